What follows belongs to an exercise in optimizing a design on an open flow for small area, a short achievable clock period and few clock cycles; a production flow would make more cautious choices.
RTL that was checked went through simulation tests only; none was proved equivalent to the original.
Runs are listed by start time; runs that overlapped did not see each other's results, and the first one shown may already differ from the original design.
Not every run is shown, and edits may drop behaviour that the tests do not exercise.
Function not checked in runs 3 and 4: the RTL went through the layout flow alone.
Power figures rest on the tool's default switching activity, not on a simulated workload.

$ cat flow/run.sh
#!/bin/bash
# synth_recipe.tcl (not shown) runs the flow's synth.tcl, then flattens the netlist and writes it again
# the make line also repeats each setting of config.mk as NAME=value (left out here)
make -C /OpenROAD-flow-scripts/flow DESIGN_CONFIG=/design/flow/config.mk WORK_HOME=/design/flow/orfs CLKGATE_MAP_FILE= SYNTH_SCRIPT=/design/flow/synth_recipe.tcl finish
$ cat flow/config.mk
export PLATFORM = sky130hd
export DESIGN_NAME = morton_codec
export DESIGN_NICKNAME = morton_codec
export VERILOG_FILES = /design/flow/design.v
export SDC_FILE = /design/flow/constraint.sdc
export NUM_CORES = 4
export LEC_CHECK = 0
export CAP_MARGIN = 20
export CORE_MARGIN = 2
export CORE_UTILIZATION = 18
export PLACE_DENSITY = 0.22
export SLEW_MARGIN = 20
$ cat flow/constraint.sdc
create_clock -name core_clock -period 12.0 [get_ports {clk}]
set_input_delay 2.4000 -clock core_clock [delete_from_list [all_inputs] [get_ports {clk}]]
set_output_delay 2.4000 -clock core_clock [all_outputs]
set_load 0.01 [all_outputs]
$ cat flow/design.v
module morton_codec (
    input  wire        clk,
    input  wire        rst,
    input  wire        cmd_valid,
    output wire        cmd_ready,
    input  wire [31:0] cmd,
    input  wire [63:0] cmd_wdata,
    output wire        rsp_valid,
    input  wire        rsp_ready,
    output reg         rsp_ok,
    output reg  [3:0]  rsp_code,
    output reg  [63:0] rsp_rdata
);
    localparam [5:0] OP_NOP   = 6'h00, OP_KWR  = 6'h01, OP_KRD  = 6'h02,
                     OP_RDST  = 6'h03, OP_CLRST = 6'h04,
                     OP_NEWR  = 6'h08, OP_NEWSC = 6'h09, OP_NEWA = 6'h0A,
                     OP_NEWAC = 6'h0B, OP_GET  = 6'h10, OP_DECA = 6'h11,
                     OP_INC   = 6'h14, OP_DEC  = 6'h15,
                     OP_MOD   = 6'h18, OP_MASK = 6'h19, OP_ADD  = 6'h1A,
                     OP_SUB   = 6'h1B, OP_MUL  = 6'h1C, OP_MULS = 6'h1D,
                     OP_EQ    = 6'h20, OP_EQT  = 6'h21;
    localparam [3:0] EC_NONE = 4'd0, EC_ILLEGAL = 4'd1, EC_RANGE = 4'd2;
    localparam [63:0] M0_K2 = 64'h0000_0000_5555_5555;
    localparam [63:0] M1_K2 = 64'h0000_0000_AAAA_AAAA;
    localparam [63:0] M0_K3S = 64'h0000_0000_0924_9249;
    localparam [63:0] M1_K3S = 64'h0000_0000_1249_2492;
    localparam [63:0] M2_K3S = 64'h0000_0000_2492_4924;
    localparam [63:0] M0_K3L = 64'h1249_2492_4924_9249;
    localparam [63:0] M1_K3L = 64'h2492_4924_9249_2492;
    localparam [63:0] M2_K3L = 64'h4924_9249_2492_4924;
    function [63:0] encode;
        input [1:0]  inst;
        input [63:0] t0, t1, t2;
        integer k;
        begin
            encode = 64'd0;
            case (inst)
                2'd0: for (k = 0; k < 16; k = k + 1) begin
                          encode[2*k]   = t0[k];
                          encode[2*k+1] = t1[k];
                      end
                2'd1: for (k = 0; k < 10; k = k + 1) begin
                          encode[3*k]   = t0[k];
                          encode[3*k+1] = t1[k];
                          encode[3*k+2] = t2[k];
                      end
                default: for (k = 0; k < 21; k = k + 1) begin
                          encode[3*k]   = t0[k];
                          encode[3*k+1] = t1[k];
                          encode[3*k+2] = t2[k];
                      end
            endcase
        end
    endfunction
    function [20:0] decode_axis;
        input [1:0]  inst;
        input [63:0] w;
        input [1:0]  axis;
        integer k;
        begin
            decode_axis = 21'd0;
            case (inst)
                2'd0: for (k = 0; k < 16; k = k + 1)
                          decode_axis[k] = w[2*k + {30'd0, axis}];
                2'd1: for (k = 0; k < 10; k = k + 1)
                          decode_axis[k] = w[3*k + {30'd0, axis}];
                default: for (k = 0; k < 21; k = k + 1)
                          decode_axis[k] = w[3*k + {30'd0, axis}];
            endcase
        end
    endfunction
    localparam [1:0] S_IDLE = 2'd0, S_EXEC = 2'd1, S_DIV = 2'd2, S_RESP = 2'd3;
    reg  [1:0]  state;
    reg  [31:0] cmd_q;
    reg  [63:0] wdata_q;
    reg  [63:0] status;
    wire [63:0] k [0:7];
    reg  [7:0]  k_we;
    reg  [63:0] k_wd [0:7];
    genvar g;
    generate
        for (g = 0; g < 8; g = g + 1) begin : kreg
            reg [63:0] q;
            always @(posedge clk) begin
                if (rst)
                    q <= 64'd0;
                else if (k_we[g])
                    q <= k_wd[g];
            end
            assign k[g] = q;
        end
    endgenerate
    assign cmd_ready = (state == S_IDLE) && !rst;
    assign rsp_valid = (state == S_RESP) && !rst;
    wire [5:0]  op   = cmd_q[31:26];
    wire [1:0]  inst = cmd_q[25:24];
    wire [2:0]  rd   = cmd_q[23:21];
    wire [2:0]  rs1  = cmd_q[20:18];
    wire [2:0]  rs2  = cmd_q[17:15];
    wire [2:0]  axm  = cmd_q[14:12];
    wire        n3     = (inst != 2'd0);             
    wire        w64    = (inst == 2'd2);             
    wire [5:0]  bbits  = (inst == 2'd0) ? 6'd16 : (inst == 2'd1) ? 6'd10 : 6'd21;
    wire [3:0]  grp_last = n3 ? 4'd2 : 4'd1;         
    reg illegal;
    always @(*) begin
        illegal = 1'b0;
        case (op)
            OP_NOP, OP_RDST, OP_CLRST: illegal = (cmd_q[25:0] != 26'd0);
            OP_KWR:  illegal = (cmd_q[25:24] != 2'd0) || (cmd_q[20:0] != 21'd0);
            OP_KRD:  illegal = (cmd_q[25:21] != 5'd0) || (cmd_q[17:0] != 18'd0);
            OP_NEWR, OP_NEWSC:
                     illegal = (inst == 2'd3) || (cmd_q[17:0] != 18'd0);
            OP_NEWA, OP_NEWAC:
                     illegal = (inst == 2'd3) || (cmd_q[17:0] != 18'd0) ||
                               ({1'b0, rs1} + grp_last > 4'd7);
            OP_DECA: illegal = (inst == 2'd3) || (cmd_q[17:0] != 18'd0) ||
                               ({1'b0, rd} + grp_last > 4'd7);
            OP_GET:  illegal = (inst == 2'd3) || (cmd_q[17:15] != 3'd0) ||
                               (cmd_q[11:0] != 12'd0) ||
                               !(axm == 3'b001 || axm == 3'b010 || axm == 3'b100) ||
                               (inst == 2'd0 && axm[2]);
            OP_INC, OP_DEC:
                     illegal = (inst == 2'd3) || (cmd_q[17:15] != 3'd0) ||
                               (cmd_q[11:0] != 12'd0) || (axm == 3'b000) ||
                               (inst == 2'd0 && axm[2]);
            OP_MOD, OP_MASK, OP_ADD, OP_SUB, OP_MUL, OP_MULS, OP_EQ:
                     illegal = (inst == 2'd3) || (cmd_q[14:0] != 15'd0);
            OP_EQT:  illegal = (inst == 2'd3) || (cmd_q[14:0] != 15'd0) ||
                               ({1'b0, rs2} + grp_last > 4'd7);
            default: illegal = 1'b1;
        endcase
    end
    wire [63:0] wmask = w64 ? 64'hFFFF_FFFF_FFFF_FFFF : 64'h0000_0000_FFFF_FFFF;
    wire [63:0] opa  = k[rs1] & wmask;
    wire [63:0] opb  = k[rs2] & wmask;
    wire [2:0]  gbase = (op == OP_EQT) ? rs2 : rs1;
    wire [63:0] g0   = (op == OP_EQT) ? opb : opa;
    wire [63:0] g1   = k[gbase + 3'd1] & wmask;
    wire [63:0] g2   = k[gbase + 3'd2] & wmask;
    reg [63:0] m0, m1, m2;
    always @(*) begin
        case (inst)
            2'd0:    begin m0 = M0_K2;  m1 = M1_K2;  m2 = 64'd0;  end
            2'd1:    begin m0 = M0_K3S; m1 = M1_K3S; m2 = M2_K3S; end
            default: begin m0 = M0_K3L; m1 = M1_K3L; m2 = M2_K3L; end
        endcase
    end
    wire [63:0] f0 = (m1 | m2);
    wire [63:0] f1 = (m0 | m2);
    wire [63:0] f2 = (m0 | m1);
    wire        is_step = (op == OP_INC) || (op == OP_DEC);
    wire [63:0] step_w  = {61'd0, axm[2], axm[1], axm[0]};
    wire [63:0] addend  = is_step ? step_w : opb;
    wire [63:0] sum0 = ((opa | f0) + (addend & m0)) & m0;
    wire [63:0] sum1 = ((opa | f1) + (addend & m1)) & m1;
    wire [63:0] sum2 = ((opa | f2) + (addend & m2)) & m2;
    wire [63:0] dif0 = ((opa & m0) - (addend & m0)) & m0;
    wire [63:0] dif1 = ((opa & m1) - (addend & m1)) & m1;
    wire [63:0] dif2 = ((opa & m2) - (addend & m2)) & m2;
    wire [63:0] add_res = (sum0 | sum1 | sum2) & wmask;
    wire [63:0] sub_res = (dif0 | dif1 | dif2) & wmask;
    wire [20:0] xa0 = decode_axis(inst, opa, 2'd0);
    wire [20:0] xa1 = decode_axis(inst, opa, 2'd1);
    wire [20:0] xa2 = decode_axis(inst, opa, 2'd2);
    wire [20:0] xb0 = decode_axis(inst, opb, 2'd0);
    wire [20:0] xb1 = decode_axis(inst, opb, 2'd1);
    wire [20:0] xb2 = decode_axis(inst, opb, 2'd2);
    wire        is_muls = (op == OP_MULS);
    wire [20:0] y0 = is_muls ? opb[20:0] : xb0;
    wire [20:0] y1 = is_muls ? opb[20:0] : xb1;
    wire [20:0] y2 = is_muls ? opb[20:0] : xb2;
    wire [20:0] p0 = xa0 * y0;
    wire [20:0] p1 = xa1 * y1;
    wire [20:0] p2 = xa2 * y2;
    wire [63:0] mul_res = encode(inst, {43'd0, p0}, {43'd0, p1}, {43'd0, p2});
    wire [63:0] newa_res = encode(inst, g0, g1, g2);
    wire        g0_bad = (g0 >> bbits) != 64'd0;
    wire        g1_bad = (g1 >> bbits) != 64'd0;
    wire        g2_bad = n3 && ((g2 >> bbits) != 64'd0);
    wire        sc_neg = w64 ? opa[63] : opa[31];
    wire [20:0] get_val = axm[0] ? xa0 : axm[1] ? xa1 : xa2;
    wire        eq_res  = (opa == opb);
    wire        eqt_res = ({43'd0, xa0} == g0) && ({43'd0, xa1} == g1) &&
                          (!n3 || ({43'd0, xa2} == g2));
    reg  [63:0] div_a;        
    reg  [63:0] div_rem;      
    reg  [63:0] div_b;        
    reg  [5:0]  div_cnt;
    wire [64:0] rem_sh  = {div_rem, w64 ? div_a[63] : div_a[31]};
    wire        rem_ge  = rem_sh >= {1'b0, div_b};
    wire [64:0] rem_nxt = rem_ge ? (rem_sh - {1'b0, div_b}) : rem_sh;
    reg         ex_ok;
    reg  [3:0]  ex_code;
    reg  [1:0]  ex_axis;
    reg  [5:0]  ex_bits;
    reg  [63:0] ex_rdata;
    reg  [63:0] ex_res;
    reg         ex_wr;        
    reg         ex_deca;      
    reg         ex_clrst;
    always @(*) begin
        ex_ok    = 1'b1;
        ex_code  = EC_NONE;
        ex_axis  = 2'd0;
        ex_bits  = 6'd0;
        ex_rdata = 64'd0;
        ex_res   = 64'd0;
        ex_wr    = 1'b0;
        ex_deca  = 1'b0;
        ex_clrst = 1'b0;
        if (illegal) begin
            ex_ok   = 1'b0;
            ex_code = EC_ILLEGAL;
        end else begin
            case (op)
                OP_KWR:   begin ex_wr = 1'b1; ex_res = wdata_q; end
                OP_KRD:   ex_rdata = k[rs1];
                OP_RDST:  ex_rdata = status;
                OP_CLRST: ex_clrst = 1'b1;
                OP_NEWR:  begin ex_wr = 1'b1; ex_res = opa; end
                OP_NEWSC: begin
                    if (sc_neg) begin
                        ex_ok   = 1'b0;
                        ex_code = EC_RANGE;
                        ex_axis = 2'd3;
                        ex_bits = w64 ? 6'd63 : 6'd31;
                    end else begin
                        ex_wr  = 1'b1;
                        ex_res = opa;
                    end
                end
                OP_NEWA:  begin ex_wr = 1'b1; ex_res = newa_res; end
                OP_NEWAC: begin
                    if (g0_bad || g1_bad || g2_bad) begin
                        ex_ok   = 1'b0;
                        ex_code = EC_RANGE;
                        ex_axis = g0_bad ? 2'd0 : g1_bad ? 2'd1 : 2'd2;
                        ex_bits = bbits;
                    end else begin
                        ex_wr  = 1'b1;
                        ex_res = newa_res;
                    end
                end
                OP_GET:   begin ex_wr = 1'b1; ex_res = {43'd0, get_val}; end
                OP_DECA:  ex_deca = 1'b1;
                OP_INC:   begin ex_wr = 1'b1; ex_res = add_res; end
                OP_DEC:   begin ex_wr = 1'b1; ex_res = sub_res; end
                OP_MOD:   begin ex_wr = 1'b1; ex_res = div_rem; end
                OP_MASK:  begin ex_wr = 1'b1; ex_res = opa & opb; end
                OP_ADD:   begin ex_wr = 1'b1; ex_res = add_res; end
                OP_SUB:   begin ex_wr = 1'b1; ex_res = sub_res; end
                OP_MUL, OP_MULS: begin ex_wr = 1'b1; ex_res = mul_res; end
                OP_EQ:    begin ex_wr = 1'b1; ex_res = {63'd0, eq_res}; end
                OP_EQT:   begin ex_wr = 1'b1; ex_res = {63'd0, eqt_res}; end
                default:  ;
            endcase
        end
    end
    wire is_mod  = (op == OP_MOD) && !illegal;
    wire finish  = (state == S_EXEC && !is_mod) || (state == S_DIV && div_cnt == 6'd0);
    integer r;
    always @(*) begin
        for (r = 0; r < 8; r = r + 1) begin
            k_we[r]  = 1'b0;
            k_wd[r]  = ex_res;
        end
        if (finish) begin
            if (ex_wr)
                k_we[rd] = 1'b1;
            if (ex_deca) begin
                k_we[rd]        = 1'b1;
                k_wd[rd]        = {43'd0, xa0};
                k_we[rd + 3'd1] = 1'b1;
                k_wd[rd + 3'd1] = {43'd0, xa1};
                if (n3) begin
                    k_we[rd + 3'd2] = 1'b1;
                    k_wd[rd + 3'd2] = {43'd0, xa2};
                end
            end
            if (state == S_DIV)
                k_wd[rd] = rem_nxt[63:0];
        end
    end
    always @(posedge clk) begin
        if (rst) begin
            state     <= S_IDLE;
            cmd_q     <= 32'd0;
            wdata_q   <= 64'd0;
            status    <= 64'd0;
            rsp_ok    <= 1'b0;
            rsp_code  <= 4'd0;
            rsp_rdata <= 64'd0;
            div_a     <= 64'd0;
            div_rem   <= 64'd0;
            div_b     <= 64'd0;
            div_cnt   <= 6'd0;
        end else begin
            case (state)
                S_IDLE: begin
                    if (cmd_valid) begin
                        cmd_q   <= cmd;
                        wdata_q <= cmd_wdata;
                        state   <= S_EXEC;
                    end
                end
                S_EXEC: begin
                    rsp_ok    <= ex_ok;
                    rsp_code  <= ex_code;
                    rsp_rdata <= ex_rdata;
                    if (is_mod) begin
                        div_a   <= opa;
                        div_b   <= opb;
                        div_rem <= 64'd0;
                        div_cnt <= w64 ? 6'd63 : 6'd31;
                        state   <= S_DIV;
                    end else begin
                        state   <= S_RESP;
                    end
                    if (ex_clrst)
                        status <= 64'd0;
                    if (!ex_ok) begin
                        if (!status[0]) begin
                            status        <= 64'd0;
                            status[0]     <= 1'b1;
                            status[7:4]   <= ex_code;
                            status[9:8]   <= ex_axis;
                            status[15:10] <= ex_bits;
                            status[21:16] <= cmd_q[31:26];
                            status[23:22] <= cmd_q[25:24];
                        end else begin
                            status[1]     <= 1'b1;
                        end
                    end
                end
                S_DIV: begin
                    div_rem <= rem_nxt[63:0];
                    div_a   <= div_a << 1;
                    div_cnt <= div_cnt - 6'd1;
                    if (div_cnt == 6'd0)
                        state <= S_RESP;
                end
                S_RESP: begin
                    if (rsp_ready)
                        state <= S_IDLE;
                end
            endcase
        end
    end
endmodule
==> run notes, run 1 <==
status - complete, no violations
layout cell share with drive strength beyond 1 - 14.1%
setup bufs post-CTS - 0
flop2flop setup slack - 120 ps
die area - 567000 um2
vias in the first global route - 120000
Worst Hold Path EP - div_a[6]
number of buffers created by CTS - 152
Crit-path slowest cell - mux2i_2
CP startpoint kind - flop
CTS tree - done
commonest non-fill, non-tap cells in the layout - nor2_1, nand2_1, a21oi_1, buf_4, inv_1
RSZ-0062 raised after global routing - no
fin crit period - 11880 ps
gp weighted congestion - 1.00
Reg clk slew, reported paths - 60 ps
gr ovfl total - 0
CTS sink cnt - 947
Data required, critical path - 12810 ps
#FFs+latches synth - 947
final setup fails - 0
r2r worst-path depth - 33
fillcell total - 62900
I/O pins - 171
TNS Setup - 0 ps
FF-to-FF End - kreg[4].q[58]
register area share after synthesis - 18.8%
WL per Instance - 51.6 um
Die Width - 753 um
Ys Warns - 2
Critical Path Most Common Cell - fa_1
drt drc - 0
synth top area cells - dfxtp_1, fa_1, ha_1
HPWL after detailed placement - 877000 um
achievable frequency - 84.2 MHz
Starting Density - 18.0%
post-synth top area cell - dfxtp_1
Hold Startpoint - div_a[6]
Setup Crit Path Kind - reg2reg
Layout area overhead - 22.6%
total power - 0.0513 W
first-pass GRT wire length - 1400000 um
Routed WL - 1120000 um
max cap viols - 0
Worst VDD drop - 1.01 mV
Post-synth EDFFs - 0
Hold Vio Cnt, Final - 0
CP Data Arrival Time - 12680 ps
Buffers on Ports - 168
vias after detailed routing - 127000
Hold WS - 454 ps
Synth Cell Area - 101000 um2
leakage power - 47.5 nW
Clock Tree Buf Depth - 4
CP Capture Type - flop
# rows - 275
Hold Path Stages - 2
fin. max-slew vios - 0
core area - 560000 um2
slew at the pin closest to its max-slew limit - 1380 ps
Synth Instances - 13700
CP Max Fanout - 26
drt initial violations - 19100
register area - 19000 um2
largest net degree at the start of global routing - 119
final worst-path cycle share - 99.0%
top cell type's share of synthesized area - 18.8%
final clock skew - 84.2 ps
Clk Latency, worst-skew pair - 950 ps
post-synthesis cell type count - 123
die height - 753 um
Worst Hold Class - reg2reg
worst rel slew slack - 7.70%
remaining antenna violation count - 0
H-tree depth - 4
area occupied by multi-input gates - 76300 um2
Vias/cell - 5.86
asr flop ratio synth - 0%
drt first pass iters - 10
Mean Syn Cell Area - 7.38 um2
slowest cell delay on critical path - 1000 ps
Main synth FF type - dfxtp_1
clock root buffer - clkbuf_16
pwr dens - 414 nW/um2
nets - 15000
initial antenna violation count - 238
commonest non-fill, non-tap cell in the layout - nor2_1
r2r startpoint - cmd_q[20]
total track usage - 37.8%
## sequential cells by signal, summed over array words and instances (netlist names), 32 cells and up, named ones only
signal     flops
kreg.q       512
div_a         64
div_b         64
div_rem       64
rsp_rdata     64
status        64
wdata_q       64
cmd_q         32
## synthesized netlist by cell type (174+ instances only)
master    instances
nand3_1         251
o221ai_1        314
a221oi_1        259
ha_1            510
clkbuf_1        822
fa_1            471
a21oi_1        1111
xnor2_1         249
dfxtp_1         947
mux2i_1         267
inv_1           946
o22ai_1         248
buf_2           174
nor3_1          413
nor2_1         1577
nand2_1        1443
a211oi_1        352
o21ai_0         737
## worst max path at each step
stage	startpoint	to	slack, ps	depth (start not counted)
final	cmd_q[20]	kreg[4].q[58]	120	33
after CTS	cmd_q[20]	kreg[1].q[61]	10	34
after detailed placement	cmd_q[20]	kreg[1].q[61]	50	34
after floorplan	cmd_q[24]	kreg[4].q[61]	1810	40
after global placement	cmd_q[20]	kreg[6].q[15]	-480	26
after global routing	cmd_q[20]	kreg[1].q[61]	80	34
## logic make-up after synthesis
logic type,share of synthesized area (%)
DFF,18.8
and+or+nand+nor,20.0
muxes,3.83
buffers and inverters,8.22
AOI/OAI and AO/OA,30.2
other,0.00371
xor gates and xnor gates,3.41
adders and majority gates,15.6
## what timing repair did
| item | 4_1_cts | 5_1_grt |
|---|---|---|
| hold buffers | 0 | 0 |
| endpoints found under the setup margin | 0 | 7 |
| resized for setup | 0 | 1 |
| endpoints found under the hold margin | 0 | 0 |
## cell type report
| class | instances | area share, % |
|---|---|---|
| multi-input cells | 10600 | 61.6 |
| flip-flops and latches | 947 | 15.3 |
| repair buffers | 1254 | 8.50 |
| well taps | 7479 | 7.55 |
| clock buffers | 215 | 3.54 |
| inverters | 962 | 2.92 |
| clock inverters | 49 | 0.387 |
| diodes | 96 | 0.194 |
## metal layers
layer | vias up | GRT usage, % | routed length (um)
met5 | - | 0 | 621
met1 | 66500 | 50.2 | 480000
li1 | 50100 | - | -
met4 | 50 | 20.8 | 73100
met3 | 1887 | 10.2 | 104000
met2 | 8477 | 55.0 | 459000
## report_power, final
part,switching [W],internal [W],leakage [nW]
sequential,0.000391,0.00341,7.66
clock,0.00205,0.00263,2.39
combinational,0.0323,0.0105,37.4
## through the flow
stage                     instances  cell area (um2)  setup slack (ps)  util (%)
after detailed placement      21300           119000              51.6      21.2
after floorplan               13700           101000              1810         -
after global routing          21600           124000              77.7      22.1
after CTS                     21600           123000              13.8      22.0
after global placement        21300           118000              -476      21.1
final                         21700           124000               125      22.1
## worst max-delay path, delay by kind of cell, from the launching register on
family / cells / cell delay, ps
AND/OR/NAND/NOR: 5 / 1980
flip-flops: 1 / 490
multiplexers: 1 / 1000
adder cells (fa/ha/maj): 8 / 3810
buffers and inverters: 9 / 1120
AO/OA/AOI/OAI: 10 / 3320
Testbench counts, summed over its fixed seeds: cycles 73,440.
==> inputs of run 2 (changes only) <==
==> flow/design.v (replaced) <==
module morton_codec (
    input  wire        clk,
    input  wire        rst,
    input  wire        cmd_valid,
    output wire        cmd_ready,
    input  wire [31:0] cmd,
    input  wire [63:0] cmd_wdata,
    output wire        rsp_valid,
    input  wire        rsp_ready,
    output wire        rsp_ok,
    output wire [3:0]  rsp_code,
    output wire [63:0] rsp_rdata
);
    localparam [5:0] OP_NOP   = 6'h00, OP_KWR  = 6'h01, OP_KRD  = 6'h02,
                     OP_RDST  = 6'h03, OP_CLRST = 6'h04,
                     OP_NEWR  = 6'h08, OP_NEWSC = 6'h09, OP_NEWA = 6'h0A,
                     OP_NEWAC = 6'h0B, OP_GET  = 6'h10, OP_DECA = 6'h11,
                     OP_INC   = 6'h14, OP_DEC  = 6'h15,
                     OP_MOD   = 6'h18, OP_MASK = 6'h19, OP_ADD  = 6'h1A,
                     OP_SUB   = 6'h1B, OP_MUL  = 6'h1C, OP_MULS = 6'h1D,
                     OP_EQ    = 6'h20, OP_EQT  = 6'h21;
    localparam [2:0] S_IDLE = 3'd0, S_EX = 3'd1, S_DECA = 3'd2, S_MUL = 3'd3,
                     S_WB = 3'd4, S_MODA = 3'd5, S_MODB = 3'd6, S_RESP = 3'd7;
    function [63:0] encode;
        input [1:0]  inst;
        input [20:0] t0, t1, t2;
        integer k;
        begin
            encode = 64'd0;
            case (inst)
                2'd0: for (k = 0; k < 16; k = k + 1) begin
                          encode[2*k]   = t0[k];
                          encode[2*k+1] = t1[k];
                      end
                2'd1: for (k = 0; k < 10; k = k + 1) begin
                          encode[3*k]   = t0[k];
                          encode[3*k+1] = t1[k];
                          encode[3*k+2] = t2[k];
                      end
                default: for (k = 0; k < 21; k = k + 1) begin
                          encode[3*k]   = t0[k];
                          encode[3*k+1] = t1[k];
                          encode[3*k+2] = t2[k];
                      end
            endcase
        end
    endfunction
    function [20:0] decode_axis;
        input [1:0]  inst;
        input [63:0] w;
        input integer axis;
        integer k;
        begin
            decode_axis = 21'd0;
            case (inst)
                2'd0: for (k = 0; k < 16; k = k + 1)
                          decode_axis[k] = w[2*k + axis];
                2'd1: for (k = 0; k < 10; k = k + 1)
                          decode_axis[k] = w[3*k + axis];
                default: for (k = 0; k < 21; k = k + 1)
                          decode_axis[k] = w[3*k + axis];
            endcase
        end
    endfunction
    function illegal_f;
        input [31:0] c;
        reg [5:0] op;
        reg [1:0] inst;
        reg [3:0] gl;
        begin
            op   = c[31:26];
            inst = c[25:24];
            gl   = (inst != 2'd0) ? 4'd2 : 4'd1;
            case (op)
                OP_NOP, OP_RDST, OP_CLRST: illegal_f = (c[25:0] != 26'd0);
                OP_KWR:  illegal_f = (c[25:24] != 2'd0) || (c[20:0] != 21'd0);
                OP_KRD:  illegal_f = (c[25:21] != 5'd0) || (c[17:0] != 18'd0);
                OP_NEWR, OP_NEWSC:
                         illegal_f = (inst == 2'd3) || (c[17:0] != 18'd0);
                OP_NEWA, OP_NEWAC:
                         illegal_f = (inst == 2'd3) || (c[17:0] != 18'd0) ||
                                     ({1'b0, c[20:18]} + gl > 4'd7);
                OP_DECA: illegal_f = (inst == 2'd3) || (c[17:0] != 18'd0) ||
                                     ({1'b0, c[23:21]} + gl > 4'd7);
                OP_GET:  illegal_f = (inst == 2'd3) || (c[17:15] != 3'd0) ||
                                     (c[11:0] != 12'd0) ||
                                     !(c[14:12] == 3'b001 || c[14:12] == 3'b010 ||
                                       c[14:12] == 3'b100) ||
                                     (inst == 2'd0 && c[14]);
                OP_INC, OP_DEC:
                         illegal_f = (inst == 2'd3) || (c[17:15] != 3'd0) ||
                                     (c[11:0] != 12'd0) || (c[14:12] == 3'b000) ||
                                     (inst == 2'd0 && c[14]);
                OP_MOD, OP_MASK, OP_ADD, OP_SUB, OP_MUL, OP_MULS, OP_EQ:
                         illegal_f = (inst == 2'd3) || (c[14:0] != 15'd0);
                OP_EQT:  illegal_f = (inst == 2'd3) || (c[14:0] != 15'd0) ||
                                     ({1'b0, c[17:15]} + gl > 4'd7);
                default: illegal_f = 1'b1;
            endcase
        end
    endfunction
    reg  [63:0] kq   [0:7];
    reg  [7:0]  nz10;            
    reg  [7:0]  nz16;            
    reg  [7:0]  nz21;            
    wire [63:0] r0;              
    reg  [7:0]  ken;             
    integer r;
    always @(posedge clk) begin
        for (r = 0; r < 8; r = r + 1)
            if (ken[r]) begin
                kq[r]   <= r0;
                nz10[r] <= |r0[31:10];
                nz16[r] <= |r0[31:16];
                nz21[r] <= |r0[63:21];
            end
    end
    reg  [2:0]  state;
    reg  [5:0]  op;
    reg  [1:0]  inst;
    reg  [2:0]  rd, rs1, rs2, axm;
    reg         ill_q, rng_q;
    reg  [1:0]  eax_q;
    reg  [5:0]  cnt;
    reg  [1:0]  dax;
    reg  [63:0] dreg;            
    reg  [23:0] status;          
    wire idle   = (state == S_IDLE);
    assign cmd_ready = idle && !rst;
    wire accept = cmd_valid && idle && !rst;
    wire [5:0] i_op   = cmd[31:26];
    wire [1:0] i_inst = cmd[25:24];
    wire [2:0] i_rs1  = cmd[20:18];
    wire       i_ill  = illegal_f(cmd);
    reg  [7:0] i_hz;
    reg  [7:0] i_sg;
    always @(*) begin
        for (r = 0; r < 8; r = r + 1) begin
            i_hz[r] = (i_inst == 2'd0) ? nz16[r] : (i_inst == 2'd1) ? nz10[r] : nz21[r];
            i_sg[r] = (i_inst == 2'd2) ? kq[r][63] : kq[r][31];
        end
    end
    wire       i_bad0 = i_hz[i_rs1];
    wire       i_bad1 = i_hz[i_rs1 + 3'd1];
    wire       i_bad2 = i_hz[i_rs1 + 3'd2] && (i_inst != 2'd0);
    wire       i_sc   = (i_op == OP_NEWSC);
    wire       i_rng  = !i_ill && ((i_sc && i_sg[i_rs1]) ||
                                   ((i_op == OP_NEWAC) && (i_bad0 || i_bad1 || i_bad2)));
    wire [1:0] i_eax  = i_sc ? 2'd3 : i_bad0 ? 2'd0 : i_bad1 ? 2'd1 : 2'd2;
    wire       i_kwr  = accept && (i_op == OP_KWR) && !i_ill;
    wire        legal = !ill_q;
    wire        n3    = (inst != 2'd0);
    wire        w64   = (inst == 2'd2);
    wire [63:0] wmask = w64 ? 64'hFFFF_FFFF_FFFF_FFFF : 64'h0000_0000_FFFF_FFFF;
    wire        mod_ph = (state == S_MODA) || (state == S_MODB);
    wire is_krd  = (op == OP_KRD);
    wire is_rdst = (op == OP_RDST);
    wire is_clr  = (op == OP_CLRST);
    wire is_newa = (op == OP_NEWA) || (op == OP_NEWAC);
    wire is_get  = (op == OP_GET);
    wire is_deca = (op == OP_DECA);
    wire is_step = (op == OP_INC) || (op == OP_DEC);
    wire is_sub  = (op == OP_DEC) || (op == OP_SUB);
    wire is_mod  = (op == OP_MOD);
    wire is_muls = (op == OP_MULS);
    wire is_mul  = (op == OP_MUL) || is_muls;
    wire is_eqt  = (op == OP_EQT);
    wire [2:0]  addr_a = mod_ph ? rd : rs1;
    wire [2:0]  gbase  = is_eqt ? rs2 : rs1;
    wire [63:0] a_raw  = kq[addr_a];
    wire [63:0] b_raw  = kq[rs2];
    wire [20:0] g1     = kq[gbase + 3'd1][20:0];
    wire [20:0] g2     = kq[gbase + 3'd2][20:0];
    wire [63:0] opa    = a_raw & wmask;
    wire [63:0] opb    = b_raw & wmask;
    wire [20:0] g0     = is_eqt ? opb[20:0] : opa[20:0];
    reg  [7:0] hz;
    always @(*)
        for (r = 0; r < 8; r = r + 1)
            hz[r] = (inst == 2'd0) ? nz16[r] : (inst == 2'd1) ? nz10[r] : nz21[r];
    wire [20:0] xa0 = decode_axis(inst, opa, 0);
    wire [20:0] xa1 = decode_axis(inst, opa, 1);
    wire [20:0] xa2 = decode_axis(inst, opa, 2);
    wire [20:0] xb0 = decode_axis(inst, opb, 0);
    wire [20:0] xb1 = decode_axis(inst, opb, 1);
    wire [20:0] xb2 = decode_axis(inst, opb, 2);
    wire [20:0] y0 = is_step ? {20'd0, axm[0]} : xb0;
    wire [20:0] y1 = is_step ? {20'd0, axm[1]} : xb1;
    wire [20:0] y2 = is_step ? {20'd0, axm[2]} : xb2;
    wire [20:0] ar0 = xa0 + (y0 ^ {21{is_sub}}) + {20'd0, is_sub};
    wire [20:0] ar1 = xa1 + (y1 ^ {21{is_sub}}) + {20'd0, is_sub};
    wire [20:0] ar2 = xa2 + (y2 ^ {21{is_sub}}) + {20'd0, is_sub};
    wire [2:0]  top   = (inst == 2'd0) ? 3'd5 : (inst == 2'd1) ? 3'd3 : 3'd6;
    wire [2:0]  chunk = (state == S_EX) ? top : cnt[2:0];
    wire [20:0] ym0 = is_muls ? opb[20:0] : xb0;
    wire [20:0] ym1 = is_muls ? opb[20:0] : xb1;
    wire [20:0] ym2 = is_muls ? opb[20:0] : xb2;
    wire [23:0] ye0 = {3'd0, ym0};
    wire [23:0] ye1 = {3'd0, ym1};
    wire [23:0] ye2 = {3'd0, ym2};
    wire [2:0]  yc0 = ye0[3*chunk +: 3];
    wire [2:0]  yc1 = ye1[3*chunk +: 3];
    wire [2:0]  yc2 = ye2[3*chunk +: 3];
    wire        first = (state == S_EX);
    wire [20:0] acc0 = first ? 21'd0 : dreg[20:0];
    wire [20:0] acc1 = first ? 21'd0 : dreg[41:21];
    wire [20:0] acc2 = first ? 21'd0 : dreg[62:42];
    function [20:0] mstep;
        input [20:0] acc, x;
        input [2:0]  yc;
        reg   [20:0] p0, p1, p2, p3, s1, c1, s2, c2;
        begin
            p0 = acc << 3;
            p1 = yc[0] ? x : 21'd0;
            p2 = yc[1] ? (x << 1) : 21'd0;
            p3 = yc[2] ? (x << 2) : 21'd0;
            s1 = p0 ^ p1 ^ p2;
            c1 = ((p0 & p1) | (p0 & p2) | (p1 & p2)) << 1;
            s2 = s1 ^ c1 ^ p3;
            c2 = ((s1 & c1) | (s1 & p3) | (c1 & p3)) << 1;
            mstep = s2 + c2;
        end
    endfunction
    wire [20:0] mn0 = mstep(acc0, xa0, yc0);
    wire [20:0] mn1 = mstep(acc1, xa1, yc1);
    wire [20:0] mn2 = mstep(acc2, xa2, yc2);
    wire        wb = (state == S_WB);
    wire [20:0] t0 = is_newa ? g0 : wb ? dreg[20:0]  : ar0;
    wire [20:0] t1 = is_newa ? g1 : wb ? dreg[41:21] : ar1;
    wire [20:0] t2 = is_newa ? g2 : wb ? dreg[62:42] : ar2;
    wire [63:0] enc = encode(inst, t0, t1, t2);
    wire [2:0]  jst  = rs1 - rd;                          
    wire        jin  = n3 ? (jst <= 3'd2) : (jst <= 3'd1);
    wire [1:0]  dax0 = !jin ? 2'd0 :
                       (jst == 3'd0) ? 2'd1 :
                       (jst == 3'd1) ? (n3 ? 2'd2 : 2'd0) : 2'd0;
    wire [1:0]  dax_c = (state == S_EX) ? dax0 : dax;
    wire [1:0]  dax_n = (dax_c == 2'd0) ? 2'd1 : (dax_c == 2'd1) ? (n3 ? 2'd2 : 2'd0) : 2'd0;
    wire [1:0]  gsel = is_deca ? dax_c : (axm[0] ? 2'd0 : axm[1] ? 2'd1 : 2'd2);
    wire [20:0] xsel = (gsel == 2'd0) ? xa0 : (gsel == 2'd1) ? xa1 : xa2;
    wire        eq_res  = (opa == opb);
    wire        eqt_res = (xa0 == g0) && !hz[rs2] &&
                          (xa1 == g1) && !hz[rs2 + 3'd1] &&
                          (!n3 || ((xa2 == g2) && !hz[rs2 + 3'd2]));
    wire [64:0] mdiff = {1'b0, a_raw} - {1'b0, dreg};
    wire        ge    = !mdiff[64];
    wire        dtop  = w64 ? dreg[63] : dreg[31];
    wire        dz    = (dreg == 64'd0);
    wire ok_ex = legal && !rng_q;
    reg  [63:0] res;
    reg         we;
    always @(*) begin
        res = 64'd0;
        we  = 1'b0;
        case (state)
            S_EX: begin
                case (op)
                    OP_NEWR, OP_NEWSC, OP_MOD: res = opa;
                    OP_NEWA, OP_NEWAC, OP_INC, OP_DEC, OP_ADD, OP_SUB: res = enc;
                    OP_GET, OP_DECA: res = {43'd0, xsel};
                    OP_MASK: res = opa & opb;
                    OP_EQ:   res = {63'd0, eq_res};
                    OP_EQT:  res = {63'd0, eqt_res};
                    default: res = 64'd0;
                endcase
                case (op)
                    OP_NEWR, OP_NEWSC, OP_MOD, OP_NEWA, OP_NEWAC, OP_INC, OP_DEC,
                    OP_ADD, OP_SUB, OP_GET, OP_DECA, OP_MASK, OP_EQ, OP_EQT:
                        we = ok_ex;
                    default: we = 1'b0;
                endcase
            end
            S_DECA: begin res = {43'd0, xsel}; we = 1'b1; end
            S_WB:   begin res = enc;           we = 1'b1; end
            S_MODB: begin res = mdiff[63:0];   we = ge;   end
            default: ;
        endcase
    end
    wire [2:0] waddr = idle ? cmd[23:21] : (rd + (is_deca ? {1'b0, dax_c} : 3'd0));
    wire       wen   = idle ? i_kwr : we;
    assign r0 = rst ? 64'd0 : (idle ? cmd_wdata : res);
    always @(*)
        for (r = 0; r < 8; r = r + 1)
            ken[r] = rst || (wen && (waddr == r));
    wire multi   = legal && (is_deca || is_mul || is_mod);
    wire deca_end = n3 ? (cnt[1:0] == 2'd2) : (cnt[1:0] == 2'd1);
    wire last    = ((state == S_EX) && !multi) ||
                   ((state == S_DECA) && deca_end) ||
                   (state == S_WB) ||
                   ((state == S_MODB) && (cnt == 6'd0));
    assign rsp_valid = !rst && ((state == S_RESP) || last);
    assign rsp_ok    = !(ill_q || rng_q);
    assign rsp_code  = {2'b00, rng_q, ill_q};
    assign rsp_rdata = (legal && is_krd) ? a_raw :
                       (legal && is_rdst) ? {40'd0, status} : 64'd0;
    always @(posedge clk) begin
        if (rst) begin
            state  <= S_IDLE;
            status <= 24'd0;
        end else begin
            case (state)
                S_IDLE: if (cmd_valid) begin
                    op    <= cmd[31:26];
                    inst  <= cmd[25:24];
                    rd    <= cmd[23:21];
                    rs1   <= cmd[20:18];
                    rs2   <= cmd[17:15];
                    axm   <= cmd[14:12];
                    ill_q <= i_ill;
                    rng_q <= i_rng;
                    eax_q <= i_eax;
                    state <= S_EX;
                end
                S_EX: begin
                    if (legal && is_clr)
                        status <= 24'd0;
                    if (!ok_ex) begin
                        if (!status[0]) begin
                            status        <= 24'd0;
                            status[0]     <= 1'b1;
                            status[7:4]   <= {2'b00, rng_q, ill_q};
                            status[9:8]   <= ill_q ? 2'd0 : eax_q;
                            status[15:10] <= ill_q ? 6'd0 :
                                             (op == OP_NEWSC) ? (w64 ? 6'd63 : 6'd31) :
                                             (inst == 2'd0) ? 6'd16 : (inst == 2'd1) ? 6'd10 : 6'd21;
                            status[21:16] <= op;
                            status[23:22] <= inst;
                        end else begin
                            status[1]     <= 1'b1;
                        end
                    end
                    if (multi) begin
                        if (is_deca) begin
                            dax   <= dax_n;
                            cnt   <= 6'd1;
                            state <= S_DECA;
                        end else if (is_mul) begin
                            dreg  <= {1'b0, mn2, mn1, mn0};
                            cnt   <= {3'd0, top - 3'd1};
                            state <= S_MUL;
                        end else begin
                            dreg  <= opb;
                            cnt   <= 6'd0;
                            state <= S_MODA;
                        end
                    end else begin
                        state <= rsp_ready ? S_IDLE : S_RESP;
                    end
                end
                S_DECA: begin
                    dax <= dax_n;
                    cnt <= cnt + 6'd1;
                    if (deca_end)
                        state <= rsp_ready ? S_IDLE : S_RESP;
                end
                S_MUL: begin
                    dreg <= {1'b0, mn2, mn1, mn0};
                    cnt  <= cnt - 6'd1;
                    if (cnt[2:0] == 3'd0)
                        state <= S_WB;
                end
                S_WB: state <= rsp_ready ? S_IDLE : S_RESP;
                S_MODA: begin
                    if (dz)
                        state <= S_RESP;
                    else if (ge && !dtop) begin
                        dreg <= dreg << 1;
                        cnt  <= cnt + 6'd1;
                    end else if (!ge) begin
                        if (cnt == 6'd0)
                            state <= S_RESP;
                        else begin
                            dreg  <= dreg >> 1;
                            cnt   <= cnt - 6'd1;
                            state <= S_MODB;
                        end
                    end else
                        state <= S_MODB;
                end
                S_MODB: begin
                    if (cnt == 6'd0)
                        state <= rsp_ready ? S_IDLE : S_RESP;
                    else begin
                        dreg <= dreg >> 1;
                        cnt  <= cnt - 6'd1;
                    end
                end
                S_RESP: if (rsp_ready) state <= S_IDLE;
            endcase
        end
    end
endmodule
==> run notes, run 2 <==
Data required, critical path - 12610 ps
TNS Setup - 0 ps
HPWL after detailed placement - 441000 um
total track usage - 32.2%
top cell type's share of synthesized area - 31.9%
Setup Crit Path Kind - reg2reg
Synth Instances - 6910
count leader, synth - nand2_1
CP Max Fanout - 32
most frequent cells after synthesis - nand2_1, edfxtp_1, nor2_1, a21oi_1, o21ai_0
fillcell total - 36100
CTS tree - done
Placed Area - 70500 um2
Clock Tree Buf Depth - 4
vias in the first global route - 62600
core area - 330000 um2
register area share after synthesis - 32.8%
achievable frequency - 87.0 MHz
Main synth FF type - edfxtp_1
vias after detailed routing - 65700
die height - 579 um
die area - 335000 um2
#FFs+latches synth - 659
FF-to-FF End - nz10[0]
flop2flop setup slack - 510 ps
Starting Density - 18.1%
r2r worst-path depth - 26
Routed WL - 556000 um
Clk Latency, worst-skew pair - 900 ps
setup bufs post-CTS - 0
final clock skew - 89.9 ps
pwr dens - 224 nW/um2
Setup crit end - nz10[0]
worst rel slew slack - 12.3%
Worst Hold Class - reg2reg
H-tree depth - 3
CTS sink cnt - 659
fin. max-slew vios - 0
Post-synth EDFFs - 632
CP startpoint kind - flop
r2r startpoint - rs2[0]
nets - 7738
asr flop ratio synth - 0%
drt drc - 0
# rows - 211
Ys Warns - 2
gr ovfl total - 0
final setup fails - 0
fin crit period - 11490 ps
Die Width - 579 um
Hold WS - 456 ps
gp weighted congestion - 0.970
max reg flops - 512
remaining antenna violation count - 0
clock root buffer - clkbuf_16
RSZ-0062 raised after global routing - no
Top reg by flops - kq
CP Data Arrival Time - 12100 ps
largest net degree at the start of global routing - 72
post-synth top area cell - edfxtp_1
layout cell share with drive strength beyond 1 - 14.9%
synth top area cells - edfxtp_1, ha_1, nand2_1
I/O pins - 171
Buffers on Ports - 168
Vias/cell - 5.60
Hold Vio Cnt, Final - 0
number of buffers created by CTS - 102
status - complete, no violations
WL per Instance - 47.3 um
initial antenna violation count - 86
Layout area overhead - 24.2%
drt initial violations - 8846
drt first pass iters - 14
crit path from - rs2[0]
Synth Cell Area - 59500 um2
Hold Path Stages - 1
slew at the pin closest to its max-slew limit - 1310 ps
Reg clk slew, reported paths - 60 ps
Mean Syn Cell Area - 8.61 um2
first-pass GRT wire length - 704000 um
CTS resizes - 0
largest registers - kq: 512 flops, dreg: 64 flops, status: 24 flops
post-synthesis cell type count - 102
final worst-path cycle share - 95.7%
max cap viols - 0
leakage power - 27.7 nW
Post-CTS Hold Fix Bufs - 0
commonest non-fill, non-tap cell in the layout - nand2_1
commonest non-fill, non-tap cells in the layout - nand2_1, edfxtp_1, nor2_1, a21oi_1, buf_4
final cell area excluding filler cells - 74000 um2
Worst VDD drop - 0.118 mV
CP Capture Type - flop
-- run 2: cell count changes in the layout (fill, tap and decap cells not counted), sizes merged, moves of 357 or more --
cell	previous run	this run
a21oi	1112	542
nand2	1446	789
nor2	1578	606
buf	1086	562
edfxtp	0	632
dfxtp	947	27
inv	956	396
fa	471	114
-- run 2: worst min path at each step --
stage	from	end	slack, ps
finish	status[7]	status[7]	460
global placement	status[7]	status[7]	440
floorplan	status[3]	status[3]	430
detailed placement	status[7]	status[7]	450
CTS	status[7]	status[7]	460
global route	status[12]	status[12]	480
-- run 2: per-stage QoR --
stage | total power (W) | util (%) | setup WS, ps | cells
finish | 0.0165 | 22.4 | 512 | 11800
global placement | 0.0133 | 21.4 | 883 | 11500
detailed placement | 0.0132 | 21.4 | 907 | 11500
global route | 0.0170 | 22.4 | 566 | 11700
floorplan | 0.00784 | - | 4000 | 6911
CTS | 0.0164 | 22.4 | 897 | 11700
-- run 2: routing by layer --
layer	share of wire, %	vias up	track usage (%)
li1	-	26900	-
met1	44	34600	43.2
met2	44	3492	50.1
met3	6.1	749	4.42
met4	6.0	16	16.9
met5	0.020	-	0
-- run 2: cell type report --
cell class / instances / area, um2 / area share (%)
tap: 4366 / 5460 / 7.39
clock buffer: 123 / 2680 / 3.63
antenna: 39 / 97.6 / 0.132
timing repair buffer: 729 / 6290 / 8.51
sequential: 659 / 19500 / 26.4
clock inverter: 60 / 603 / 0.816
multi-input combinational: 5380 / 37800 / 51.1
inverter: 394 / 1480 / 2.00
-- run 2: report_power, final --
group | switching, W | total [W] | leakage [nW] | internal (W)
sequential | 0.000361 | 0.00334 | 6.55 | 0.00298
clock | 0.00133 | 0.00313 | 1.60 | 0.00180
combinational | 0.00725 | 0.0101 | 19.6 | 0.00281
-- run 2: worst max-delay path: stages, from the launching register on --
cell and delay (ps):
edfxtp_1 670, inv_2 380, ha_1 660, and2_4 460, buf_4 550, o21ai_0 180, o22ai_1 490, inv_1 500
a21boi_0 350, and2_1 290, nor2_1 120, fa_1 480, a211oi_1 470, o21ai_0 520, a41oi_1 390, xnor2_1 100
a21oi_1 840, a41oi_1 270, a211oi_1 700, o211ai_1 190, buf_4 260, a211oi_1 230, nand4_1 300, or3_1 390
or4_1 530, or4_1 550, buf_4 240
-- run 2: cells by family (layout without fill, tap and decap cells) --
kind of cell	after synthesis	after routing	synth area share [%]
buf+inv	872	1306	5.58
fa+ha+maj	372	372	9.26
xor+xnor	264	264	3.90
other cells	1	41	0.00630
flops	659	659	32.8
mux	315	315	5.85
simple gates	2144	2144	16.4
compound gates	2283	2283	26.2
Testbench counts for the RTL of run 2, summed over its fixed seeds: cycles 52,101.
==> inputs of run 3 (changes only) <==
--- a/flow/design.v
+++ b/flow/design.v
@@ -190,8 +190,7 @@
     wire [20:0] ar0 = xa0 + (y0 ^ {21{is_sub}}) + {20'd0, is_sub};
     wire [20:0] ar1 = xa1 + (y1 ^ {21{is_sub}}) + {20'd0, is_sub};
     wire [20:0] ar2 = xa2 + (y2 ^ {21{is_sub}}) + {20'd0, is_sub};
-    wire [2:0]  top   = (inst == 2'd0) ? 3'd5 : (inst == 2'd1) ? 3'd3 : 3'd6;
-    wire [2:0]  chunk = (state == S_EX) ? top : cnt[2:0];
+    wire [2:0]  chunk = (state == S_EX) ? ytop : cnt[2:0];
     wire [20:0] ym0 = is_muls ? opb[20:0] : xb0;
     wire [20:0] ym1 = is_muls ? opb[20:0] : xb1;
     wire [20:0] ym2 = is_muls ? opb[20:0] : xb2;
@@ -205,6 +204,10 @@
     wire [20:0] acc0 = first ? 21'd0 : dreg[20:0];
     wire [20:0] acc1 = first ? 21'd0 : dreg[41:21];
     wire [20:0] acc2 = first ? 21'd0 : dreg[62:42];
+    wire [20:0] bmsk = (inst == 2'd0) ? 21'h00FFFF : (inst == 2'd1) ? 21'h0003FF : 21'h1FFFFF;
+    wire [20:0] yor  = (ym0 | ym1 | (n3 ? ym2 : 21'd0)) & bmsk;
+    wire [2:0]  ytop = (|yor[20:18]) ? 3'd6 : (|yor[17:15]) ? 3'd5 : (|yor[14:12]) ? 3'd4 :
+                       (|yor[11:9])  ? 3'd3 : (|yor[8:6])   ? 3'd2 : (|yor[5:3])   ? 3'd1 : 3'd0;
     function [20:0] mstep;
         input [20:0] acc, x;
         input [2:0]  yc;
@@ -225,9 +228,9 @@
     wire [20:0] mn1 = mstep(acc1, xa1, yc1);
     wire [20:0] mn2 = mstep(acc2, xa2, yc2);
     wire        wb = (state == S_WB);
-    wire [20:0] t0 = is_newa ? g0 : wb ? dreg[20:0]  : ar0;
-    wire [20:0] t1 = is_newa ? g1 : wb ? dreg[41:21] : ar1;
-    wire [20:0] t2 = is_newa ? g2 : wb ? dreg[62:42] : ar2;
+    wire [20:0] t0 = is_newa ? g0 : is_mul ? (wb ? dreg[20:0]  : mn0) : ar0;
+    wire [20:0] t1 = is_newa ? g1 : is_mul ? (wb ? dreg[41:21] : mn1) : ar1;
+    wire [20:0] t2 = is_newa ? g2 : is_mul ? (wb ? dreg[62:42] : mn2) : ar2;
     wire [63:0] enc = encode(inst, t0, t1, t2);
     wire [2:0]  jst  = rs1 - rd;                          
     wire        jin  = n3 ? (jst <= 3'd2) : (jst <= 3'd1);
@@ -272,6 +275,7 @@
             end
             S_DECA: begin res = {43'd0, xsel}; we = 1'b1; end
             S_WB:   begin res = enc;           we = 1'b1; end
+            S_MUL:  begin res = enc;           we = (cnt[2:0] == 3'd0); end
             S_MODB: begin res = mdiff[63:0];   we = ge;   end
             default: ;
         endcase
@@ -287,6 +291,7 @@
     wire last    = ((state == S_EX) && !multi) ||
                    ((state == S_DECA) && deca_end) ||
                    (state == S_WB) ||
+                   ((state == S_MUL) && (cnt[2:0] == 3'd0)) ||
                    ((state == S_MODB) && (cnt == 6'd0));
     assign rsp_valid = !rst && ((state == S_RESP) || last);
     assign rsp_ok    = !(ill_q || rng_q);
@@ -336,8 +341,8 @@
                             state <= S_DECA;
                         end else if (is_mul) begin
                             dreg  <= {1'b0, mn2, mn1, mn0};
-                            cnt   <= {3'd0, top - 3'd1};
-                            state <= S_MUL;
+                            cnt   <= {3'd0, ytop - 3'd1};
+                            state <= (ytop == 3'd0) ? S_WB : S_MUL;
                         end else begin
                             dreg  <= opb;
                             cnt   <= 6'd0;
@@ -357,7 +362,7 @@
                     dreg <= {1'b0, mn2, mn1, mn0};
                     cnt  <= cnt - 6'd1;
                     if (cnt[2:0] == 3'd0)
-                        state <= S_WB;
+                        state <= rsp_ready ? S_IDLE : S_RESP;
                 end
                 S_WB: state <= rsp_ready ? S_IDLE : S_RESP;
                 S_MODA: begin
--- a/flow/config.mk
+++ b/flow/config.mk
@@ -7,6 +7,7 @@
 export LEC_CHECK = 0
 export CAP_MARGIN = 20
 export CORE_MARGIN = 2
-export CORE_UTILIZATION = 18
-export PLACE_DENSITY = 0.22
+export CORE_UTILIZATION = 45
+export PLACE_DENSITY = 0.6
+export SETUP_SLACK_MARGIN = 5
 export SLEW_MARGIN = 20
==> run notes, run 3 <==
# rows - 134
Clock Tree Buf Depth - 3
gr ovfl total - 1
#FFs+latches synth - 659
die height - 369 um
Die Width - 369 um
largest net degree at the start of global routing - 70
gp weighted congestion - 1.20
asr flop ratio synth - 0%
Post-synth EDFFs - 632
top cell type's share of synthesized area - 31.6%
post-synth top area cell - edfxtp_1
synth top area cells - edfxtp_1, nand2_1, ha_1
status - stopped before the end
Buffers on Ports - 168
Main synth FF type - edfxtp_1
H-tree depth - 3
Synth Instances - 7041
register area share after synthesis - 32.5%
clock root buffer - clkbuf_16
post-synthesis cell type count - 116
most frequent cells after synthesis - nand2_1, nor2_1, edfxtp_1, a21oi_1, o21ai_0
HPWL after detailed placement - 314000 um
number of buffers created by CTS - 76
Log Error - [ERROR GRT-0232] Routing congestion too high. Check the congestion heatmap in the GUI.
count leader, synth - nand2_1
Placed Area - 67400 um2
CTS sink cnt - 659
I/O pins - 171
Mean Syn Cell Area - 8.53 um2
Post-CTS Hold Fix Bufs - 0
Ys Warns - 2
Starting Density - 45.2%
Synth Cell Area - 60000 um2
Fail Step - global routing (5_1_grt)
total track usage - 65.9%
[run 3: cell count changes after synthesis, sizes merged, moves of 65 or more]
cell    previous run  this run
nand2            789       925
nor2             606       718
inv              392       308
a222oi           158        79
mux2             144        73
buf              107       174
a22o              27        92
[run 3: timing repair]
item	4_1_cts
resized for setup	173
gates cloned	8
pin swaps	45
endpoints found under the setup margin	1279
setup buffers	79
[run 3: worst max path at each step]
stage	startpoint	cells after the start	slack, ps	to
after floorplan	rs2[1]	38	2430	nz10[0]
after global placement	rs2[0]	45	-450	nz10[0]
after detailed placement	rs2[0]	45	-410	nz10[1]
after CTS	rs2[0]	48	1360	nz21[0]
[run 3: metrics by stage]
step           worst slack, ps  instances
4_1_cts                   1360       9229
3_5_place_dp              -411       9000
3_3_place_gp              -453       9000
2_1_floorplan             2430       7042
[run 3: power by group through the flow]
stage	clock network, W	logic, W	registers [W]
3_3_place_gp	0	0.0178	0.00387
4_1_cts	0.00260	0.0185	0.00385
2_1_floorplan	0	0.00994	0.00365
3_5_place_dp	0	0.0178	0.00389
[run 3: cell families after synthesis]
group                    Yosys count  share of synthesized area [%]
XOR/XNOR                         257                           3.85
flip-flops                       659                           32.5
multiplexers                     284                           5.59
buffers and inverters            816                           5.46
other                              1                        0.00625
AND/OR/NAND/NOR                 2388                           17.8
adder cells (fa/ha/maj)          375                           9.24
AO/OA/AOI/OAI                   2261                           25.5
[run 3: routing by layer]
layer	global-route usage, %	GRT overflow
met1	69.4	0
met2	83.6	0
met3	45.3	0
met4	64.5	1
met5	12.1	0
==> inputs of run 4 (changes only) <==
--- a/flow/design.v
+++ b/flow/design.v
@@ -62,6 +62,30 @@
             endcase
         end
     endfunction
+    function [64:0] skadd;
+        input [63:0] a, b;
+        input        cin;
+        reg   [63:0] g, p, gg, pp;
+        integer d, i, j;
+        begin
+            g  = a & b;
+            p  = a ^ b;
+            gg = g;
+            pp = p;
+            gg[0] = g[0] | (p[0] & cin);
+            for (d = 1; d < 64; d = d * 2)
+                for (i = 0; i < 64; i = i + 1)
+                    if (((i / d) % 2) == 1) begin
+                        j = (i / d) * d - 1;
+                        gg[i] = gg[i] | (pp[i] & gg[j]);
+                        pp[i] = pp[i] & pp[j];
+                    end
+            skadd[0] = p[0] ^ cin;
+            for (i = 1; i < 64; i = i + 1)
+                skadd[i] = p[i] ^ gg[i-1];
+            skadd[64] = gg[63];
+        end
+    endfunction
     function illegal_f;
         input [31:0] c;
         reg [5:0] op;
@@ -108,19 +132,22 @@
     integer r;
     always @(posedge clk) begin
         for (r = 0; r < 8; r = r + 1)
-            if (ken[r]) begin
-                kq[r]   <= r0;
-                nz10[r] <= |r0[31:10];
-                nz16[r] <= |r0[31:16];
-                nz21[r] <= |r0[63:21];
-            end
+            if (ken[r])
+                kq[r] <= r0;
     end
+    always @(*)
+        for (r = 0; r < 8; r = r + 1) begin
+            nz10[r] = |kq[r][31:10];
+            nz16[r] = |kq[r][31:16];
+            nz21[r] = |kq[r][63:21];
+        end
     reg  [2:0]  state;
     reg  [5:0]  op;
     reg  [1:0]  inst;
     reg  [2:0]  rd, rs1, rs2, axm;
     reg         ill_q, rng_q;
     reg  [1:0]  eax_q;
+    reg  [2:0]  g1a, g2a;        
     reg  [5:0]  cnt;
     reg  [1:0]  dax;
     reg  [63:0] dreg;            
@@ -166,11 +193,10 @@
     wire is_mul  = (op == OP_MUL) || is_muls;
     wire is_eqt  = (op == OP_EQT);
     wire [2:0]  addr_a = mod_ph ? rd : rs1;
-    wire [2:0]  gbase  = is_eqt ? rs2 : rs1;
     wire [63:0] a_raw  = kq[addr_a];
     wire [63:0] b_raw  = kq[rs2];
-    wire [20:0] g1     = kq[gbase + 3'd1][20:0];
-    wire [20:0] g2     = kq[gbase + 3'd2][20:0];
+    wire [20:0] g1     = kq[g1a][20:0];
+    wire [20:0] g2     = kq[g2a][20:0];
     wire [63:0] opa    = a_raw & wmask;
     wire [63:0] opb    = b_raw & wmask;
     wire [20:0] g0     = is_eqt ? opb[20:0] : opa[20:0];
@@ -187,16 +213,21 @@
     wire [20:0] y0 = is_step ? {20'd0, axm[0]} : xb0;
     wire [20:0] y1 = is_step ? {20'd0, axm[1]} : xb1;
     wire [20:0] y2 = is_step ? {20'd0, axm[2]} : xb2;
-    wire [20:0] ar0 = xa0 + (y0 ^ {21{is_sub}}) + {20'd0, is_sub};
-    wire [20:0] ar1 = xa1 + (y1 ^ {21{is_sub}}) + {20'd0, is_sub};
-    wire [20:0] ar2 = xa2 + (y2 ^ {21{is_sub}}) + {20'd0, is_sub};
-    wire [2:0]  chunk = (state == S_EX) ? ytop : cnt[2:0];
+    wire [64:0] as0 = skadd({43'd0, xa0}, {43'd0, y0 ^ {21{is_sub}}}, is_sub);
+    wire [20:0] ar0 = as0[20:0];
+    wire [64:0] as1 = skadd({43'd0, xa1}, {43'd0, y1 ^ {21{is_sub}}}, is_sub);
+    wire [20:0] ar1 = as1[20:0];
+    wire [64:0] as2 = skadd({43'd0, xa2}, {43'd0, y2 ^ {21{is_sub}}}, is_sub);
+    wire [20:0] ar2 = as2[20:0];
+    wire [2:0]  top   = (inst == 2'd0) ? 3'd5 : (inst == 2'd1) ? 3'd3 : 3'd6;
+    wire [2:0]  chunk = (state == S_EX) ? top : cnt[2:0];
     wire [20:0] ym0 = is_muls ? opb[20:0] : xb0;
     wire [20:0] ym1 = is_muls ? opb[20:0] : xb1;
     wire [20:0] ym2 = is_muls ? opb[20:0] : xb2;
-    wire [23:0] ye0 = {3'd0, ym0};
-    wire [23:0] ye1 = {3'd0, ym1};
-    wire [23:0] ye2 = {3'd0, ym2};
+    wire [20:0] bmsk = (inst == 2'd0) ? 21'h00FFFF : (inst == 2'd1) ? 21'h0003FF : 21'h1FFFFF;
+    wire [23:0] ye0 = {3'd0, ym0 & bmsk};
+    wire [23:0] ye1 = {3'd0, ym1 & bmsk};
+    wire [23:0] ye2 = {3'd0, ym2 & bmsk};
     wire [2:0]  yc0 = ye0[3*chunk +: 3];
     wire [2:0]  yc1 = ye1[3*chunk +: 3];
     wire [2:0]  yc2 = ye2[3*chunk +: 3];
@@ -204,10 +235,17 @@
     wire [20:0] acc0 = first ? 21'd0 : dreg[20:0];
     wire [20:0] acc1 = first ? 21'd0 : dreg[41:21];
     wire [20:0] acc2 = first ? 21'd0 : dreg[62:42];
-    wire [20:0] bmsk = (inst == 2'd0) ? 21'h00FFFF : (inst == 2'd1) ? 21'h0003FF : 21'h1FFFFF;
     wire [20:0] yor  = (ym0 | ym1 | (n3 ? ym2 : 21'd0)) & bmsk;
     wire [2:0]  ytop = (|yor[20:18]) ? 3'd6 : (|yor[17:15]) ? 3'd5 : (|yor[14:12]) ? 3'd4 :
                        (|yor[11:9])  ? 3'd3 : (|yor[8:6])   ? 3'd2 : (|yor[5:3])   ? 3'd1 : 3'd0;
+    function [20:0] sk21;
+        input [20:0] a, b;
+        reg   [64:0] t;
+        begin
+            t = skadd({43'd0, a}, {43'd0, b}, 1'b0);
+            sk21 = t[20:0];
+        end
+    endfunction
     function [20:0] mstep;
         input [20:0] acc, x;
         input [2:0]  yc;
@@ -221,16 +259,16 @@
             c1 = ((p0 & p1) | (p0 & p2) | (p1 & p2)) << 1;
             s2 = s1 ^ c1 ^ p3;
             c2 = ((s1 & c1) | (s1 & p3) | (c1 & p3)) << 1;
-            mstep = s2 + c2;
+            mstep = sk21(s2, c2);
         end
     endfunction
     wire [20:0] mn0 = mstep(acc0, xa0, yc0);
     wire [20:0] mn1 = mstep(acc1, xa1, yc1);
     wire [20:0] mn2 = mstep(acc2, xa2, yc2);
     wire        wb = (state == S_WB);
-    wire [20:0] t0 = is_newa ? g0 : is_mul ? (wb ? dreg[20:0]  : mn0) : ar0;
-    wire [20:0] t1 = is_newa ? g1 : is_mul ? (wb ? dreg[41:21] : mn1) : ar1;
-    wire [20:0] t2 = is_newa ? g2 : is_mul ? (wb ? dreg[62:42] : mn2) : ar2;
+    wire [20:0] t0 = is_newa ? g0 : wb ? dreg[20:0]  : ar0;
+    wire [20:0] t1 = is_newa ? g1 : wb ? dreg[41:21] : ar1;
+    wire [20:0] t2 = is_newa ? g2 : wb ? dreg[62:42] : ar2;
     wire [63:0] enc = encode(inst, t0, t1, t2);
     wire [2:0]  jst  = rs1 - rd;                          
     wire        jin  = n3 ? (jst <= 3'd2) : (jst <= 3'd1);
@@ -243,10 +281,10 @@
     wire [20:0] xsel = (gsel == 2'd0) ? xa0 : (gsel == 2'd1) ? xa1 : xa2;
     wire        eq_res  = (opa == opb);
     wire        eqt_res = (xa0 == g0) && !hz[rs2] &&
-                          (xa1 == g1) && !hz[rs2 + 3'd1] &&
-                          (!n3 || ((xa2 == g2) && !hz[rs2 + 3'd2]));
-    wire [64:0] mdiff = {1'b0, a_raw} - {1'b0, dreg};
-    wire        ge    = !mdiff[64];
+                          (xa1 == g1) && !hz[g1a] &&
+                          (!n3 || ((xa2 == g2) && !hz[g2a]));
+    wire [64:0] mdiff = skadd(a_raw, ~dreg, 1'b1);
+    wire        ge    = mdiff[64];
     wire        dtop  = w64 ? dreg[63] : dreg[31];
     wire        dz    = (dreg == 64'd0);
     wire ok_ex = legal && !rng_q;
@@ -275,7 +313,6 @@
             end
             S_DECA: begin res = {43'd0, xsel}; we = 1'b1; end
             S_WB:   begin res = enc;           we = 1'b1; end
-            S_MUL:  begin res = enc;           we = (cnt[2:0] == 3'd0); end
             S_MODB: begin res = mdiff[63:0];   we = ge;   end
             default: ;
         endcase
@@ -291,7 +328,6 @@
     wire last    = ((state == S_EX) && !multi) ||
                    ((state == S_DECA) && deca_end) ||
                    (state == S_WB) ||
-                   ((state == S_MUL) && (cnt[2:0] == 3'd0)) ||
                    ((state == S_MODB) && (cnt == 6'd0));
     assign rsp_valid = !rst && ((state == S_RESP) || last);
     assign rsp_ok    = !(ill_q || rng_q);
@@ -314,6 +350,8 @@
                     ill_q <= i_ill;
                     rng_q <= i_rng;
                     eax_q <= i_eax;
+                    g1a   <= ((cmd[31:26] == OP_EQT) ? cmd[17:15] : cmd[20:18]) + 3'd1;
+                    g2a   <= ((cmd[31:26] == OP_EQT) ? cmd[17:15] : cmd[20:18]) + 3'd2;
                     state <= S_EX;
                 end
                 S_EX: begin
@@ -341,8 +379,8 @@
                             state <= S_DECA;
                         end else if (is_mul) begin
                             dreg  <= {1'b0, mn2, mn1, mn0};
-                            cnt   <= {3'd0, ytop - 3'd1};
-                            state <= (ytop == 3'd0) ? S_WB : S_MUL;
+                            cnt   <= {3'd0, (ytop == top) ? top - 3'd1 : ytop};
+                            state <= S_MUL;
                         end else begin
                             dreg  <= opb;
                             cnt   <= 6'd0;
@@ -362,7 +400,7 @@
                     dreg <= {1'b0, mn2, mn1, mn0};
                     cnt  <= cnt - 6'd1;
                     if (cnt[2:0] == 3'd0)
-                        state <= rsp_ready ? S_IDLE : S_RESP;
+                        state <= S_WB;
                 end
                 S_WB: state <= rsp_ready ? S_IDLE : S_RESP;
                 S_MODA: begin
--- a/flow/config.mk
+++ b/flow/config.mk
@@ -7,7 +7,7 @@
 export LEC_CHECK = 0
 export CAP_MARGIN = 20
 export CORE_MARGIN = 2
-export CORE_UTILIZATION = 45
-export PLACE_DENSITY = 0.6
+export CORE_UTILIZATION = 30
+export PLACE_DENSITY = 0.45
 export SETUP_SLACK_MARGIN = 5
 export SLEW_MARGIN = 20
==> run notes, run 4 <==
WL per Instance - 45.9 um
final worst slack - 4730 ps
Clock Tree Buf Depth - 3
synth top area cells - edfxtp_1, ha_1, fa_1
pwr dens - 262 nW/um2
core area - 191000 um2
Hold Vio Cnt, Final - 0
drt initial violations - 11300
Crit-path slowest cell - fa_1
CTS tree - done
achievable frequency - 138 MHz
area occupied by multi-input gates - 38100 um2
slowest cell delay on critical path - 600 ps
I/O pins - 171
nets - 7408
Worst VDD drop - 0.130 mV
Clk Latency, worst-skew pair - 780 ps
fin. max-slew vios - 0
status - complete, no violations
Layout area overhead - 26.2%
final setup fails - 0
leakage power - 27.9 nW
Starting Density - 30.2%
CP Max Fanout - 17
Vias/cell - 6.82
max cap viols - 0
CP Capture Type - flop
Ys Warns - 2
layout cell share with drive strength beyond 1 - 19.3%
Worst Hold Class - reg2reg
largest net degree at the start of global routing - 95
commonest non-fill, non-tap cell in the layout - edfxtp_1
Routed WL - 437000 um
Data required, critical path - 12480 ps
largest registers - kq: 512 flops, dreg: 64 flops, status: 24 flops
gr ovfl total - 0
asr flop ratio synth - 0%
Main synth FF type - edfxtp_1
CP startpoint kind - flop
drt first pass iters - 9
fin crit period - 7270 ps
Top reg by flops - kq
remaining antenna violation count - 0
Mean Syn Cell Area - 8.93 um2
total track usage - 42.9%
register area - 19000 um2
most frequent cells after synthesis - nor2_1, edfxtp_1, nand2_1, o21ai_0, a21oi_1
first-pass GRT wire length - 569000 um
TNS Setup - 0 ps
max reg flops - 512
worst rel slew slack - 15.5%
Setup WS pre-CTS - 2140 ps
vias in the first global route - 60000
number of buffers created by CTS - 83
clock root buffer - clkbuf_16
Synth Instances - 6452
die area - 196000 um2
count leader, synth - nor2_1
Critical Path Most Common Cell - fa_1
Die Width - 442 um
vias after detailed routing - 65000
H-tree depth - 3
gp weighted congestion - 1.08
drt drc - 0
fillcell total - 19400
Synth Cell Area - 57600 um2
die height - 442 um
Setup Crit Path Kind - reg2reg
post-synthesis cell type count - 106
Post-CTS Hold Fix Bufs - 0
Reg clk slew, reported paths - 60 ps
Buffers on Ports - 168
#FFs+latches synth - 641
final clock skew - 62.1 ps
Buf+Inv Stages, Crit Path - 6
# rows - 160
HPWL after detailed placement - 322000 um
commonest non-fill, non-tap cells in the layout - edfxtp_1, nor2_1, nand2_1, buf_4, o21ai_0
CTS sink cnt - 641
register area share after synthesis - 32.9%
CP Data Arrival Time - 7750 ps
slew at the pin closest to its max-slew limit - 1260 ps
Post-synth EDFFs - 614
CP top delay family - compound AO/OA/AOI/OAI gates
top cell type's share of synthesized area - 32.0%
initial antenna violation count - 50
post-synth top area cell - edfxtp_1
final worst-path cycle share - 60.6%
RSZ-0062 raised after global routing - yes
run 4: cell types whose count changed after synthesis, sizes merged, moves of 47 or more:
cell / before / now
and2: 102 / 38
a21oi: 551 / 432
o22ai: 68 / 159
inv: 308 / 376
nor2: 718 / 632
nand2b: 49 / 101
nor4: 64 / 159
mux2i: 178 / 245
a31oi: 118 / 54
clkbuf: 329 / 276
nand2: 925 / 558
xnor2: 172 / 113
a22oi: 130 / 177
o21ai: 435 / 493
run 4: worst min-delay path, cell delays in order, from the launching register on:
cell and delay [ps]:
dfxtp_1 310, nand2_1 50, a21oi_1 50
run 4: path summary, 6_finish.rpt:
check / slack [ps] / endpoint / from / cells past startpoint
setup reg to reg: 4730 / dreg[58] / state[0] / 25
hold reg to reg: 450 / status[10] / status[10] / 2
hold / removal: 450 / status[10] / status[10] / 2
setup / recovery: 4730 / dreg[58] / state[0] / 25
run 4: area by class of cell:
class | count | share of cell area (%)
clock buffer | 100 | 3.04
timing repair buffer | 815 | 11.2
inverter | 380 | 2.02
sequential | 641 | 26.1
multi-input combinational | 4994 | 52.3
tap | 2511 | 4.32
antenna | 29 | 0.0997
clock inverter | 52 | 0.860
run 4: logic make-up (layout without fill, tap and decap cells):
logic type,after synthesis,count (layout),synth area share [%]
other,1,31,0.00651
muxes,365,366,8.05
adders and majority gates,394,394,10.3
xor gates and xnor gates,194,194,3.01
buffers and inverters,828,1347,5.92
DFF,641,641,32.9
and+or+nand+nor,1964,1965,15.9
AOI/OAI and AO/OA,2065,2073,23.9
run 4: timing repair:
action	4_1_cts	5_1_grt
pin swaps	86	75
gates cloned	27	3
endpoints found under the hold margin	0	0
gates resized for setup	450	190
setup endpoints to repair	1206	900
setup buffers	181	84
run 4: metrics by stage:
stage	hold WS, ps	util, %	cell area (um2)	cells	power [W]
5_1_grt	473	38.1	72700	9495	0.0195
4_1_cts	454	37.3	71000	9404	0.0179
2_1_floorplan	429	-	57900	6453	0.00921
3_3_place_gp	443	33.5	63800	9042	0.0143
6_report	455	38.2	72800	9522	0.0191
3_5_place_dp	446	33.5	63900	9044	0.0143
run 4: layer usage:
| metal | GRT usage (%) | share of wire (%) | up-vias |
|---|---|---|---|
| met1 | 52.1 | 36 | 32200 |
| met5 | 0 | 0.042 | - |
| met2 | 60.9 | 40 | 5568 |
| li1 | - | - | 25400 |
| met4 | 34.8 | 10 | 26 |
| met3 | 15.0 | 13 | 1705 |
run 4: power by group:
part / switching [W] / total [W] / internal [W]
combinational: 0.00844 / 0.0126 / 0.00420
sequential: 0.000672 / 0.00374 / 0.00307
clock: 0.00118 / 0.00269 / 0.00151
total: 0.0103 / 0.0191 / 0.00878
==> inputs of run 5 (changes only) <==
--- a/flow/design.v
+++ b/flow/design.v
@@ -147,7 +147,11 @@
     reg  [2:0]  rd, rs1, rs2, axm;
     reg         ill_q, rng_q;
     reg  [1:0]  eax_q;
-    reg  [2:0]  g1a, g2a;        
+    reg  [2:0]  g2a;             
+    reg  [2:0]  bq;              
+    reg         eqp;             
+    reg  [2:0]  aq;              
+    reg  [8:0]  yq;              
     reg  [5:0]  cnt;
     reg  [1:0]  dax;
     reg  [63:0] dreg;            
@@ -192,10 +196,10 @@
     wire is_muls = (op == OP_MULS);
     wire is_mul  = (op == OP_MUL) || is_muls;
     wire is_eqt  = (op == OP_EQT);
-    wire [2:0]  addr_a = mod_ph ? rd : rs1;
+    wire [2:0]  addr_a = aq;
     wire [63:0] a_raw  = kq[addr_a];
-    wire [63:0] b_raw  = kq[rs2];
-    wire [20:0] g1     = kq[g1a][20:0];
+    wire [63:0] b_raw  = kq[bq];
+    wire [20:0] g1     = b_raw[20:0];
     wire [20:0] g2     = kq[g2a][20:0];
     wire [63:0] opa    = a_raw & wmask;
     wire [63:0] opb    = b_raw & wmask;
@@ -219,8 +223,7 @@
     wire [20:0] ar1 = as1[20:0];
     wire [64:0] as2 = skadd({43'd0, xa2}, {43'd0, y2 ^ {21{is_sub}}}, is_sub);
     wire [20:0] ar2 = as2[20:0];
-    wire [2:0]  top   = (inst == 2'd0) ? 3'd5 : (inst == 2'd1) ? 3'd3 : 3'd6;
-    wire [2:0]  chunk = (state == S_EX) ? top : cnt[2:0];
+    wire [2:0]  chunk = (state == S_EX) ? ytop : (cnt[2:0] - 3'd1);
     wire [20:0] ym0 = is_muls ? opb[20:0] : xb0;
     wire [20:0] ym1 = is_muls ? opb[20:0] : xb1;
     wire [20:0] ym2 = is_muls ? opb[20:0] : xb2;
@@ -232,9 +235,9 @@
     wire [2:0]  yc1 = ye1[3*chunk +: 3];
     wire [2:0]  yc2 = ye2[3*chunk +: 3];
     wire        first = (state == S_EX);
-    wire [20:0] acc0 = first ? 21'd0 : dreg[20:0];
-    wire [20:0] acc1 = first ? 21'd0 : dreg[41:21];
-    wire [20:0] acc2 = first ? 21'd0 : dreg[62:42];
+    wire [20:0] acc0 = dreg[20:0];
+    wire [20:0] acc1 = dreg[41:21];
+    wire [20:0] acc2 = dreg[62:42];
     wire [20:0] yor  = (ym0 | ym1 | (n3 ? ym2 : 21'd0)) & bmsk;
     wire [2:0]  ytop = (|yor[20:18]) ? 3'd6 : (|yor[17:15]) ? 3'd5 : (|yor[14:12]) ? 3'd4 :
                        (|yor[11:9])  ? 3'd3 : (|yor[8:6])   ? 3'd2 : (|yor[5:3])   ? 3'd1 : 3'd0;
@@ -262,9 +265,9 @@
             mstep = sk21(s2, c2);
         end
     endfunction
-    wire [20:0] mn0 = mstep(acc0, xa0, yc0);
-    wire [20:0] mn1 = mstep(acc1, xa1, yc1);
-    wire [20:0] mn2 = mstep(acc2, xa2, yc2);
+    wire [20:0] mn0 = mstep(acc0, xa0, yq[3*0 +: 3]);
+    wire [20:0] mn1 = mstep(acc1, xa1, yq[3*1 +: 3]);
+    wire [20:0] mn2 = mstep(acc2, xa2, yq[3*2 +: 3]);
     wire        wb = (state == S_WB);
     wire [20:0] t0 = is_newa ? g0 : wb ? dreg[20:0]  : ar0;
     wire [20:0] t1 = is_newa ? g1 : wb ? dreg[41:21] : ar1;
@@ -280,9 +283,9 @@
     wire [1:0]  gsel = is_deca ? dax_c : (axm[0] ? 2'd0 : axm[1] ? 2'd1 : 2'd2);
     wire [20:0] xsel = (gsel == 2'd0) ? xa0 : (gsel == 2'd1) ? xa1 : xa2;
     wire        eq_res  = (opa == opb);
-    wire        eqt_res = (xa0 == g0) && !hz[rs2] &&
-                          (xa1 == g1) && !hz[g1a] &&
+    wire        eqt_p   = (xa0 == g0) && !hz[rs2] &&
                           (!n3 || ((xa2 == g2) && !hz[g2a]));
+    wire        eqt_res = eqp && (xa1 == g1) && !hz[bq];
     wire [64:0] mdiff = skadd(a_raw, ~dreg, 1'b1);
     wire        ge    = mdiff[64];
     wire        dtop  = w64 ? dreg[63] : dreg[31];
@@ -301,17 +304,16 @@
                     OP_GET, OP_DECA: res = {43'd0, xsel};
                     OP_MASK: res = opa & opb;
                     OP_EQ:   res = {63'd0, eq_res};
-                    OP_EQT:  res = {63'd0, eqt_res};
                     default: res = 64'd0;
                 endcase
                 case (op)
                     OP_NEWR, OP_NEWSC, OP_MOD, OP_NEWA, OP_NEWAC, OP_INC, OP_DEC,
-                    OP_ADD, OP_SUB, OP_GET, OP_DECA, OP_MASK, OP_EQ, OP_EQT:
+                    OP_ADD, OP_SUB, OP_GET, OP_DECA, OP_MASK, OP_EQ:
                         we = ok_ex;
                     default: we = 1'b0;
                 endcase
             end
-            S_DECA: begin res = {43'd0, xsel}; we = 1'b1; end
+            S_DECA: begin res = is_eqt ? {63'd0, eqt_res} : {43'd0, xsel}; we = 1'b1; end
             S_WB:   begin res = enc;           we = 1'b1; end
             S_MODB: begin res = mdiff[63:0];   we = ge;   end
             default: ;
@@ -323,8 +325,8 @@
     always @(*)
         for (r = 0; r < 8; r = r + 1)
             ken[r] = rst || (wen && (waddr == r));
-    wire multi   = legal && (is_deca || is_mul || is_mod);
-    wire deca_end = n3 ? (cnt[1:0] == 2'd2) : (cnt[1:0] == 2'd1);
+    wire multi   = legal && (is_deca || is_mul || is_mod || is_eqt);
+    wire deca_end = is_eqt || (n3 ? (cnt[1:0] == 2'd2) : (cnt[1:0] == 2'd1));
     wire last    = ((state == S_EX) && !multi) ||
                    ((state == S_DECA) && deca_end) ||
                    (state == S_WB) ||
@@ -345,12 +347,13 @@
                     inst  <= cmd[25:24];
                     rd    <= cmd[23:21];
                     rs1   <= cmd[20:18];
+                    aq    <= cmd[20:18];
                     rs2   <= cmd[17:15];
                     axm   <= cmd[14:12];
                     ill_q <= i_ill;
                     rng_q <= i_rng;
                     eax_q <= i_eax;
-                    g1a   <= ((cmd[31:26] == OP_EQT) ? cmd[17:15] : cmd[20:18]) + 3'd1;
+                    bq    <= (cmd[31:27] == 5'b00101) ? cmd[20:18] + 3'd1 : cmd[17:15];
                     g2a   <= ((cmd[31:26] == OP_EQT) ? cmd[17:15] : cmd[20:18]) + 3'd2;
                     state <= S_EX;
                 end
@@ -373,16 +376,22 @@
                         end
                     end
                     if (multi) begin
-                        if (is_deca) begin
+                        if (is_eqt) begin
+                            eqp   <= eqt_p;
+                            bq    <= rs2 + 3'd1;
+                            state <= S_DECA;
+                        end else if (is_deca) begin
                             dax   <= dax_n;
                             cnt   <= 6'd1;
                             state <= S_DECA;
                         end else if (is_mul) begin
-                            dreg  <= {1'b0, mn2, mn1, mn0};
-                            cnt   <= {3'd0, (ytop == top) ? top - 3'd1 : ytop};
+                            dreg  <= 64'd0;
+                            yq    <= {yc2, yc1, yc0};
+                            cnt   <= {3'd0, ytop};
                             state <= S_MUL;
                         end else begin
                             dreg  <= opb;
+                            aq    <= rd;
                             cnt   <= 6'd0;
                             state <= S_MODA;
                         end
@@ -398,6 +407,7 @@
                 end
                 S_MUL: begin
                     dreg <= {1'b0, mn2, mn1, mn0};
+                    yq   <= {yc2, yc1, yc0};
                     cnt  <= cnt - 6'd1;
                     if (cnt[2:0] == 3'd0)
                         state <= S_WB;
--- a/flow/config.mk
+++ b/flow/config.mk
@@ -8,6 +8,7 @@
 export CAP_MARGIN = 20
 export CORE_MARGIN = 2
 export CORE_UTILIZATION = 30
+export CTS_BUF_LIST = sky130_fd_sc_hd__clkbuf_4 sky130_fd_sc_hd__clkbuf_8
 export PLACE_DENSITY = 0.45
 export SETUP_SLACK_MARGIN = 5
 export SLEW_MARGIN = 20
==> run notes, run 5 <==
status - complete, no violations
Synth Instances - 6170
register area share after synthesis - 34.0%
final clock skew - 75.9 ps
core area - 188000 um2
max cap viols - 0
pwr dens - 279 nW/um2
CTS sink cnt - 654
Buffers on Ports - 168
post-synth top area cell - edfxtp_1
Mean Syn Cell Area - 9.23 um2
drt first pass iters - 8
total track usage - 37.2%
Levels on crit path - 22
gr ovfl total - 0
# rows - 159
Buf+Inv Stages, Crit Path - 4
leakage power - 25.9 nW
Hold Vio Cnt, Final - 0
clock root buffer - clkbuf_8
H-tree depth - 4
largest registers - kq: 512 flops, dreg: 64 flops, status: 24 flops
initial antenna violation count - 32
final worst-path cycle share - 60.3%
Critical Path Most Common Cell - a21oi_1
commonest non-fill, non-tap cells in the layout - edfxtp_1, nand2_1, nor2_1, o21ai_0, a21oi_1
die area - 193000 um2
I/O pins - 171
HPWL after detailed placement - 275000 um
gp weighted congestion - 1.07
Routed WL - 373000 um
CP Capture Type - flop
post-synthesis cell type count - 103
Clock Tree Buf Depth - 3
max reg flops - 512
achievable frequency - 138 MHz
CP top delay family - compound AO/OA/AOI/OAI gates
Main synth FF type - edfxtp_1
number of buffers created by CTS - 130
Worst Hold Class - reg2reg
RSZ-0062 raised after global routing - yes
Post-synth EDFFs - 627
CP startpoint kind - flop
crit path from - bq[2]
layout cell share with drive strength beyond 1 - 14.9%
Clk Latency, worst-skew pair - 990 ps
remaining antenna violation count - 0
r2r worst-path depth - 22
r2r startpoint - bq[2]
die height - 440 um
commonest non-fill, non-tap cell in the layout - edfxtp_1
TNS Setup - 0 ps
largest net degree at the start of global routing - 95
#FFs+latches synth - 654
count leader, synth - edfxtp_1
fin crit period - 7230 ps
CP Data Arrival Time - 8010 ps
flop2flop setup slack - 4770 ps
Reg clk slew, reported paths - 60 ps
slew at the pin closest to its max-slew limit - 1330 ps
fin. max-slew vios - 0
critical-path cell list - buf_8 -> buf_8 -> nand2b_1 -> o2bb2ai_1 -> a222oi_1 -> buf_4 -> mux2i_1 -> nand2_1 -> xnor2_1 -> ha_1 -> a21oi_1 -> a31oi_1 -> o31a_1 -> o21a_1 -> nor2_1 -> fa_1 -> a211oi_1 -> a21oi_1 -> o22ai_1 -> a21oi_1 -> o21ai_0 -> buf_4
Die Width - 440 um
vias in the first global route - 54700
WL per Instance - 41.4 um
asr flop ratio synth - 0%
final setup fails - 0
FF-to-FF End - kq[4][48]
synth top area cells - edfxtp_1, ha_1, fa_1
drt drc - 0
Top reg by flops - kq
most frequent cells after synthesis - edfxtp_1, nand2_1, nor2_1, o21ai_0, a21oi_1
Hold WS - 458 ps
drt initial violations - 10200
Ys Warns - 2
Starting Density - 30.3%
CTS tree - done
top cell type's share of synthesized area - 33.1%
Crit-path slowest cell - mux2i_1
Post-CTS Hold Fix Bufs - 0
CP Max Fanout - 39
Data required, critical path - 12770 ps
Setup Crit Path Kind - reg2reg
Vias/cell - 6.56
Setup crit end - kq[4][48]
vias after detailed routing - 59100
nets - 6891
Synth Cell Area - 57000 um2
Worst VDD drop - 0.140 mV
first-pass GRT wire length - 492000 um
worst rel slew slack - 10.8%
slowest cell delay on critical path - 630 ps
Layout area overhead - 17.9%
==> run 5: changes by cell type after synthesis, sizes merged, moves of 25 or more <==
cell    before  now
a21oi      432  368
a222oi      59   34
a22oi      177  119
and2        38  184
inv        376  299
nand2      558  533
nand2b     101   50
nor2       632  488
nor3       131  176
o211ai      74   49
o21ai      493  439
xnor2      113  159
xor2        79  111
==> run 5: where the power goes <==
part / leakage [nW] / internal (W) / switching, W
clock network: 1.47 / 0.00140 / 0.00119
registers: 6.55 / 0.00322 / 0.000684
logic: 17.9 / 0.00393 / 0.00829
==> run 5: final cells by class <==
cell class,instances,area (um2)
Clock inverter,65,657
Antenna cell,17,42.5
Inverter,303,1160
Clock buffer,172,2140
Sequential cell,654,19400
Timing Repair Buffer,537,5040
Tap cell,2495,3120
Multi-Input combinational cell,4779,35600
Fill cell,19300,121000
==> run 5: layer usage <==
layer,track usage [%],part of all wire (%)
met5,0,0.029
met4,25.9,8.5
met3,11.0,12
met2,52.6,41
met1,48.3,38
==> run 5: worst reg2reg max path, delay by kind of cell, from the launching register on <==
family                     cells  cell delay (ps)
AOI/OAI and AO/OA             11             2830
xor gates and xnor gates       1              190
adders and majority gates      2              770
buffers and inverters          4             1290
DFF                            1              430
muxes                          1              640
and+or+nand+nor                3              900
==> run 5: through the flow <==
step                utilization (%)  setup WS (ps)  instance area (um2)  total power (W)  std cells
CTS                            35.2           4980                66300           0.0179       8961
detailed placement             33.2           2910                62600           0.0150       8692
floorplan                         -           4610                57000          0.00993       6171
global placement               33.2           2720                62500           0.0150       8689
finish                         35.7           4770                67200           0.0187       9022
global route                   35.7           4810                67100           0.0192       9007
==> run 5: worst min-delay path by stage <==
| stage | from | end | slack, ps | cells after the start |
|---|---|---|---|---|
| 2_1_floorplan | status[2] | status[2] | 430 | 1 |
| 3_3_place_gp | status[15] | status[15] | 440 | 2 |
| 3_5_place_dp | status[7] | status[7] | 450 | 1 |
| 4_1_cts | status[11] | status[11] | 460 | 2 |
| 5_1_grt | status[6] | status[6] | 490 | 1 |
| 6_report | status[12] | status[12] | 460 | 2 |
==> run 5: cells by family after synthesis <==
logic type | after synthesis | synth area share [%]
flops | 654 | 34.0
buf+inv | 744 | 5.41
mux | 392 | 8.47
compound gates | 1839 | 21.8
other cells | 1 | 0.00658
fa+ha+maj | 386 | 10.3
simple gates | 1884 | 15.9
xor+xnor | 270 | 4.15
==> run 5: what timing repair did <==
action	in CTS	in global routing
setup buffers	23	34
endpoints found under the setup margin	1142	740
pin swaps	7	11
gates cloned	9	6
resized for setup	128	88
Testbench counts for the RTL of run 5, summed over its fixed seeds: cycles 50,445.
==> inputs of run 6 (changes only) <==
==> flow/config.mk (replaced) <==
export PLATFORM = sky130hd
export DESIGN_NAME = morton_codec
export DESIGN_NICKNAME = morton_codec
export VERILOG_FILES = /design/flow/design.v
export SDC_FILE = /design/flow/constraint.sdc
export NUM_CORES = 4
export LEC_CHECK = 0
export CAP_MARGIN = 10
export CORE_MARGIN = 2
export CORE_UTILIZATION = 30
export CTS_BUF_LIST = sky130_fd_sc_hd__clkbuf_4
export PLACE_DENSITY = 0.45
export SETUP_SLACK_MARGIN = 5
export SLEW_MARGIN = 10
==> run notes, run 6 <==
gp weighted congestion - 1.07
fin. max-slew vios - 1
Layout area overhead - 17.5%
pwr dens - 274 nW/um2
remaining antenna violation count - 0
register area share after synthesis - 34.0%
Buffers on Ports - 168
clock root buffer - clkbuf_4
total track usage - 37.2%
Post-synth EDFFs - 627
HPWL after detailed placement - 275000 um
Top reg by flops - kq
top routing layer in use - met5
met2 wire length - 154000 um
fin crit period - 7140 ps
Setup Crit Path Kind - reg2reg
Ys Warns - 2
vias in the first global route - 55100
CP Capture Type - flop
count leader, synth - edfxtp_1
WL per Instance - 41.0 um
first-pass GRT wire length - 493000 um
XOR/XNOR Fraction of Synth Area - 4.15%
I/O pins - 171
WL met3 - 44800 um
slew at the pin closest to its max-slew limit - 1490 ps
Worst VDD drop - 0.127 mV
flop2flop setup slack - 4860 ps
TNS Setup - 0 ps
largest family of logic cells by synthesized area - compound AO/OA/AOI/OAI gates
die area - 193000 um2
achievable frequency - 140 MHz
Data required, critical path - 13030 ps
final setup fails - 0
Starting Density - 30.3%
Mean Syn Cell Area - 9.23 um2
#FFs+latches synth - 654
most frequent cells after synthesis - edfxtp_1, nand2_1, nor2_1, o21ai_0, a21oi_1
largest net degree at the start of global routing - 95
CP Max Fanout - 25
Routed WL - 374000 um
RSZ-0062 raised after global routing - yes
status - finished with violations
top cell type's share of synthesized area - 33.1%
nets - 6949
total power - 0.0184 W
# rows - 159
Post-CTS Hold Fix Bufs - 0
Adder-Cell Fraction of Synth Area - 10.3%
mux cell area share after synthesis - 8.47%
gr ovfl total - 0
final clock skew - 149 ps
max cap viols - 1
drt drc - 0
asr flop ratio synth - 0%
Clk Latency, worst-skew pair - 1400 ps
drt first pass iters - 10
Synth Instances - 6170
synth top area cells - edfxtp_1, ha_1, fa_1
CTS tree - done
Vias/cell - 6.52
slowest cell delay on critical path - 520 ps
die height - 440 um
final worst slack - 4860 ps
commonest non-fill, non-tap cell in the layout - edfxtp_1
Failed Checks - max-capacitance violations, max-slew violations
M1 WL - 144000 um
worst rel slew slack - -0.333%
fraction of the mapped netlist area in compound gates - 21.8%
Worst Hold Class - reg2reg
Hold Vio Cnt, Final - 0
final worst-path cycle share - 59.5%
post-synth top area cell - edfxtp_1
Die Width - 440 um
post-synthesis cell type count - 103
largest registers - kq: 512 flops, dreg: 64 flops, status: 24 flops
CP startpoint kind - flop
leakage power - 25.9 nW
Setup WS pre-CTS - 2720 ps
Reg clk slew, reported paths - 70 ps
layout cell share with drive strength beyond 1 - 16.0%
H-tree depth - 4
number of buffers created by CTS - 190
CP Data Arrival Time - 8170 ps
Simple-Gate Fraction of Synth Area - 15.9%
initial antenna violation count - 36
Synth Cell Area - 57000 um2
Crit-path slowest cell - fa_1
max reg flops - 512
Main synth FF type - edfxtp_1
commonest non-fill, non-tap cells in the layout - edfxtp_1, nand2_1, nor2_1, o21ai_0, a21oi_1
core area - 188000 um2
drt initial violations - 10500
Clock Tree Buf Depth - 3
CTS sink cnt - 654
vias after detailed routing - 59600
run 6: what timing repair did:
item	in CTS	in global routing
endpoints found under the hold margin	0	0
cloned	10	7
pin swaps	9	12
setup buffers	34	24
resized for setup	161	97
setup endpoints to repair	1182	868
run 6: cells by family after synthesis:
kind of cell | count (synthesis)
compound gates | 1839
flops | 654
simple gates | 1884
buf+inv | 744
other cells | 1
xor+xnor | 270
mux | 392
fa+ha+maj | 386
run 6: metrics by stage:
step | utilization (%) | hold WS [ps] | instances | instance area, um2
3_5_place_dp | 33.2 | 447 | 8690 | 62500
3_3_place_gp | 33.2 | 438 | 8689 | 62500
2_1_floorplan | - | 430 | 6171 | 57000
5_1_grt | 35.6 | 488 | 9130 | 66900
6_report | 35.6 | 459 | 9139 | 67000
4_1_cts | 35.2 | 459 | 9082 | 66200
run 6: power breakdown:
part | internal [W] | switching (W)
registers | 0.00322 | 0.000684
clock network | 0.00110 | 0.00116
logic | 0.00393 | 0.00827
run 6: cell type report:
| cell class | count | area, um2 |
|---|---|---|
| clock buffers | 265 | 1990 |
| repair buffers | 535 | 5100 |
| multi-input cells | 4779 | 35700 |
| clock inverters | 83 | 483 |
| diodes | 25 | 62.6 |
| well taps | 2495 | 3120 |
| fillers | 19400 | 121000 |
| inverters | 303 | 1150 |
| flip-flops and latches | 654 | 19400 |
run 6: worst max-delay path: cells and delay by family (launching register included):
kind | cells | cell delay, ps
buffers and inverters | 6 | 1520
AND/OR/NAND/NOR | 4 | 510
adder cells (fa/ha/maj) | 2 | 1010
flip-flops | 1 | 490
AO/OA/AOI/OAI | 15 | 3210
run 6: final timing paths:
kind,endpoint,startpoint,cells after the start
worst max-delay path,kq[6][50],aq[0],27
worst min-delay path,status[10],status[10],2
worst max register to register,kq[6][50],aq[0],27
worst min register to register,status[10],status[10],2
run 6: layer usage:
| metal | global-route usage, % | up-vias |
|---|---|---|
| li1 | - | 24000 |
| met1 | 48.5 | 29700 |
| met2 | 53.6 | 4768 |
| met3 | 10.1 | 1039 |
| met4 | 24.7 | 16 |
| met5 | 0 | - |
==> inputs of run 7 (changes only) <==
--- a/flow/config.mk
+++ b/flow/config.mk
@@ -5,10 +5,11 @@
 export SDC_FILE = /design/flow/constraint.sdc
 export NUM_CORES = 4
 export LEC_CHECK = 0
-export CAP_MARGIN = 10
+export ABC_AREA = 1
+export CAP_MARGIN = 20
 export CORE_MARGIN = 2
 export CORE_UTILIZATION = 30
 export CTS_BUF_LIST = sky130_fd_sc_hd__clkbuf_4
 export PLACE_DENSITY = 0.45
 export SETUP_SLACK_MARGIN = 5
-export SLEW_MARGIN = 10
+export SLEW_MARGIN = 20
==> run notes, run 7 <==
status - complete, no violations
slew at the pin closest to its max-slew limit - 1440 ps
Buf+Inv Stages, Crit Path - 6
largest registers - kq: 512 flops, dreg: 64 flops, status: 24 flops
Worst Hold Class - reg2reg
Critical Path Most Common Cell - nand2_1
gr ovfl total - 0
CP Data Arrival Time - 8240 ps
pwr dens - 294 nW/um2
# rows - 159
post-synth top area cell - edfxtp_1
Main synth FF type - edfxtp_1
top cell type's share of synthesized area - 33.2%
Hold WS - 448 ps
Routed WL - 392000 um
CP top delay family - compound AO/OA/AOI/OAI gates
#FFs+latches synth - 654
Post-synth EDFFs - 627
post-synthesis cell type count - 68
I/O pins - 171
Starting Density - 30.2%
Synth Instances - 7769
vias after detailed routing - 64400
area occupied by multi-input gates - 33400 um2
Ys Warns - 2
Layout area overhead - 17.0%
gp weighted congestion - 1.07
count leader, synth - nand2_1
drt initial violations - 10400
vias in the first global route - 59000
commonest non-fill, non-tap cell in the layout - nand2_1
H-tree depth - 4
slowest cell delay on critical path - 480 ps
number of buffers created by CTS - 189
remaining antenna violation count - 0
total track usage - 39.0%
first-pass GRT wire length - 515000 um
Mean Syn Cell Area - 7.30 um2
drt first pass iters - 17
initial antenna violation count - 28
Clk Latency, worst-skew pair - 1380 ps
largest net degree at the start of global routing - 118
RSZ-0062 raised after global routing - yes
final setup fails - 0
final worst slack - 4890 ps
leakage power - 28.9 nW
Crit-path slowest cell - edfxtp_1
Top reg by flops - kq
WL per Instance - 36.6 um
fin. max-slew vios - 0
CP startpoint kind - flop
CP Max Fanout - 27
HPWL after detailed placement - 296000 um
Setup Crit Path Kind - reg2reg
most frequent cells after synthesis - nand2_1, inv_1, nor2_1, o21ai_0, edfxtp_1
max cap viols - 0
CP Capture Type - flop
Data required, critical path - 13130 ps
Synth Cell Area - 56700 um2
max reg flops - 512
Setup WS pre-CTS - 3170 ps
register area share after synthesis - 34.1%
Reg clk slew, reported paths - 70 ps
die height - 439 um
core area - 188000 um2
final clock skew - 118 ps
Worst VDD drop - 0.143 mV
Clock Tree Buf Depth - 3
achievable frequency - 141 MHz
clock root buffer - clkbuf_4
layout cell share with drive strength beyond 1 - 10.7%
TNS Setup - 0 ps
fillcell total - 20300
commonest non-fill, non-tap cells in the layout - nand2_1, inv_1, nor2_1, o21ai_0, edfxtp_1
nets - 8543
worst rel slew slack - 4.10%
register area - 19400 um2
Layout Cells excl Fill - 10700
final worst-path cycle share - 59.2%
Die Width - 439 um
fin crit period - 7110 ps
Hold Vio Cnt, Final - 0
die area - 193000 um2
CTS sink cnt - 654
synth top area cells - edfxtp_1, nand2_1, inv_1
Placed Cells - 10300
Vias/cell - 6.01
CTS tree - done
drt drc - 0
Buffers on Ports - 168
asr flop ratio synth - 0%
==> run 7: changes by cell type in the layout (fill, tap and decap cells not counted), sizes merged, moves of 178 or more <==
cell   previous run  this run
mux2i           258         2
nand2           533      1875
o21ai           439       699
and2            184         6
nand3            67       496
nor2            488       767
inv             305       954
==> run 7: logic make-up after synthesis <==
group           count (synthesis)  synth area share [%]
simple gates                 3573                  26.8
compound gates               1658                  17.2
buf+inv                      1341                  9.12
flops                         654                  34.1
fa+ha+maj                     386                  10.3
xor+xnor                      154                  2.38
mux                             2                0.0353
other cells                     1               0.00661
==> run 7: worst paths after layout <==
check                               start         to  slack, ps  depth (start not counted)
worst max-delay path                bq[1]  kq[3][49]       4890                         27
worst min-delay path            status[6]  status[6]        450                          2
worst max register to register      bq[1]  kq[3][49]       4890                         27
worst min register to register  status[6]  status[6]        450                          2
==> run 7: what timing repair did <==
| action | 4_1_cts | 5_1_grt |
|---|---|---|
| gates cloned | 7 | 8 |
| hold endpoints to repair | 0 | 0 |
| pin swaps | 11 | 11 |
| setup buffers | 31 | 44 |
| gates resized for setup | 160 | 100 |
| endpoints found under the setup margin | 1159 | 773 |
| hold buffers | 0 | 0 |
==> run 7: metrics by stage <==
step	util, %	area, um2	total power, W
4_1_cts	34.8	65400	0.0187
3_3_place_gp	33.0	61900	0.0162
6_report	35.3	66300	0.0195
2_1_floorplan	-	56700	0.0103
3_5_place_dp	33.0	62000	0.0161
5_1_grt	35.3	66300	0.0202
==> run 7: area by class of cell <==
class / instances / share of cell area [%]
antenna: 18 / 0.0679
multi-input combinational: 5788 / 50.3
clock buffer: 267 / 3.02
sequential: 654 / 29.2
timing repair buffer: 448 / 6.43
clock inverter: 71 / 0.632
inverter: 976 / 5.62
tap: 2495 / 4.71
==> run 7: where the power goes <==
group | switching, W | leakage, nW | internal [W] | total [W]
combinational | 0.00961 | 20.9 | 0.00345 | 0.0131
clock | 0.00117 | 1.45 | 0.00110 | 0.00227
sequential | 0.000702 | 6.56 | 0.00346 | 0.00416
==> run 7: layer usage <==
layer	part of all wire, %	wire length (um)	global-route usage (%)	vias to the layer above
met1	39	154000	51.0	31500
met3	12	46100	10.9	1021
met2	42	163000	56.8	4595
li1	-	-	-	27300
met4	7.4	28900	23.6	20
met5	0.037	147	0	-
==> run 7: worst reg2reg max path: stages (launching register included) <==
cell and delay, ps:
edfxtp_1 480, buf_4 170, nand2_2 110, nor2_4 290, buf_6 350, buf_6 420, nand2_1 100, nand2_1 80
nor2_1 50, nand2_1 270, nand2_1 210, nand2_1 120, and2_1 200, nand2_1 90, xor2_1 400, ha_1 360
a21oi_1 450, o21ai_0 340, a311oi_1 300, nand2_1 220, inv_1 120, fa_1 400, o21ai_0 350, o21ai_0 140
o21ai_0 280, inv_1 120, a31oi_1 220, buf_4 260
==> inputs of run 8 (changes only) <==
--- a/flow/config.mk
+++ b/flow/config.mk
@@ -8,8 +8,8 @@
 export ABC_AREA = 1
 export CAP_MARGIN = 20
 export CORE_MARGIN = 2
-export CORE_UTILIZATION = 30
+export CORE_UTILIZATION = 36
 export CTS_BUF_LIST = sky130_fd_sc_hd__clkbuf_4
-export PLACE_DENSITY = 0.45
+export PLACE_DENSITY = 0.52
 export SETUP_SLACK_MARGIN = 5
 export SLEW_MARGIN = 20
==> run notes, run 8 <==
largest registers - kq: 512 flops, dreg: 64 flops, status: 24 flops
Worst Hold Class - reg2reg
first-pass GRT wire length - 487000 um
RSZ-0062 raised after global routing - yes
Data required, critical path - 12910 ps
Mean Syn Cell Area - 7.30 um2
pwr dens - 291 nW/um2
Setup Crit Path Kind - reg2reg
WL per Instance - 35.5 um
commonest non-fill, non-tap cells in the layout - nand2_1, inv_1, nor2_1, o21ai_0, edfxtp_1
most frequent cells after synthesis - nand2_1, inv_1, nor2_1, o21ai_0, edfxtp_1
flop2flop setup slack - 4980 ps
Ys Warns - 2
Clock Tree Buf Depth - 3
final cell area excluding filler cells - 65500 um2
Vias/cell - 6.33
final setup fails - 0
Worst VDD drop - 0.165 mV
#FFs+latches synth - 654
synth top area cells - edfxtp_1, nand2_1, inv_1
Routed WL - 364000 um
r2r worst-path depth - 21
nets - 8543
largest net degree at the start of global routing - 91
Top reg by flops - kq
max reg flops - 512
achievable frequency - 142 MHz
vias in the first global route - 59000
remaining antenna violation count - 0
die height - 401 um
layout cell share with drive strength beyond 1 - 10.2%
Reg clk slew, reported paths - 70 ps
gp weighted congestion - 1.11
Placed Cells - 9843
Clk Latency, worst-skew pair - 1330 ps
CP Data Arrival Time - 7940 ps
commonest non-fill, non-tap cell in the layout - nand2_1
register area share after synthesis - 34.1%
final worst slack - 4980 ps
Hold Vio Cnt, Final - 0
Starting Density - 36.3%
FF-to-FF End - kq[6][11]
fin crit period - 7020 ps
die area - 161000 um2
drt initial violations - 11100
r2r startpoint - op[5]
top cell type's share of synthesized area - 33.2%
final clock skew - 144 ps
H-tree depth - 4
worst rel slew slack - 13.5%
Synth Cell Area - 56700 um2
initial antenna violation count - 40
Post-synth EDFFs - 627
Layout Cells excl Fill - 10300
status - complete, no violations
CTS sink cnt - 654
Synth Instances - 7769
Setup crit end - kq[6][11]
max cap viols - 0
gr ovfl total - 0
Placed Area - 61400 um2
drt first pass iters - 13
# rows - 145
fin. max-slew vios - 0
drt drc - 0
CP startpoint kind - flop
clock root buffer - clkbuf_4
leakage power - 28.8 nW
asr flop ratio synth - 0%
number of buffers created by CTS - 187
count leader, synth - nand2_1
post-synthesis cell type count - 68
post-synth top area cell - edfxtp_1
crit path from - op[5]
final worst-path cycle share - 58.5%
vias after detailed routing - 65000
core area - 156000 um2
CTS tree - done
Main synth FF type - edfxtp_1
Buffers on Ports - 168
HPWL after detailed placement - 272000 um
CP Max Fanout - 30
Post-CTS Hold Fix Bufs - 0
Layout area overhead - 15.4%
CP Capture Type - flop
slew at the pin closest to its max-slew limit - 1300 ps
Setup WS pre-CTS - 3040 ps
Die Width - 401 um
I/O pins - 171
total track usage - 43.4%
TNS Setup - 0 ps
run 8: metrics by stage:
| step | total power [W] | utilization, % | hold slack [ps] |
|---|---|---|---|
| after global routing | 0.0197 | 41.8 | 473 |
| final | 0.0191 | 41.9 | 458 |
| after global placement | 0.0156 | 39.2 | 438 |
| after floorplan | 0.0103 | - | 424 |
| after detailed placement | 0.0157 | 39.3 | 449 |
| after CTS | 0.0181 | 41.2 | 460 |
run 8: metal layers:
layer	vias to the layer above	GRT usage, %	routed length, um
met5	-	0	251
met4	32	28.9	30700
met3	1270	14.3	50300
met2	5322	60.8	145000
met1	31100	56.5	138000
li1	27300	-	-
run 8: layout make-up:
class,count,area [um2]
Inverter,976,3710
Timing Repair inverter,1,5.00
Tap cell,2058,2570
Sequential cell,654,19400
Antenna cell,21,52.6
Fill cell,16400,90900
Clock buffer,255,1910
Timing Repair Buffer,446,4190
Clock inverter,67,418
Multi-Input combinational cell,5791,33200
run 8: worst min path at each step:
stage	startpoint	to	slack, ps	cells past startpoint
floorplan	status[2]	status[2]	420	2
global placement	status[2]	status[2]	440	2
detailed placement	status[2]	status[2]	450	2
CTS	status[6]	status[6]	460	2
global route	status[22]	status[22]	470	2
finish	status[6]	status[6]	460	2
run 8: logic make-up after synthesis:
group           after synthesis  synth area share (%)
fa+ha+maj                   386                  10.3
buf+inv                    1341                  9.12
simple gates               3573                  26.8
flops                       654                  34.1
other cells                   1               0.00661
xor+xnor                    154                  2.38
mux                           2                0.0353
compound gates             1658                  17.2
run 8: critical path, cell delays in order, from the launching register on:
cell	delay, ps
edfxtp_1	440
nor2_1	120
inv_1	140
nor2_1	120
inv_1	90
nor2_2	80
buf_4	420
inv_1	120
nand2_1	120
nor2_1	150
inv_1	520
nor2_1	80
nand4_1	180
nand2_1	420
inv_2	490
nand2_2	390
nand2_1	150
buf_4	410
inv_1	530
o2111ai_1	900
a21oi_1	90
nor2_1	730
run 8: repair_timing:
item | in CTS | in global routing
gates resized for setup | 102 | 115
setup buffers | 15 | 47
endpoints found under the setup margin | 1110 | 983
endpoints found under the hold margin | 0 | 0
pin swaps | 9 | 10
cloned | 12 | 8
run 8: power by group:
part / internal (W) / switching, W
sequential: 0.00346 / 0.000677
combinational: 0.00340 / 0.00938
clock: 0.00104 / 0.00113
==> inputs of run 9 (changes only) <==
--- a/flow/design.v
+++ b/flow/design.v
@@ -269,9 +269,9 @@
     wire [20:0] mn1 = mstep(acc1, xa1, yq[3*1 +: 3]);
     wire [20:0] mn2 = mstep(acc2, xa2, yq[3*2 +: 3]);
     wire        wb = (state == S_WB);
-    wire [20:0] t0 = is_newa ? g0 : wb ? dreg[20:0]  : ar0;
-    wire [20:0] t1 = is_newa ? g1 : wb ? dreg[41:21] : ar1;
-    wire [20:0] t2 = is_newa ? g2 : wb ? dreg[62:42] : ar2;
+    wire [20:0] t0 = is_newa ? g0 : is_mul ? mn0 : ar0;
+    wire [20:0] t1 = is_newa ? g1 : is_mul ? mn1 : ar1;
+    wire [20:0] t2 = is_newa ? g2 : is_mul ? mn2 : ar2;
     wire [63:0] enc = encode(inst, t0, t1, t2);
     wire [2:0]  jst  = rs1 - rd;                          
     wire        jin  = n3 ? (jst <= 3'd2) : (jst <= 3'd1);
@@ -314,7 +314,7 @@
                 endcase
             end
             S_DECA: begin res = is_eqt ? {63'd0, eqt_res} : {43'd0, xsel}; we = 1'b1; end
-            S_WB:   begin res = enc;           we = 1'b1; end
+            S_MUL:  begin res = enc;           we = (cnt[2:0] == 3'd0); end
             S_MODB: begin res = mdiff[63:0];   we = ge;   end
             default: ;
         endcase
@@ -329,7 +329,7 @@
     wire deca_end = is_eqt || (n3 ? (cnt[1:0] == 2'd2) : (cnt[1:0] == 2'd1));
     wire last    = ((state == S_EX) && !multi) ||
                    ((state == S_DECA) && deca_end) ||
-                   (state == S_WB) ||
+                   ((state == S_MUL) && (cnt[2:0] == 3'd0)) ||
                    ((state == S_MODB) && (cnt == 6'd0));
     assign rsp_valid = !rst && ((state == S_RESP) || last);
     assign rsp_ok    = !(ill_q || rng_q);
@@ -410,7 +410,7 @@
                     yq   <= {yc2, yc1, yc0};
                     cnt  <= cnt - 6'd1;
                     if (cnt[2:0] == 3'd0)
-                        state <= S_WB;
+                        state <= rsp_ready ? S_IDLE : S_RESP;
                 end
                 S_WB: state <= rsp_ready ? S_IDLE : S_RESP;
                 S_MODA: begin
--- a/flow/config.mk
+++ b/flow/config.mk
@@ -8,8 +8,8 @@
 export ABC_AREA = 1
 export CAP_MARGIN = 20
 export CORE_MARGIN = 2
-export CORE_UTILIZATION = 36
+export CORE_UTILIZATION = 30
 export CTS_BUF_LIST = sky130_fd_sc_hd__clkbuf_4
-export PLACE_DENSITY = 0.52
+export PLACE_DENSITY = 0.45
 export SETUP_SLACK_MARGIN = 5
 export SLEW_MARGIN = 20
==> run notes, run 9 <==
status - complete, no violations
vias after detailed routing - 64800
#FFs+latches synth - 654
achievable frequency - 139 MHz
Ys Warns - 2
final worst-path cycle share - 59.9%
max reg flops - 512
flop2flop setup slack - 4810 ps
I/O pins - 171
top cell type's share of synthesized area - 32.8%
CP Max Fanout - 37
Worst VDD drop - 0.168 mV
count leader, synth - nand2_1
final clock skew - 133 ps
Top reg by flops - kq
P_sw - 0.0115 W
CP Data Arrival Time - 8210 ps
number of buffers created by CTS - 190
gp weighted congestion - 1.05
CP Capture Type - flop
die height - 441 um
most frequent cells after synthesis - nand2_1, inv_1, edfxtp_1, nor2_1, o21ai_0
r2r startpoint - bq[0]
Clk Latency, worst-skew pair - 1390 ps
initial antenna violation count - 22
drt first pass iters - 9
fin crit period - 7190 ps
CP startpoint kind - flop
Post-CTS Hold Fix Bufs - 0
Layout area overhead - 18.9%
synth top area cells - edfxtp_1, nand2_1, inv_1
Clock Tree Buf Depth - 3
post-synthesis cell type count - 69
Setup Crit Path Kind - reg2reg
final setup fails - 0
worst rel slew slack - 14.6%
clock root buffer - clkbuf_4
Worst Hold Path EP - status[3]
fin. max-slew vios - 0
slew at the pin closest to its max-slew limit - 1270 ps
commonest non-fill, non-tap cell in the layout - nand2_1
Placed Cells - 10400
HPWL after detailed placement - 287000 um
H-tree depth - 4
Synth Cell Area - 57400 um2
FF-to-FF End - kq[5][0]
r2r worst-path depth - 22
WL per Instance - 35.5 um
nets - 8670
largest registers - kq: 512 flops, dreg: 64 flops, status: 24 flops
core area - 190000 um2
Hold Vio Cnt, Final - 0
TNS Setup - 0 ps
part of the power in registers - 19.6%
RSZ-0062 raised after global routing - yes
Main synth FF type - edfxtp_1
Post-synth EDFFs - 627
leakage power - 30.2 nW
# rows - 160
drt drc - 0
Starting Density - 30.2%
Routed WL - 385000 um
Synth Instances - 7861
total power - 0.0198 W
Mean Syn Cell Area - 7.30 um2
CTS sink cnt - 654
max cap viols - 0
post-synth top area cell - edfxtp_1
gr ovfl total - 0
Buffers on Ports - 168
Die Width - 441 um
register area share after synthesis - 33.8%
Worst Hold Class - reg2reg
layout cell share with drive strength beyond 1 - 13.2%
Reg clk slew, reported paths - 60 ps
Int Power - 0.00828 W
CTS tree - done
Sw Ratio - 58.2%
Vias/cell - 5.97
Hold Startpoint - status[3]
drt initial violations - 10000
first-pass GRT wire length - 503000 um
pwr dens - 290 nW/um2
Hold WS - 446 ps
remaining antenna violation count - 0
clock power share - 11.5%
largest net degree at the start of global routing - 126
asr flop ratio synth - 0%
Data required, critical path - 13020 ps
Layout Cells excl Fill - 10900
Hold Path Stages - 2
die area - 195000 um2
commonest non-fill, non-tap cells in the layout - nand2_1, inv_1, edfxtp_1, nor2_1, nand3_1
logic gate share of total power - 68.9%
total track usage - 37.6%
vias in the first global route - 59500
[run 9: how the worst max path moves through the flow]
stage | startpoint | to | cells after the start
6_report | bq[0] | kq[5][0] | 22
5_1_grt | aq[2] | kq[1][51] | 34
4_1_cts | aq[0] | kq[6][27] | 39
3_5_place_dp | aq[2] | kq[1][52] | 33
3_3_place_gp | aq[2] | kq[1][52] | 33
2_1_floorplan | cmd[25] | kq[0][0] | 11
[run 9: power by group through the flow]
stage / registers (W) / clock network [W] / logic, W
3_3_place_gp: 0.00390 / 0 / 0.0119
5_1_grt: 0.00390 / 0.00244 / 0.0142
6_report: 0.00388 / 0.00229 / 0.0136
4_1_cts: 0.00384 / 0.00232 / 0.0124
2_1_floorplan: 0.00360 / 0 / 0.00676
3_5_place_dp: 0.00388 / 0 / 0.0119
[run 9: repair_timing]
| action | in CTS | in global routing |
|---|---|---|
| resized for setup | 237 | 266 |
| cloned | 8 | 13 |
| setup endpoints to repair | 1182 | 1040 |
| setup buffers | 61 | 51 |
| pin swaps | 31 | 67 |
[run 9: final cells by class]
type,count,area [um2]
fill,20200,122000
multi-input combinational,5838,34500
sequential,654,19400
timing repair buffer,494,4820
inverter,1006,3870
tap,2511,3140
clock buffer,261,1960
clock inverter,75,526
antenna,15,37.5
[run 9: worst max-delay path, stage by stage, from the launching register on]
cell and delay (ps):
edfxtp_1 350, buf_6 280, nand2_4 150, nor2_8 380, buf_4 650, nand2_1 110, nand2_1 90, nor2_1 40
nand2_1 260, nand2_2 300, inv_1 390, ha_1 320, nor4_1 490, nand4_1 430, nor4_2 1050, nand4_1 350
o211ai_1 190, a21oi_1 90, o211ai_1 110, nor2_1 50, nand2_1 210, nand2_1 110, nand2_1 390
[run 9: kinds of logic (layout without fill, tap and decap cells)]
| group | Yosys count | count (layout) | share of synthesized area, % |
|---|---|---|---|
| simple gates | 3701 | 3712 | 27.9 |
| compound gates | 1592 | 1592 | 16.4 |
| buf+inv | 1381 | 1836 | 9.43 |
| flops | 654 | 654 | 33.8 |
| fa+ha+maj | 386 | 386 | 10.2 |
| xor+xnor | 145 | 145 | 2.21 |
| other cells | 1 | 17 | 0.00654 |
| mux | 1 | 1 | 0.0174 |
[run 9: stage by stage]
stage                     worst slack (ps)  cell area [um2]  util (%)
after floorplan                       5730            57400         -
after global placement                2800            62300      32.8
after detailed placement              2780            62400      32.8
after CTS                             4950            66500      35.0
after global routing                  4930            68200      35.9
final                                 4810            68200      35.9
[run 9: layer usage]
metal  global-route usage [%]  up-vias  wire length, um  part of all wire, %
met5                        0        -               85                0.022
met4                     25.0       12            33200                  8.6
met3                     8.76     1079            42700                   11
met2                     54.4     4711           158000                   41
met1                     49.8    31400           151000                   39
li1                         -    27700                -                    -
Testbench counts for the RTL of run 9, summed over its fixed seeds: cycles 49,302.
==> inputs of run 10 (changes only) <==
--- a/flow/design.v
+++ b/flow/design.v
@@ -269,9 +269,9 @@
     wire [20:0] mn1 = mstep(acc1, xa1, yq[3*1 +: 3]);
     wire [20:0] mn2 = mstep(acc2, xa2, yq[3*2 +: 3]);
     wire        wb = (state == S_WB);
-    wire [20:0] t0 = is_newa ? g0 : is_mul ? mn0 : ar0;
-    wire [20:0] t1 = is_newa ? g1 : is_mul ? mn1 : ar1;
-    wire [20:0] t2 = is_newa ? g2 : is_mul ? mn2 : ar2;
+    wire [20:0] t0 = is_newa ? g0 : wb ? dreg[20:0]  : ar0;
+    wire [20:0] t1 = is_newa ? g1 : wb ? dreg[41:21] : ar1;
+    wire [20:0] t2 = is_newa ? g2 : wb ? dreg[62:42] : ar2;
     wire [63:0] enc = encode(inst, t0, t1, t2);
     wire [2:0]  jst  = rs1 - rd;                          
     wire        jin  = n3 ? (jst <= 3'd2) : (jst <= 3'd1);
@@ -314,7 +314,7 @@
                 endcase
             end
             S_DECA: begin res = is_eqt ? {63'd0, eqt_res} : {43'd0, xsel}; we = 1'b1; end
-            S_MUL:  begin res = enc;           we = (cnt[2:0] == 3'd0); end
+            S_WB:   begin res = enc;           we = 1'b1; end
             S_MODB: begin res = mdiff[63:0];   we = ge;   end
             default: ;
         endcase
@@ -329,7 +329,7 @@
     wire deca_end = is_eqt || (n3 ? (cnt[1:0] == 2'd2) : (cnt[1:0] == 2'd1));
     wire last    = ((state == S_EX) && !multi) ||
                    ((state == S_DECA) && deca_end) ||
-                   ((state == S_MUL) && (cnt[2:0] == 3'd0)) ||
+                   (state == S_WB) ||
                    ((state == S_MODB) && (cnt == 6'd0));
     assign rsp_valid = !rst && ((state == S_RESP) || last);
     assign rsp_ok    = !(ill_q || rng_q);
@@ -410,7 +410,7 @@
                     yq   <= {yc2, yc1, yc0};
                     cnt  <= cnt - 6'd1;
                     if (cnt[2:0] == 3'd0)
-                        state <= rsp_ready ? S_IDLE : S_RESP;
+                        state <= S_WB;
                 end
                 S_WB: state <= rsp_ready ? S_IDLE : S_RESP;
                 S_MODA: begin
--- a/flow/config.mk
+++ b/flow/config.mk
@@ -8,8 +8,8 @@
 export ABC_AREA = 1
 export CAP_MARGIN = 20
 export CORE_MARGIN = 2
-export CORE_UTILIZATION = 30
+export CORE_UTILIZATION = 40
 export CTS_BUF_LIST = sky130_fd_sc_hd__clkbuf_4
-export PLACE_DENSITY = 0.45
+export PLACE_DENSITY = 0.56
 export SETUP_SLACK_MARGIN = 5
 export SLEW_MARGIN = 20
==> run notes, run 10 <==
CP startpoint kind - flop
total track usage - 46.8%
final setup fails - 0
worst rel slew slack - 9.82%
Hold Vio Cnt, Final - 0
gp weighted congestion - 1.11
Worst Hold Class - reg2reg
CP Max Fanout - 13
max reg flops - 512
first-pass GRT wire length - 473000 um
max cap viols - 0
pwr dens - 291 nW/um2
post-synth top area cell - edfxtp_1
Hold Path Stages - 2
Top reg by flops - kq
initial antenna violation count - 29
vias after detailed routing - 64900
slew at the pin closest to its max-slew limit - 1350 ps
drt initial violations - 12100
asr flop ratio synth - 0%
Reg clk slew, reported paths - 70 ps
Die Width - 381 um
commonest non-fill, non-tap cells in the layout - nand2_1, inv_1, nor2_1, o21ai_0, edfxtp_1
drt first pass iters - 9
CTS sink cnt - 654
Routed WL - 355000 um
die area - 145000 um2
register area share after synthesis - 34.1%
fin crit period - 7070 ps
nets - 8531
top cell type's share of synthesized area - 33.2%
die height - 381 um
core area - 141000 um2
Clk Latency, worst-skew pair - 1320 ps
CTS tree - done
Post-CTS Hold Fix Bufs - 0
Layout area overhead - 14.9%
achievable frequency - 142 MHz
WL per Instance - 35.2 um
Ys Warns - 2
status - complete, no violations
synth top area cells - edfxtp_1, nand2_1, inv_1
Synth Instances - 7769
#FFs+latches synth - 654
FF-to-FF End - kq[5][32]
largest net degree at the start of global routing - 80
Hold Startpoint - status[6]
Clock Tree Buf Depth - 3
Placed Area - 61100 um2
remaining antenna violation count - 0
Main synth FF type - edfxtp_1
TNS Setup - 0 ps
Vias/cell - 6.43
gr ovfl total - 0
# rows - 138
commonest non-fill, non-tap cell in the layout - nand2_1
r2r startpoint - aq[2]
HPWL after detailed placement - 267000 um
fin. max-slew vios - 0
r2r worst-path depth - 27
Data required, critical path - 12950 ps
Worst Hold Path EP - status[6]
number of buffers created by CTS - 187
Setup Crit Path Kind - reg2reg
post-synthesis cell type count - 68
total power - 0.0189 W
final worst-path cycle share - 58.9%
vias in the first global route - 58400
Starting Density - 40.2%
clock root buffer - clkbuf_4
Worst VDD drop - 0.153 mV
Mean Syn Cell Area - 7.30 um2
count leader, synth - nand2_1
H-tree depth - 4
most frequent cells after synthesis - nand2_1, inv_1, nor2_1, o21ai_0, edfxtp_1
Buffers on Ports - 168
CP Capture Type - flop
largest registers - kq: 512 flops, dreg: 64 flops, status: 24 flops
flop2flop setup slack - 4930 ps
Post-synth EDFFs - 627
final clock skew - 123 ps
layout cell share with drive strength beyond 1 - 10.1%
I/O pins - 171
drt drc - 0
leakage power - 28.8 nW
RSZ-0062 raised after global routing - yes
Synth Cell Area - 56700 um2
CP Data Arrival Time - 8020 ps
final cell area excluding filler cells - 65200 um2
## run 10: power breakdown
| group | switching, W | internal (W) |
|---|---|---|
| logic | 0.00922 | 0.00338 |
| registers | 0.000643 | 0.00346 |
| clock network | 0.00116 | 0.00108 |
## run 10: per-layer routing
metal	vias to the layer above	routed length, um	GRT usage (%)
met5	-	90	0
met4	14	28100	27.8
met3	1140	50800	14.9
met2	5437	141000	65.6
met1	31100	136000	62.6
li1	27200	-	-
## run 10: worst max-delay path, stage by stage, from the launching register on
cell and delay (ps):
edfxtp_1 430, buf_12 200, nor2_4 280, nand2_2 170, clkinvlp_2 350, buf_4 180
a221oi_1 70, a22oi_1 220, buf_4 270, clkinv_2 210, ha_1 250, fa_1 410
inv_1 90, a31oi_1 130, o21ai_0 320, nand2_1 110, nand2_1 140, a21oi_1 120
o21ai_1 130, buf_4 200, nand3_1 80, nand2_1 70, buf_4 230, inv_1 110
fa_1 470, o21ai_0 530, a211oi_1 250, nor2_1 660
## run 10: final cells by class
type                    instances  area, um2
diodes                         14       35.0
clock inverters                75        507
fillers                     14600      75900
inverters                     976       3710
flip-flops and latches        654      19400
well taps                    1890       2360
multi-input cells            5777      32900
clock buffers                 259       1940
repair inverters                1       5.00
repair buffers                448       4310
## run 10: per-stage QoR
stage | setup WS, ps | hold WS [ps] | utilization, % | std cells
6_report | 4930 | 450 | 46.2 | 10100
5_1_grt | 4930 | 470 | 46.2 | 10100
4_1_cts | 5000 | 446 | 45.4 | 10000
3_5_place_dp | 3620 | 438 | 43.3 | 9664
3_3_place_gp | 3600 | 432 | 43.3 | 9662
2_1_floorplan | 5120 | 424 | - | 7770
## run 10: repair_timing
item / 4_1_cts / 5_1_grt
setup endpoints to repair: 968 / 869
gates cloned: 2 / 10
resized for setup: 101 / 119
pin swaps: 5 / 17
setup buffers: 14 / 55
## run 10: kinds of logic (layout without fill, tap and decap cells)
family                     Yosys count  in the layout  share of synthesized area, %
and+or+nand+nor                   3573           3575                          26.8
AOI/OAI and AO/OA                 1658           1658                          17.2
buffers and inverters             1341           1759                          9.12
DFF                                654            654                          34.1
adders and majority gates          386            386                          10.3
xor gates and xnor gates           154            154                          2.38
muxes                                2              2                        0.0353
other                                1             16                       0.00661
## run 10: how the worst max path moves through the flow
| stage | from | to | cells after the start | slack, ps |
|---|---|---|---|---|
| after floorplan | rst | kq[0][0] | 5 | 5120 |
| after global placement | aq[2] | kq[6][42] | 30 | 3600 |
| after detailed placement | aq[2] | kq[6][43] | 30 | 3620 |
| after CTS | aq[2] | rsp_rdata[37] | 11 | 5000 |
| after global routing | aq[2] | dreg[59] | 34 | 4930 |
| final | aq[2] | kq[5][32] | 27 | 4930 |
Testbench counts for the RTL of run 10, summed over its fixed seeds: cycles 50,445.

what the ideal ports hide:
The results above use ideal ports. As a check the final layouts listed here were re-extracted and re-timed, cells and wires unchanged.
Step 1: set_driving_cell puts a clkbuf_16 on clk and a buf_2 on each other input, an assumption about the parent block.
Step 2 adds t to the input delays and takes it off the output delays; t is the mean of the earliest and latest rising clock arrival at the registers after step 1. Input paths then give back, and output paths get back, about the clock's delay inside the block.
Slacks: no drivers / after step 1 / after step 2; pairs: no drivers / after step 1.
run	shift t [ns]	setup slack, ns	worst data-port slew with drivers (ns)
run 1	1.046	0.125 / 0.125 / 0.125	0.16
run 2	0.966	0.512 / 0.512 / 0.512	0.11
run 4	0.830	4.733 / 4.733 / 4.733	0.10
run 5	1.037	4.767 / 4.767 / 4.767	0.06
run 6	1.417	4.861 / 4.833 / 4.861	0.05
run 7	1.403	4.892 / 4.860 / 4.892	0.07
run 8	1.336	4.978 / 4.896 / 4.564	0.06
run 9	1.403	4.814 / 4.814 / 4.341	0.05
run 10	1.332	4.933 / 4.924 / 4.845	0.07
The setup slack of run 9, which loses most, moves by 0.000 ns with the drivers and by -0.473 ns with both steps.
